What follows belongs to an exercise in optimizing a design on an open flow for small area, a short achievable clock period and few clock cycles; a production flow would make more cautious choices.
The RTL was checked by simulation tests, not by an equivalence proof against the original design.
Order is by start time. A run may have started before the one above it ended, and the first run may already hold edits.
Not every run is shown, and edits may drop behaviour that the tests do not exercise.
No activity file was given, so power comes from the tool's default toggle rates.

## flow/design.v

```verilog
module audio_mixer (
    input  wire        clk,
    input  wire        rst,
    input  wire        bus_req,
    input  wire        bus_we,
    input  wire [1:0]  bus_size,
    input  wire [23:0] bus_addr,
    input  wire [31:0] bus_wdata,
    output reg         bus_ack,
    output reg  [31:0] bus_rdata,
    output reg         sink_valid,
    output reg         sink_last,
    output reg  [15:0] sink_left,
    output reg  [15:0] sink_right
);
    localparam integer CAP    = 40;
    localparam integer OFFSET = 24;
    localparam [3:0] F_ILLEGAL = 4'd1, F_BADFPS = 4'd2, F_STALE = 4'd3,
                     F_TOOLONG = 4'd4, F_OVERRUN = 4'd5, F_BUS = 4'd6;
    localparam [7:0] OP_NOP = 8'h00, OP_ENABLE = 8'h01, OP_DISABLE = 8'h02,
                     OP_PAUSE = 8'h03, OP_RESUME = 8'h04, OP_SETFPS = 8'h05,
                     OP_RESET = 8'h06, OP_MIX = 8'h07, OP_PUSH = 8'h08,
                     OP_TICK = 8'h09, OP_AUXLOAD = 8'h0A, OP_AUXCLEAR = 8'h0B;
    localparam [2:0] S_IDLE = 3'd0, S_MIX = 3'd1, S_PUSH = 3'd2,
                     S_DEL = 3'd3, S_DONE = 3'd4;
    reg        enabled, paused, cfg_stale, bufs_valid;
    reg  [1:0] fps;               
    reg  [6:0] wcur, rcur;        
    reg        aux_empty, aux_err;
    reg  [3:0] aux_len;           
    reg  [2:0] aux_pos;           
    reg        fault;
    reg  [3:0] fault_code;
    reg [31:0] drain_count;
    reg  [7:0] pcm_b   [0:31];
    reg  [7:0] syn_b   [0:31];
    reg  [7:0] aux_b   [0:15];
    reg  [7:0] mix_b   [0:31];
    reg  [7:0] ring_b  [0:CAP-1];
    reg  [2:0] state;
    reg  [1:0] cmd_kind;          
    reg  [4:0] cmd_n;             
    reg  [4:0] idx;               
    reg  [5:0] rpos;              
    reg  [4:0] mixlen;            
    reg  [3:0] frames;            
    reg  [7:0] fps_val;
    always @(*) begin
        case (fps)
            2'd0:    begin mixlen = 5'd16; frames = 4'd8; fps_val = 8'd30;  end
            2'd2:    begin mixlen = 5'd4;  frames = 4'd2; fps_val = 8'd120; end
            default: begin mixlen = 5'd8;  frames = 4'd4; fps_val = 8'd60;  end
        endcase
    end
    wire [31:0] status = {20'd0, fault_code, fault, 1'b0, bufs_valid, aux_err,
                          aux_empty, cfg_stale, paused, enabled};
    reg  [2:0] nbytes;
    always @(*) begin
        case (bus_size)
            2'd0:    nbytes = 3'd1;
            2'd1:    nbytes = 3'd2;
            2'd2:    nbytes = 3'd4;
            default: nbytes = 3'd0;
        endcase
    end
    wire aligned = (bus_size == 2'd0) ||
                   (bus_size == 2'd1 && bus_addr[0] == 1'b0) ||
                   (bus_size == 2'd2 && bus_addr[1:0] == 2'b00);
    wire in_regs  = (bus_addr[23:12] == 12'h000);
    wire in_pcm   = (bus_addr[23:16] == 8'h01);
    wire in_syn   = (bus_addr[23:16] == 8'h02);
    wire in_mix   = (bus_addr[23:16] == 8'h03);
    wire in_ring  = (bus_addr[23:18] == 6'b000001);
    wire in_aux   = bus_addr[23];
    wire [23:0] end16 = {8'd0, bus_addr[15:0]} + {21'd0, nbytes};
    wire [23:0] end18 = {6'd0, bus_addr[17:0]} + {21'd0, nbytes};
    wire [23:0] end23 = {1'd0, bus_addr[22:0]} + {21'd0, nbytes};
    reg  acc_ok;
    always @(*) begin
        acc_ok = 1'b0;
        if (bus_size != 2'd3 && aligned) begin
            if (in_regs)
                acc_ok = (bus_size == 2'd2) && (bus_addr[11:0] < 12'h02C);
            else if (in_pcm || in_syn || in_mix)
                acc_ok = (end16 <= 24'd32);
            else if (in_ring)
                acc_ok = (end18 <= CAP);
            else if (in_aux)
                acc_ok = (end23 <= 24'd16);
        end
    end
    wire [5:0] boff = bus_addr[5:0];
    reg [31:0] rd_b;
    reg  [5:0] rb;
    integer j;
    always @(*) begin
        for (j = 0; j < 4; j = j + 1) begin
            rb      = boff + j[5:0];
            rd_b[8*j +: 8] = 8'd0;
            if (in_pcm)
                rd_b[8*j +: 8] = pcm_b[rb[4:0]];
            else if (in_syn)
                rd_b[8*j +: 8] = syn_b[rb[4:0]];
            else if (in_aux)
                rd_b[8*j +: 8] = aux_b[rb[3:0]];
            else if (in_mix) begin
                if (bufs_valid && ({1'b0, rb[4:1]} < mixlen))
                    rd_b[8*j +: 8] = mix_b[rb[4:0]];
            end else if (in_ring) begin
                if (bufs_valid && rb < CAP)
                    rd_b[8*j +: 8] = ring_b[rb];
            end
        end
    end
    reg [31:0] reg_rdata;
    always @(*) begin
        case (bus_addr[5:2])
            4'h1:    reg_rdata = status;
            4'h2:    reg_rdata = {24'd0, fps_val};
            4'h3:    reg_rdata = {27'd0, mixlen};
            4'h4:    reg_rdata = {28'd0, frames};
            4'h5:    reg_rdata = CAP;
            4'h6:    reg_rdata = {25'd0, wcur};
            4'h7:    reg_rdata = {25'd0, rcur};
            4'h8:    reg_rdata = {28'd0, aux_len};
            4'h9:    reg_rdata = {29'd0, aux_pos};
            4'hA:    reg_rdata = drain_count;
            default: reg_rdata = 32'd0;
        endcase
    end
    reg [31:0] rdata_c;
    always @(*) begin
        rdata_c = 32'd0;
        if (acc_ok && !bus_we) begin
            if (in_regs)
                rdata_c = reg_rdata;
            else begin
                rdata_c[7:0] = rd_b[7:0];
                if (bus_size != 2'd0)
                    rdata_c[15:8] = rd_b[15:8];
                if (bus_size == 2'd2) begin
                    rdata_c[23:16] = rd_b[23:16];
                    rdata_c[31:24] = rd_b[31:24];
                end
            end
        end
    end
    wire        is_cmd   = bus_req && bus_we && acc_ok && in_regs &&
                           bus_addr[11:0] == 12'h000;
    wire [7:0]  op       = bus_wdata[7:0];
    wire [23:0] arg      = bus_wdata[31:8];
    wire        active   = enabled && !paused;
    wire        arg_zero = (arg == 24'd0);
    wire        op_noarg = (op == OP_NOP) || (op == OP_ENABLE) || (op == OP_DISABLE) ||
                           (op == OP_PAUSE) || (op == OP_RESUME) || (op == OP_RESET) ||
                           (op == OP_AUXCLEAR);
    wire        illegal  = (op > OP_AUXCLEAR) || (op_noarg && !arg_zero);
    wire        fps_ok   = (arg == 24'd30) || (arg == 24'd60) || (arg == 24'd120);
    wire [1:0]  fps_new  = (arg == 24'd30) ? 2'd0 : (arg == 24'd120) ? 2'd2 : 2'd1;
    wire        stream_op = (op == OP_MIX) || (op == OP_PUSH) || (op == OP_TICK);
    wire        too_long = (arg > {19'd0, mixlen});
    wire        overrun  = ({arg, 1'b0} > CAP);
    reg  [3:0] cmd_fault;
    always @(*) begin
        cmd_fault = 4'd0;
        if (illegal)
            cmd_fault = F_ILLEGAL;
        else if (op == OP_SETFPS && !fps_ok)
            cmd_fault = F_BADFPS;
        else if (stream_op && active) begin
            if (cfg_stale)
                cmd_fault = F_STALE;
            else if (too_long)
                cmd_fault = F_TOOLONG;
            else if (op != OP_MIX && overrun)
                cmd_fault = F_OVERRUN;
        end
    end
    wire [3:0]  ei    = idx[3:0];
    wire [15:0] pcm_e = {pcm_b[{ei, 1'b1}], pcm_b[{ei, 1'b0}]};
    wire [15:0] syn_e = {syn_b[{ei, 1'b1}], syn_b[{ei, 1'b0}]};
    wire [15:0] aux_e = aux_empty ? 16'd0 : {aux_b[{aux_pos, 1'b1}], aux_b[{aux_pos, 1'b0}]};
    wire signed [17:0] sum = $signed({{2{aux_e[15]}}, aux_e}) +
                             $signed({{2{pcm_e[15]}}, pcm_e}) +
                             $signed({{2{syn_e[15]}}, syn_e});
    wire [15:0] clipped = (sum >= 18'sd32768)  ? 16'h7FFF :
                          (sum < -18'sd32768)  ? 16'h8000 : sum[15:0];
    wire [2:0]  aux_pos_next = ({1'b0, aux_pos} + 4'd1 == aux_len) ? 3'd0 : aux_pos + 3'd1;
    function [5:0] ring_mod;
        input [6:0] c;
        begin
            if (c >= 2*CAP)
                ring_mod = c - 2*CAP;
            else if (c >= CAP)
                ring_mod = c - CAP;
            else
                ring_mod = c[5:0];
        end
    endfunction
    wire [7:0] w_adv = {1'b0, wcur} + {2'd0, cmd_n, 1'b0};
    wire [7:0] r_adv = {1'b0, rcur} + {2'd0, cmd_n, 1'b0};
    wire       drift = (r_adv > CAP);
    wire [3:0] fi = idx[3:0];
    always @(*) begin
        bus_ack    = 1'b0;
        bus_rdata  = rdata_c;
        sink_valid = (state == S_DEL);
        sink_last  = (state == S_DEL) && (idx == {1'b0, frames} - 5'd1);
        sink_left  = {mix_b[{fi[2:0], 2'b01}], mix_b[{fi[2:0], 2'b00}]};
        sink_right = {mix_b[{fi[2:0], 2'b11}], mix_b[{fi[2:0], 2'b10}]};
        if (state == S_IDLE)
            bus_ack = bus_req && !(is_cmd && !fault && cmd_fault == 4'd0 &&
                                   stream_op && active);
        else if (state == S_DONE)
            bus_ack = 1'b1;
    end
    integer k;
    task do_reset_bufs;
        begin
            for (k = 0; k < CAP; k = k + 1)
                ring_b[k] <= 8'd0;
            for (k = 0; k < 32; k = k + 1)
                if (k < 2 * mixlen)
                    mix_b[k] <= 8'd0;
            rcur       <= 7'd0;
            wcur       <= OFFSET;
            bufs_valid <= 1'b1;
            cfg_stale  <= 1'b0;
        end
    endtask
    task raise_fault;
        input [3:0] code;
        begin
            if (!fault) begin
                fault      <= 1'b1;
                fault_code <= code;
            end
        end
    endtask
    always @(posedge clk) begin
        if (rst) begin
            enabled     <= 1'b0;
            paused      <= 1'b0;
            cfg_stale   <= 1'b0;
            bufs_valid  <= 1'b0;
            fps         <= 2'd1;
            wcur        <= 7'd0;
            rcur        <= 7'd0;
            aux_empty   <= 1'b1;
            aux_err     <= 1'b0;
            aux_len     <= 4'd1;
            aux_pos     <= 3'd0;
            fault       <= 1'b0;
            fault_code  <= 4'd0;
            drain_count <= 32'd0;
            state       <= S_IDLE;
            cmd_kind    <= 2'd0;
            cmd_n       <= 5'd0;
            idx         <= 5'd0;
            rpos        <= 6'd0;
        end else begin
            case (state)
            S_IDLE: if (bus_req) begin
                if (!acc_ok) begin
                    raise_fault(F_BUS);
                end else if (bus_we && in_regs) begin
                    if (bus_addr[11:0] == 12'h000 && !fault) begin
                        if (cmd_fault != 4'd0) begin
                            raise_fault(cmd_fault);
                        end else begin
                            case (op)
                            OP_ENABLE: begin
                                enabled <= 1'b1;
                                paused  <= 1'b0;
                                do_reset_bufs;
                            end
                            OP_DISABLE: begin
                                enabled    <= 1'b0;
                                paused     <= 1'b0;
                                cfg_stale  <= 1'b0;
                                bufs_valid <= 1'b0;
                            end
                            OP_PAUSE:
                                if (enabled) paused <= 1'b1;
                            OP_RESUME:
                                if (enabled) begin
                                    paused <= 1'b0;
                                    do_reset_bufs;
                                end
                            OP_SETFPS:
                                if (fps_new != fps) begin
                                    fps <= fps_new;
                                    if (enabled) begin
                                        cfg_stale  <= 1'b1;
                                        bufs_valid <= 1'b0;
                                    end
                                end
                            OP_RESET:
                                if (enabled) do_reset_bufs;
                            OP_MIX, OP_PUSH, OP_TICK:
                                if (active) begin
                                    cmd_kind <= (op == OP_MIX) ? 2'd0 :
                                                (op == OP_PUSH) ? 2'd1 : 2'd2;
                                    cmd_n    <= arg[4:0];
                                    idx      <= 5'd0;
                                    rpos     <= ring_mod(wcur);
                                    if (op != OP_PUSH)
                                        state <= (arg == 24'd0) ? ((op == OP_MIX) ? S_DONE : S_DEL) : S_MIX;
                                    else
                                        state <= (arg == 24'd0) ? S_DEL : S_PUSH;
                                end
                            OP_AUXLOAD:
                                if (arg == 24'd0 || arg > 24'd8) begin
                                    aux_err <= 1'b1;
                                end else begin
                                    aux_len   <= arg[3:0];
                                    aux_pos   <= 3'd0;
                                    aux_empty <= 1'b0;
                                    aux_err   <= 1'b0;
                                end
                            OP_AUXCLEAR: begin
                                aux_empty <= 1'b1;
                                aux_len   <= 4'd1;
                                aux_pos   <= 3'd0;
                                aux_err   <= 1'b0;
                            end
                            default: ;
                            endcase
                        end
                    end
                end else if (bus_we) begin
                    if (in_pcm) begin
                        pcm_b[boff[4:0]] <= bus_wdata[7:0];
                        if (bus_size != 2'd0) pcm_b[boff[4:0] + 5'd1] <= bus_wdata[15:8];
                        if (bus_size == 2'd2) begin
                            pcm_b[boff[4:0] + 5'd2] <= bus_wdata[23:16];
                            pcm_b[boff[4:0] + 5'd3] <= bus_wdata[31:24];
                        end
                    end else if (in_syn) begin
                        syn_b[boff[4:0]] <= bus_wdata[7:0];
                        if (bus_size != 2'd0) syn_b[boff[4:0] + 5'd1] <= bus_wdata[15:8];
                        if (bus_size == 2'd2) begin
                            syn_b[boff[4:0] + 5'd2] <= bus_wdata[23:16];
                            syn_b[boff[4:0] + 5'd3] <= bus_wdata[31:24];
                        end
                    end else if (in_aux) begin
                        aux_b[boff[3:0]] <= bus_wdata[7:0];
                        if (bus_size != 2'd0) aux_b[boff[3:0] + 4'd1] <= bus_wdata[15:8];
                        if (bus_size == 2'd2) begin
                            aux_b[boff[3:0] + 4'd2] <= bus_wdata[23:16];
                            aux_b[boff[3:0] + 4'd3] <= bus_wdata[31:24];
                        end
                    end
                end
            end
            S_MIX: begin
                mix_b[{ei, 1'b0}] <= clipped[7:0];
                mix_b[{ei, 1'b1}] <= clipped[15:8];
                aux_pos <= aux_pos_next;
                if (idx == cmd_n - 5'd1) begin
                    idx   <= 5'd0;
                    state <= (cmd_kind == 2'd0) ? S_DONE : S_PUSH;
                end else begin
                    idx <= idx + 5'd1;
                end
            end
            S_PUSH: begin
                ring_b[rpos]        <= mix_b[{ei, 1'b0}];
                ring_b[rpos + 6'd1] <= mix_b[{ei, 1'b1}];
                rpos <= (rpos + 6'd2 == CAP) ? 6'd0 : rpos + 6'd2;
                if (idx == cmd_n - 5'd1) begin
                    idx   <= 5'd0;
                    state <= S_DEL;
                    if (drift) begin
                        wcur <= w_adv[6:0] - CAP;
                        rcur <= r_adv[6:0] - CAP;
                    end else begin
                        wcur <= w_adv[6:0];
                        rcur <= r_adv[6:0];
                    end
                end else begin
                    idx <= idx + 5'd1;
                end
            end
            S_DEL: begin
                if (idx == {1'b0, frames} - 5'd1) begin
                    idx         <= 5'd0;
                    state       <= S_DONE;
                    drain_count <= drain_count + 32'd1;
                end else begin
                    idx <= idx + 5'd1;
                end
            end
            S_DONE:
                state <= S_IDLE;
            default:
                state <= S_IDLE;
            endcase
        end
    end
endmodule
```

## flow/run.sh

```bash
#!/bin/bash
# synth_recipe.tcl (not shown) runs the flow's synth.tcl, then flattens the netlist and writes it again
# the make line also repeats each setting of config.mk as NAME=value (left out here)
make -C /OpenROAD-flow-scripts/flow DESIGN_CONFIG=/design/flow/config.mk WORK_HOME=/design/flow/orfs CLKGATE_MAP_FILE= SYNTH_SCRIPT=/design/flow/synth_recipe.tcl finish
```

## flow/config.mk

```make
export PLATFORM = sky130hd
export DESIGN_NAME = audio_mixer
export DESIGN_NICKNAME = audio_mixer
export VERILOG_FILES = /design/flow/design.v
export SDC_FILE = /design/flow/constraint.sdc
export NUM_CORES = 8
export LEC_CHECK = 0
export CAP_MARGIN = 20
export CORE_MARGIN = 2
export CORE_UTILIZATION = 40
export SLEW_MARGIN = 20
```

## flow/constraint.sdc

```tcl
create_clock -name core_clock -period 12.0 [get_ports {clk}]
set_input_delay 2.4000 -clock core_clock [delete_from_list [all_inputs] [get_ports {clk}]]
set_output_delay 2.4000 -clock core_clock [all_outputs]
set_load 0.01 [all_outputs]
```

==> summary.txt, run 1 <==
Pwr
  • Peak supply drop: 0.000101 V
  • Sequential power share: roughly two fifths
  • Gate power share: between 10% and 20%
  • Leakage: approximately 42 nW
  • Clk pwr share: between 40% and 50%
  • Net Sw Frac: between 30% and 40%
  • Power per Cell Area: 102 nW/µm²
  • Pint: roughly 0.0097 W
  • Sw power: roughly 0.0044 W

Critical path
  • Worst Path Class, Setup: in -> out
  • Startpoint types: primary input
  • WP data arrival: around 8.9 ns
  • CP startpoint: bus_addr[1]
  • Crit path capture type: primary output
  • Req. time, crit path: roughly 9.6 ns
  • CP max FO: 45

Global route
  • GRT overflow: 0
  • Total track usage: between 40 and 50%
  • Initial antenna violation count: 90
  • Vias in the first global route: about 110k
  • First-pass GRT wire length: approximately 990000 µm
  • Largest net degree at the start of global routing: between 100 and 150

Outcome
  • Outcome: timing/DRC/antenna clean

Clocking
  • CTS tree: done
  • Root Buffer: clkbuf_16
  • Post-CTS Hold Fix Bufs: 0
  • Postcts setup bufs: 0
  • H-tree levels: 4
  • Clock Tree Buf Depth: 4
  • Clk latency of the worst-skew pair: approximately 0.97 ns
  • Num CTS Buffers: approximately 180
  • Clock sink total: around 1400
  • PostCTS Resize Cnt: 0
  • Worst-path clk slew: 0.05 ns

Logic synthesis
  • Commonest cells in the netlist: mux4_2, edfxtp_1, clkbuf_1, mux2i_1, nand2_1
  • Ys Warns: 1
  • Largest area contributor in the netlist: edfxtp_1
  • Net Count, Synth: 10847
  • Yosys reg bits: roughly 1400
  • Distinct cells, synth: 97
  • EDFF count, synth: ~1300
  • Post-Syn Area: 127000 µm²
  • Main area contributors after synthesis: edfxtp_1, mux4_2, mux2i_1, o22ai_1, clkbuf_1
  • Mean Syn Cell Area: 11.9 µm²
  • Post-synth top area share: between 30% and 40%
  • Predominant post-synthesis flop cell: edfxtp_1
  • Ys async rst share: 0%
  • Sequential area share after synthesis: between 30% and 40%
  • Most common cell in the netlist: mux4_2
  • Mapped Cells: around 11000

STA
  • Setup TNS: 0 ns
  • Min Tclk post-route: 11.30 ns
  • RSZ-0062 raised after global routing: no
  • Worst-Margin Slew: 1.41 ns
  • Fin. Hold Viols: 0
  • Setup Skew: approximately 0.054 ns
  • Hold WS: approximately 0.47 ns
  • Tcrit/Tclk final: 94.2%
  • Final Max Tran Viols: 0
  • Setup violations, final: 0
  • Fmax: 88.5 MHz
  • Slew Limit Headroom: 5.02%

Floorplan
  • Die width: 567 µm
  • Die area: roughly 320000 µm²
  • Die H: ~570 µm
  • # rows: ~200
  • Starting Density: 40.3%
  • Core area: approximately 320000 µm²
  • # IOs: between 100 and 150

Routing
  • DRT Wirelength: between 700000 and 800000 µm
  • Routed len/inst: 51.5 µm
  • Drt pass-1 iters: 12
  • Antenna viol nets, final: 0
  • Drt via density: slightly above 8
  • # DRC: 0
  • Vias: about 120k
  • Detailed Route Iter0 Violations: between 20000 and 30000

Cells and area
  • Fin area: 138000 µm²
  • Non-Filler Instances: about 14000
  • Nets: around 10000
  • Syn-to-layout area delta: 9.02%
  • FF+latch area: approximately 42000 µm²
  • Core Util, Final: 43.9%
  • Layout cell share with drive strength beyond 1: 27.3%
  • Number of fill cells: 28724
  • Area of the multi-input gates: approximately 80000 µm²

Placement
  • IO buf count: 128
  • Placer Congestion: between 1 and 1.5
  • Placed Instances: 14101
  • DP Area: 132000 µm²
  • Post-DP HPWL: around 530000 µm

Worst hold path
  • Critical hold path startpoint: cmd_kind[1]
  • HP Class: reg -> reg

Run
  • Max-cap viol count: 0
-- stage by stage --
step / power, W / worst slack, ns
2_1_floorplan: 0.00692 / 1.67
3_3_place_gp: 0.00803 / 1.11
3_5_place_dp: 0.00805 / 1.10
4_1_cts: 0.0138 / 1.09
5_1_grt: 0.0142 / 0.899
6_report: 0.0141 / 0.700
-- layout make-up --
type	instances	area share, %
diodes	57	0.103
clock buffers	214	3.43
clock inverters	116	1.03
inverters	69	0.205
multi-input cells	7885	57.7
flip-flops and latches	1419	30.2
well taps	4160	3.76
repair buffers	573	3.65
-- logic make-up after synthesis --
kind of cell    Yosys count  share of synthesized area [%]
xor+xnor                 93                          0.642
mux                    2658                           37.7
compound gates         2688                           14.3
buf+inv                1398                           4.73
flops                  1419                           32.9
fa+ha+maj                83                          0.937
simple gates           2363                           8.83
-- placed cells by master, fill, tap and decap left out, types with 92 or more instances in the layout --
master,instances
nand2_1,790
a21o_1,275
edfxtp_1,1328
o211ai_1,92
mux4_2,1678
buf_4,422
o22ai_1,585
nand3_1,404
mux2i_1,817
a221oi_1,311
and3_1,139
o21ai_0,331
clkbuf_16,185
a21oi_1,519
mux2_2,160
nor2_1,677
-- worst max-delay path: stages --
cell             delay (ns)
buf_8                  0.44
ha_1                   0.57
a21oi_1                0.25
xnor2_4                0.93
buf_4                  0.60
buf_4                  0.42
mux4_2                 0.55
mux2i_1                0.86
buf_4                  0.31
a221oi_1               0.20
a22oi_1                0.54
nor2_1                 0.11
clkdlybuf4s50_1        0.53
-- power groups by stage --
stage               combinational (W)  sequential [W]  clock, W
floorplan                     0.00145         0.00547         0
global placement              0.00256         0.00547         0
detailed placement            0.00258         0.00547         0
CTS                           0.00259         0.00537   0.00589
global route                  0.00275         0.00536   0.00605
finish                        0.00278         0.00537   0.00593
-- per-layer routing --
layer,global-route usage [%],wire length [µm],vias to the layer above
met2,60.7,294000,12824
met3,22.9,131000,2857
met1,54.2,248000,60425
met4,34.0,72700,78
met5,1.06,1240,-
li1,-,-,43000
-- registers in the layout (all words and copies together) (netlist names), 6 cells and up, named ones only --
name	count
aux_b	128
drain_count	32
mix_b	256
pcm_b	256
rcur	6
ring_b	432
rpos	6
syn_b	256
wcur	6
-- worst paths after layout --
| path | end | slack, ns | cells after the start |
|---|---|---|---|
| max | bus_rdata[27] | 0.70 | 13 |
| min | cmd_kind[1] | 0.47 | 2 |
| max reg2reg | mix_b[23][4] | 4.39 | 18 |
| min reg2reg | cmd_kind[1] | 0.47 | 2 |
Testbench counts, summed over its fixed seeds: cycles 38,340.
==> run 2: changes to the inputs <==
==> flow/design.v (replaced) <==
module audio_mixer (
    input  wire        clk,
    input  wire        rst,
    input  wire        bus_req,
    input  wire        bus_we,
    input  wire [1:0]  bus_size,
    input  wire [23:0] bus_addr,
    input  wire [31:0] bus_wdata,
    output wire        bus_ack,
    output wire [31:0] bus_rdata,
    output wire        sink_valid,
    output wire        sink_last,
    output wire [15:0] sink_left,
    output wire [15:0] sink_right
);
    localparam [3:0] F_ILLEGAL = 4'd1, F_BADFPS = 4'd2, F_STALE = 4'd3,
                     F_TOOLONG = 4'd4, F_BUS = 4'd6;
    reg        enabled, paused, bufs_valid;
    reg  [1:0] fps;               
    reg        cinit;             
    reg  [4:0] rh;                
    reg        aux_empty, aux_err;
    reg  [3:0] aux_len;           
    reg  [2:0] aux_pos;           
    reg        fault;
    reg  [3:0] fault_code;
    reg [31:0] drain_count;
    reg  [7:0] pcm_b [0:31];
    reg  [7:0] syn_b [0:31];
    reg  [7:0] aux_b [0:15];
    reg [15:0] mixe  [0:15];
    reg [15:0] ringe [0:19];
    reg        busy;              
    reg        ack_r;             
    reg        proc_r;            
    reg  [2:0] j;                 
    reg  [4:0] rp;                
    reg [31:0] rdata_r;
    reg        sv_r, sl_r;
    reg [15:0] sleft_r, sright_r;
    wire cfg_stale = enabled & ~bufs_valid;
    wire active    = enabled & ~paused;
    reg  [4:0] mixlen;
    reg  [3:0] frames;
    reg  [7:0] fps_val;
    always @(*) begin
        case (fps)
            2'd0:    begin mixlen = 5'd16; frames = 4'd8; fps_val = 8'd30;  end
            2'd2:    begin mixlen = 5'd4;  frames = 4'd2; fps_val = 8'd120; end
            default: begin mixlen = 5'd8;  frames = 4'd4; fps_val = 8'd60;  end
        endcase
    end
    wire [31:0] status = {20'd0, fault_code, fault, 1'b0, bufs_valid, aux_err,
                          aux_empty, cfg_stale, paused, enabled};
    wire [5:0] wh = {1'b0, rh} + 6'd12;                
    wire [4:0] wbase = (wh >= 6'd20) ? wh[4:0] - 5'd20 : wh[4:0];
    wire [23:0] a = bus_addr;
    wire aligned = (bus_size == 2'd0) ||
                   (bus_size == 2'd1 && a[0] == 1'b0) ||
                   (bus_size == 2'd2 && a[1:0] == 2'b00);
    wire in_regs = (a[23:12] == 12'h000);
    wire in_pcm  = (a[23:16] == 8'h01);
    wire in_syn  = (a[23:16] == 8'h02);
    wire in_mix  = (a[23:16] == 8'h03);
    wire in_ring = (a[23:18] == 6'b000001);
    wire in_aux  = a[23];
    wire ok_regs = in_regs && bus_size == 2'd2 && a[11:6] == 6'd0 &&
                   a[5:2] <= 4'hA;
    wire ok_win  = (in_pcm || in_syn || in_mix) && a[15:5] == 11'd0;
    wire ok_ring = in_ring && a[17:6] == 12'd0 && a[5:0] < 6'd40;
    wire ok_aux  = in_aux && a[22:4] == 19'd0;
    wire acc_ok  = bus_size != 2'd3 && aligned && (ok_regs || ok_win || ok_ring || ok_aux);
    wire fast = bus_we && (a[23] || a[17] || a[16]);
    wire idle_req = bus_req && !busy;
    wire [2:0] wi = a[4:2];
    wire [31:0] pcm_w = {pcm_b[{wi, 2'd3}], pcm_b[{wi, 2'd2}], pcm_b[{wi, 2'd1}], pcm_b[{wi, 2'd0}]};
    wire [31:0] syn_w = {syn_b[{wi, 2'd3}], syn_b[{wi, 2'd2}], syn_b[{wi, 2'd1}], syn_b[{wi, 2'd0}]};
    wire [31:0] aux_w = {aux_b[{a[3:2], 2'd3}], aux_b[{a[3:2], 2'd2}],
                         aux_b[{a[3:2], 2'd1}], aux_b[{a[3:2], 2'd0}]};
    wire [31:0] mix_w = (bufs_valid && {1'b0, wi} < frames) ?
                        {mixe[{wi, 1'b1}], mixe[{wi, 1'b0}]} : 32'd0;
    wire [3:0]  ri = a[5:2];
    wire [31:0] ring_w = bufs_valid ? {ringe[{ri, 1'b1}], ringe[{ri, 1'b0}]} : 32'd0;
    reg [31:0] reg_w;
    always @(*) begin
        case (a[5:2])
            4'h1:    reg_w = status;
            4'h2:    reg_w = {24'd0, fps_val};
            4'h3:    reg_w = {27'd0, mixlen};
            4'h4:    reg_w = {28'd0, frames};
            4'h5:    reg_w = 32'd40;
            4'h6:    reg_w = cinit ? {25'd0, wh, 1'b0} : 32'd0;
            4'h7:    reg_w = {26'd0, rh, 1'b0};
            4'h8:    reg_w = {28'd0, aux_len};
            4'h9:    reg_w = {29'd0, aux_pos};
            4'hA:    reg_w = drain_count;
            default: reg_w = 32'd0;
        endcase
    end
    reg [31:0] win_w;
    always @(*) begin
        if (in_pcm)       win_w = pcm_w;
        else if (in_syn)  win_w = syn_w;
        else if (in_mix)  win_w = mix_w;
        else if (in_ring) win_w = ring_w;
        else              win_w = aux_w;
    end
    reg [31:0] rdata_c;
    always @(*) begin
        rdata_c = 32'd0;
        if (acc_ok) begin
            if (in_regs)
                rdata_c = reg_w;
            else if (bus_size == 2'd2)
                rdata_c = win_w;
            else if (bus_size == 2'd1)
                rdata_c[15:0] = a[1] ? win_w[31:16] : win_w[15:0];
            else
                case (a[1:0])
                    2'd0: rdata_c[7:0] = win_w[7:0];
                    2'd1: rdata_c[7:0] = win_w[15:8];
                    2'd2: rdata_c[7:0] = win_w[23:16];
                    default: rdata_c[7:0] = win_w[31:24];
                endcase
        end
    end
    wire [31:0] wd = bus_wdata;
    wire [31:0] wa;
    assign wa[7:0]   = wd[7:0];
    assign wa[15:8]  = (bus_size == 2'd0) ? wd[7:0] : wd[15:8];
    assign wa[23:16] = (bus_size == 2'd2) ? wd[23:16] : wd[7:0];
    assign wa[31:24] = (bus_size == 2'd2) ? wd[31:24] :
                       (bus_size == 2'd1) ? wd[15:8] : wd[7:0];
    wire wr_data = idle_req && fast && acc_ok;
    wire wr_pcm  = wr_data && in_pcm;
    wire wr_syn  = wr_data && in_syn;
    wire wr_aux  = wr_data && in_aux;
    function covers;
        input [4:0] b;
        input [4:0] ad;
        input [1:0] sz;
        begin
            case (sz)
                2'd0:    covers = (b == ad);
                2'd1:    covers = (b[4:1] == ad[4:1]);
                default: covers = (b[4:2] == ad[4:2]);
            endcase
        end
    endfunction
    wire [7:0]  op       = wd[7:0];
    wire [23:0] arg      = wd[31:8];
    wire        arg_zero = (arg == 24'd0);
    wire        op_noarg = (op == 8'h00) || (op == 8'h01) || (op == 8'h02) ||
                           (op == 8'h03) || (op == 8'h04) || (op == 8'h06) ||
                           (op == 8'h0B);
    wire        illegal  = (op > 8'h0B) || (op_noarg && !arg_zero);
    wire        fps_ok   = (arg == 24'd30) || (arg == 24'd60) || (arg == 24'd120);
    wire [1:0]  fps_new  = (arg == 24'd30) ? 2'd0 : (arg == 24'd120) ? 2'd2 : 2'd1;
    wire        op_mix   = (op == 8'h07);
    wire        op_push  = (op == 8'h08);
    wire        op_tick  = (op == 8'h09);
    wire        stream   = op_mix || op_push || op_tick;
    wire        too_long = (arg > {19'd0, mixlen});
    reg  [3:0] cmd_fault;
    always @(*) begin
        cmd_fault = 4'd0;
        if (illegal)
            cmd_fault = F_ILLEGAL;
        else if (op == 8'h05 && !fps_ok)
            cmd_fault = F_BADFPS;
        else if (stream && active) begin
            if (cfg_stale)
                cmd_fault = F_STALE;
            else if (too_long)
                cmd_fault = F_TOOLONG;
        end
    end
    wire cmd_go = idle_req && bus_we && acc_ok && in_regs && a[5:2] == 4'h0 &&
                  !fault && cmd_fault == 4'd0;
    wire start  = cmd_go && stream && active;
    wire reset_bufs = cmd_go && ((op == 8'h01) || (enabled && (op == 8'h04 || op == 8'h06)));
    wire        mixing  = op[0];                  
    wire        pushing = op[3];                  
    wire [4:0]  n       = wd[12:8];
    wire        proc    = start || proc_r;
    wire [4:0]  i0      = {1'b0, j, 1'b0};
    wire        v0      = i0 < n;
    wire        v1      = (i0 + 5'd1) < n;
    wire [2:0] p1 = ({1'b0, aux_pos} + 4'd1 == aux_len) ? 3'd0 : aux_pos + 3'd1;
    wire [2:0] p2 = ({1'b0, p1} + 4'd1 == aux_len) ? 3'd0 : p1 + 3'd1;
    wire [15:0] pcm0 = {pcm_b[{j, 2'd1}], pcm_b[{j, 2'd0}]};
    wire [15:0] pcm1 = {pcm_b[{j, 2'd3}], pcm_b[{j, 2'd2}]};
    wire [15:0] syn0 = {syn_b[{j, 2'd1}], syn_b[{j, 2'd0}]};
    wire [15:0] syn1 = {syn_b[{j, 2'd3}], syn_b[{j, 2'd2}]};
    wire [15:0] aux0 = aux_empty ? 16'd0 : {aux_b[{aux_pos, 1'b1}], aux_b[{aux_pos, 1'b0}]};
    wire [15:0] aux1 = aux_empty ? 16'd0 : {aux_b[{p1, 1'b1}], aux_b[{p1, 1'b0}]};
    function [15:0] clip3;
        input [15:0] x, y, z;
        reg signed [17:0] s;
        begin
            s = $signed({{2{x[15]}}, x}) + $signed({{2{y[15]}}, y}) +
                $signed({{2{z[15]}}, z});
            if (s[17:15] == 3'b000 || s[17:15] == 3'b111)
                clip3 = s[15:0];
            else
                clip3 = {s[17], {15{~s[17]}}};
        end
    endfunction
    wire [15:0] c0 = clip3(aux0, pcm0, syn0);
    wire [15:0] c1 = clip3(aux1, pcm1, syn1);
    wire [15:0] m0 = mixe[{j, 1'b0}];
    wire [15:0] m1 = mixe[{j, 1'b1}];
    wire [15:0] l0 = (mixing && v0) ? c0 : m0;
    wire [15:0] l1 = (mixing && v1) ? c1 : m1;
    wire [4:0]  pos  = busy ? rp : wbase;
    wire [4:0]  pos2 = (pos >= 5'd18) ? pos - 5'd18 : pos + 5'd2;
    wire [15:0] xe   = pos[0] ? l1 : l0;         
    wire [15:0] xo   = pos[0] ? l0 : l1;         
    wire        rw0  = proc && pushing && v0;
    wire [15:0] l0_g = l0 & {16{~reset_bufs}};
    wire [15:0] l1_g = l1 & {16{~reset_bufs}};
    wire [15:0] xe_g = xe & {16{~reset_bufs}};
    wire [15:0] xo_g = xo & {16{~reset_bufs}};
    wire        rw1  = proc && pushing && v1;
    wire [3:0]  npairs = pushing ? frames : ((n + 5'd1) >> 1);
    wire        last   = ({1'b0, j} + 4'd1 >= npairs);
    assign bus_ack    = ack_r || (bus_req && !busy && fast);
    assign bus_rdata  = rdata_r;
    assign sink_valid = sv_r;
    assign sink_last  = sl_r;
    assign sink_left  = sleft_r;
    assign sink_right = sright_r;
    integer k;
    always @(posedge clk) begin
        for (k = 0; k < 32; k = k + 1) begin
            if (wr_pcm && covers(k[4:0], a[4:0], bus_size)) pcm_b[k] <= wa[8*(k%4) +: 8];
            if (wr_syn && covers(k[4:0], a[4:0], bus_size)) syn_b[k] <= wa[8*(k%4) +: 8];
        end
        for (k = 0; k < 16; k = k + 1)
            if (wr_aux && covers(k[4:0], {1'b0, a[3:0]}, bus_size)) aux_b[k] <= wa[8*(k%4) +: 8];
        for (k = 0; k < 16; k = k + 1)
            if (reset_bufs || (proc && k / 2 == j))
                mixe[k] <= (k % 2 == 0) ? l0_g : l1_g;
        for (k = 0; k < 20; k = k + 1)
            if (reset_bufs || (rw0 && pos == k) || (rw1 && pos == (k + 19) % 20))
                ringe[k] <= (k % 2 == 0) ? xe_g : xo_g;
        if (proc) begin
            sleft_r  <= l0;
            sright_r <= l1;
        end
    end
    always @(posedge clk) begin
        if (rst) begin
            enabled     <= 1'b0;
            paused      <= 1'b0;
            bufs_valid  <= 1'b0;
            fps         <= 2'd1;
            cinit       <= 1'b0;
            rh          <= 5'd0;
            aux_empty   <= 1'b1;
            aux_err     <= 1'b0;
            aux_len     <= 4'd1;
            aux_pos     <= 3'd0;
            fault       <= 1'b0;
            fault_code  <= 4'd0;
            drain_count <= 32'd0;
            busy        <= 1'b0;
            ack_r       <= 1'b0;
            proc_r      <= 1'b0;
            j           <= 3'd0;
            sv_r        <= 1'b0;
            sl_r        <= 1'b0;
        end else begin
            sv_r <= proc && pushing;
            sl_r <= proc && pushing && last;
            if (busy) begin
                if (ack_r) begin
                    busy  <= 1'b0;
                    ack_r <= 1'b0;
                end
            end else if (bus_req) begin
                if (!acc_ok) begin
                    if (!fault) begin
                        fault      <= 1'b1;
                        fault_code <= F_BUS;
                    end
                end else if (cmd_go) begin
                    case (op)
                    8'h01: begin
                        enabled <= 1'b1;
                        paused  <= 1'b0;
                    end
                    8'h02: begin
                        enabled    <= 1'b0;
                        paused     <= 1'b0;
                        bufs_valid <= 1'b0;
                    end
                    8'h03:
                        if (enabled) paused <= 1'b1;
                    8'h04:
                        if (enabled) paused <= 1'b0;
                    8'h05:
                        if (fps_new != fps) begin
                            fps <= fps_new;
                            if (enabled) bufs_valid <= 1'b0;
                        end
                    8'h0A:
                        if (arg_zero || arg > 24'd8) begin
                            aux_err <= 1'b1;
                        end else begin
                            aux_len   <= arg[3:0];
                            aux_pos   <= 3'd0;
                            aux_empty <= 1'b0;
                            aux_err   <= 1'b0;
                        end
                    8'h0B: begin
                        aux_empty <= 1'b1;
                        aux_len   <= 4'd1;
                        aux_pos   <= 3'd0;
                        aux_err   <= 1'b0;
                    end
                    default: ;
                    endcase
                end else if (idle_req && bus_we && in_regs && a[5:2] == 4'h0 &&
                             !fault && cmd_fault != 4'd0) begin
                    fault      <= 1'b1;
                    fault_code <= cmd_fault;
                end
                if (!fast) begin
                    busy   <= 1'b1;
                    ack_r  <= !start;
                end
                rdata_r <= bus_we ? 32'd0 : rdata_c;
            end
            if (reset_bufs) begin
                bufs_valid <= 1'b1;
                cinit      <= 1'b1;
                rh         <= 5'd0;
            end
            if (start && pushing) begin
                drain_count <= drain_count + 32'd1;
                rh <= ({1'b0, rh} + {1'b0, n} > 6'd20) ? rh + n - 5'd20 : rh + n;
            end
            if (proc) begin
                if (mixing)
                    aux_pos <= v1 ? p2 : (v0 ? p1 : aux_pos);
                rp     <= pos2;
                proc_r <= !last;
                ack_r  <= last;
                j      <= last ? 3'd0 : j + 3'd1;
            end
        end
    end
endmodule
==> run 2 against run 1 <==
  * Largest power group is now sequential cells
  * Sequential cell count shrank 70
  * Cell count shrank 48%
  * Clock skew down 0.012 ns
  * Non-clock buffer count fell by 236
  * Critical path type is now reg -> reg
  * Combinational power shrank 74%
  * Power down 27%
  * Fmax rose by 14%
  * Wire length shrank 58%
  * Synthesized area is 48% lower
  * Worst setup slack better by 1.4 ns
  * Sequential share of layout area grew 23 points
==> summary.txt, run 2 <==
Cells and area
  • Commonest non-fill, non-tap cell in the layout: edfxtp_1
  • Nets: approximately 5400
  • FF+latch area: approximately 40000 µm²
  • Number of fill cells: around 15000
  • Most frequent cells in the layout: edfxtp_1, nand2_1, nor2_1
  • Largest reg by FF count: ringe
  • Max reg flops: between 300 and 400
  • Core Util, Final: 45.9%
  • Layout cell share with drive strength beyond 1: between 10% and 20%
  • Area of the multi-input gates: about 24000 µm²
  • Syn-to-layout area delta: 13.9%

Pwr
  • Gate power share: around 7.1%
  • Clk pwr share: between 40% and 50%
  • Net Sw Frac: approximately a quarter
  • Sequential power share: approximately half
  • Power per Cell Area: roughly 140 nW/µm²
  • Sw power: between 0.002 and 0.0025 W
  • Pint: between 0.007 and 0.008 W
  • Leakage: 24.2 nW
  • Overall power: 0.0102 W
  • Peak supply drop: between 0.0001 and 0.00015 V

Logic synthesis
  • Sequential area share after synthesis: between 60% and 70%
  • Commonest cells in the netlist: edfxtp_1, nand2_1, clkbuf_1, nor2_1, a21oi_1
  • Ys Warns: 6
  • Mean Syn Cell Area: ~13 µm²
  • Largest area contributor in the netlist: edfxtp_1
  • Ys async rst share: 0%
  • Post-synth top area share: approximately three fifths
  • Mapped Cells: between 5000 and 6000
  • EDFF count, synth: 1285
  • Main area contributors after synthesis: edfxtp_1, a222oi_1, a221oi_1, a22oi_1, mux2_2
  • Yosys reg bits: between 1000 and 1500
  • Predominant post-synthesis flop cell: edfxtp_1
  • Post-Syn Area: about 66000 µm²
  • Most common cell in the netlist: edfxtp_1
  • Distinct cells, synth: 91
  • Net Count, Synth: 5299

Critical path
  • CP bufs+invs: 5
  • Max stage delay on crit path: 1.10 ns
  • CP max FO: 52
  • Crit path capture type: flip-flop
  • Worst Path Class, Setup: reg -> reg
  • Delay-heaviest family, CP: compound AO/OA/AOI/OAI gates
  • Req. time, crit path: 12.42 ns
  • Startpoint types: flip-flop
  • Slowest-stage cell, CP: a21oi_1
  • WP data arrival: approximately 10 ns

STA
  • Setup Skew: around 0.042 ns
  • Worst-Margin Slew: about 1.4 ns
  • Final worst slack: approximately 2.1 ns
  • Fmax: 101 MHz
  • Final Max Tran Viols: 0
  • Setup violations, final: 0
  • Hold WS: a little under 0.5 ns
  • Fin. Hold Viols: 0
  • Slew Limit Headroom: about 4.1%
  • Setup TNS: 0 ns
  • RSZ-0062 raised after global routing: no
  • Min Tclk post-route: around 9.9 ns
  • Tcrit/Tclk final: 82.7%

Routing
  • DRT Wirelength: slightly above 300000 µm
  • Routed len/inst: 41.5 µm
  • Antenna viol nets, final: 0
  • Drt via density: just over 7
  • Wl on met1: about 110000 µm
  • Met3 wire len: 45600 µm
  • Detailed Route Iter0 Violations: about 12000
  • Top Metal Used: met5
  • # DRC: 0
  • Drt pass-1 iters: 10
  • Met2 wire len: around 130000 µm
  • Vias: ~54000

Run
  • Max-cap viol count: 0

Clocking
  • Root Buffer: clkbuf_16
  • CTS tree: done
  • Postcts setup bufs: 0
  • Worst-path clk slew: approximately 0.06 ns
  • Post-CTS Hold Fix Bufs: 0
  • Clock Tree Buf Depth: 3
  • Clk latency of the worst-skew pair: ~0.84 ns
  • Clock sink total: approximately 1300
  • Num CTS Buffers: roughly 150
  • PostCTS Resize Cnt: 0
  • H-tree levels: 4

Placement
  • Placer Congestion: between 1 and 1.5
  • Post-DP HPWL: approximately 210000 µm
  • Post-Place Worst Slack: between 2 and 2.5 ns
  • IO buf count: ~130

Floorplan
  • Core area: ~160000 µm²
  • Starting Density: between 40% and 50%
  • Die area: 167000 µm²
  • # rows: roughly 150
  • # IOs: roughly 130
  • Die width: just over 400 µm
  • Die H: ~410 µm

Global route
  • Total track usage: a little over a third
  • Initial antenna violation count: 25
  • Largest net degree at the start of global routing: slightly above 90
  • Vias in the first global route: 49120
  • First-pass GRT wire length: 418000 µm
  • GRT overflow: 0

Worst hold path
  • HP Class: reg -> reg

Outcome
  • Outcome: timing/DRC/antenna clean
[run 2: power groups by stage]
stage / Clock [W] / Combinational (W) / Sequential, W
after floorplan: 0 / 0.000312 / 0.00528
after global placement: 0 / 0.000675 / 0.00528
after detailed placement: 0 / 0.000680 / 0.00528
after CTS: 0.00435 / 0.000681 / 0.00518
after global routing: 0.00453 / 0.000721 / 0.00518
final: 0.00434 / 0.000724 / 0.00518
[run 2: routing by layer]
layer / global-route usage, % / up-vias
met3: 11.7 / 991
met5: 0 / -
li1: - / 21122
met1: 47.1 / 26947
met2: 51.8 / 5032
met4: 22.3 / 10
[run 2: final cells by class]
class	count	area share (%)
inverters	96	0.482
repair buffers	337	3.85
diodes	14	0.0469
clock inverters	71	0.731
well taps	2175	3.64
clock buffers	190	5.25
flip-flops and latches	1349	53.3
multi-input cells	3265	32.7
[run 2: cell families after synthesis]
kind of cell | after synthesis | share of synthesized area [%]
compound gates | 1728 | 19.4
mux | 280 | 5.50
flops | 1349 | 60.7
simple gates | 1093 | 8.10
fa+ha+maj | 114 | 2.57
xor+xnor | 50 | 0.667
buf+inv | 510 | 2.99
[run 2: worst register-to-register path, stage by stage (launching register included)]
cell and delay [ns]:
dfxtp_1 0.30, buf_4 0.39, inv_1 0.42, ha_1 0.52, xnor2_1 0.14, nor3_1 0.08, and2_1 0.20, nor2_4 0.09
buf_4 0.51, inv_1 0.13, ha_1 0.49, or4_1 0.90, nand3_1 0.18, o221ai_1 0.25, fa_1 0.60, inv_1 0.05
ha_1 0.23, fa_1 0.49, a211oi_1 0.35, o21ai_0 0.26, nand4_1 0.35, a21oi_1 0.13, o21bai_2 0.54, o21ai_0 0.24
a21oi_1 1.10, o22ai_1 0.56
[run 2: stage by stage]
step           std cells  instance area (µm²)
3_5_place_dp        7219                70200
4_1_cts             7480                74700
6_report            7497                74800
5_1_grt             7484                74700
3_3_place_gp        7219                70200
2_1_floorplan       5124                65700
[run 2: worst paths after layout]
kind                            slack, ns          start  cells after the start       endpoint
worst max-delay path                 2.08     aux_pos[2]                     25  ringe[15][12]
worst min-delay path                 0.49  fault_code[0]                      2  fault_code[0]
worst max register to register       2.08     aux_pos[2]                     25  ringe[15][12]
worst min register to register       0.49  fault_code[0]                      2  fault_code[0]
Testbench counts for the RTL of run 2, summed over its fixed seeds: cycles 20,385.
==> run 3: changes to the inputs <==
--- a/flow/design.v
+++ b/flow/design.v
@@ -24,2 +24,3 @@
     reg  [2:0] aux_pos;           
+    reg  [2:0] ap1;               
     reg        fault;
@@ -35,7 +36,16 @@
     reg        proc_r;            
-    reg  [2:0] j;                 
+    reg  [3:0] ix;                
+    reg        k_mix, k_push;     
+    reg  [4:0] n_r;               
     reg  [4:0] rp;                
+    reg        rd2;               
+    reg        rd_pcm, rd_syn, rd_mix, rd_aux;
     reg [31:0] rdata_r;
-    reg        sv_r, sl_r;
     reg [15:0] sleft_r, sright_r;
+    reg        sv_r, sl_r;
+    reg        mw_r;              
+    reg  [2:0] mp_r;
+    reg        rw0_r, rw1_r;      
+    reg  [4:0] rq_r;
+    reg        clr_r;             
     wire cfg_stale = enabled & ~bufs_valid;
@@ -74,11 +84,30 @@
     wire idle_req = bus_req && !busy;
-    wire [2:0] wi = a[4:2];
-    wire [31:0] pcm_w = {pcm_b[{wi, 2'd3}], pcm_b[{wi, 2'd2}], pcm_b[{wi, 2'd1}], pcm_b[{wi, 2'd0}]};
-    wire [31:0] syn_w = {syn_b[{wi, 2'd3}], syn_b[{wi, 2'd2}], syn_b[{wi, 2'd1}], syn_b[{wi, 2'd0}]};
-    wire [31:0] aux_w = {aux_b[{a[3:2], 2'd3}], aux_b[{a[3:2], 2'd2}],
-                         aux_b[{a[3:2], 2'd1}], aux_b[{a[3:2], 2'd0}]};
-    wire [31:0] mix_w = (bufs_valid && {1'b0, wi} < frames) ?
-                        {mixe[{wi, 1'b1}], mixe[{wi, 1'b0}]} : 32'd0;
-    wire [3:0]  ri = a[5:2];
-    wire [31:0] ring_w = bufs_valid ? {ringe[{ri, 1'b1}], ringe[{ri, 1'b0}]} : 32'd0;
+    wire rd_go  = idle_req && !bus_we && acc_ok;
+    wire rd_win = in_pcm || in_syn || in_mix || in_aux;
+    reg  [7:0] wsel;              
+    reg  [7:0] asel0, asel1;      
+    reg  [9:0] rsel;              
+    reg [31:0] pcm_w, syn_w, mix_w, ring_w;
+    reg [15:0] aux_r0, aux_r1;
+    integer m;
+    always @(*) begin
+        for (m = 0; m < 8; m = m + 1) begin
+            wsel[m]  = (ix[2:0] == m);
+            asel0[m] = rd_aux ? ({ix[1:0], 1'b0} == m) : (aux_pos == m);
+            asel1[m] = rd_aux ? ({ix[1:0], 1'b1} == m) : (ap1 == m);
+        end
+        for (m = 0; m < 10; m = m + 1)
+            rsel[m] = (a[5:2] == m);
+        pcm_w = 32'd0; syn_w = 32'd0; mix_w = 32'd0; ring_w = 32'd0;
+        aux_r0 = 16'd0; aux_r1 = 16'd0;
+        for (m = 0; m < 8; m = m + 1) begin
+            pcm_w = pcm_w | ({32{wsel[m]}} & {pcm_b[4*m+3], pcm_b[4*m+2], pcm_b[4*m+1], pcm_b[4*m]});
+            syn_w = syn_w | ({32{wsel[m]}} & {syn_b[4*m+3], syn_b[4*m+2], syn_b[4*m+1], syn_b[4*m]});
+            mix_w = mix_w | ({32{wsel[m]}} & {mixe[2*m+1], mixe[2*m]});
+            aux_r0 = aux_r0 | ({16{asel0[m]}} & {aux_b[2*m+1], aux_b[2*m]});
+            aux_r1 = aux_r1 | ({16{asel1[m]}} & {aux_b[2*m+1], aux_b[2*m]});
+        end
+        for (m = 0; m < 10; m = m + 1)
+            ring_w = ring_w | ({32{rsel[m]}} & {ringe[2*m+1], ringe[2*m]});
+    end
     reg [31:0] reg_w;
@@ -99,10 +128,8 @@
     end
-    reg [31:0] win_w;
-    always @(*) begin
-        if (in_pcm)       win_w = pcm_w;
-        else if (in_syn)  win_w = syn_w;
-        else if (in_mix)  win_w = mix_w;
-        else if (in_ring) win_w = ring_w;
-        else              win_w = aux_w;
-    end
+    wire [31:0] word0 = in_regs ? reg_w : (bufs_valid ? ring_w : 32'd0);
+    wire [31:0] word1 = ({32{rd_pcm}} & pcm_w) |
+                        ({32{rd_syn}} & syn_w) |
+                        ({32{rd_mix}} & mix_w) |
+                        ({32{rd_aux}} & {aux_r1, aux_r0});
+    wire [31:0] word  = rd2 ? word1 : word0;
     reg [31:0] rdata_c;
@@ -110,17 +137,13 @@
         rdata_c = 32'd0;
-        if (acc_ok) begin
-            if (in_regs)
-                rdata_c = reg_w;
-            else if (bus_size == 2'd2)
-                rdata_c = win_w;
-            else if (bus_size == 2'd1)
-                rdata_c[15:0] = a[1] ? win_w[31:16] : win_w[15:0];
-            else
-                case (a[1:0])
-                    2'd0: rdata_c[7:0] = win_w[7:0];
-                    2'd1: rdata_c[7:0] = win_w[15:8];
-                    2'd2: rdata_c[7:0] = win_w[23:16];
-                    default: rdata_c[7:0] = win_w[31:24];
-                endcase
-        end
+        if (bus_size == 2'd2)
+            rdata_c = word;
+        else if (bus_size == 2'd1)
+            rdata_c[15:0] = a[1] ? word[31:16] : word[15:0];
+        else
+            case (a[1:0])
+                2'd0: rdata_c[7:0] = word[7:0];
+                2'd1: rdata_c[7:0] = word[15:8];
+                2'd2: rdata_c[7:0] = word[23:16];
+                default: rdata_c[7:0] = word[31:24];
+            endcase
     end
@@ -158,6 +181,3 @@
     wire [1:0]  fps_new  = (arg == 24'd30) ? 2'd0 : (arg == 24'd120) ? 2'd2 : 2'd1;
-    wire        op_mix   = (op == 8'h07);
-    wire        op_push  = (op == 8'h08);
-    wire        op_tick  = (op == 8'h09);
-    wire        stream   = op_mix || op_push || op_tick;
+    wire        stream   = (op == 8'h07) || (op == 8'h08) || (op == 8'h09);
     wire        too_long = (arg > {19'd0, mixlen});
@@ -177,21 +197,15 @@
     end
-    wire cmd_go = idle_req && bus_we && acc_ok && in_regs && a[5:2] == 4'h0 &&
-                  !fault && cmd_fault == 4'd0;
+    wire cmd_in = idle_req && bus_we && acc_ok && in_regs && a[5:2] == 4'h0 && !fault;
+    wire cmd_go = cmd_in && cmd_fault == 4'd0;
     wire start  = cmd_go && stream && active;
     wire reset_bufs = cmd_go && ((op == 8'h01) || (enabled && (op == 8'h04 || op == 8'h06)));
-    wire        mixing  = op[0];                  
-    wire        pushing = op[3];                  
+    wire        mixing  = proc_r ? k_mix  : op[0];       
+    wire        pushing = proc_r ? k_push : op[3];       
     wire [4:0]  n       = wd[12:8];
     wire        proc    = start || proc_r;
-    wire [4:0]  i0      = {1'b0, j, 1'b0};
-    wire        v0      = i0 < n;
-    wire        v1      = (i0 + 5'd1) < n;
-    wire [2:0] p1 = ({1'b0, aux_pos} + 4'd1 == aux_len) ? 3'd0 : aux_pos + 3'd1;
-    wire [2:0] p2 = ({1'b0, p1} + 4'd1 == aux_len) ? 3'd0 : p1 + 3'd1;
-    wire [15:0] pcm0 = {pcm_b[{j, 2'd1}], pcm_b[{j, 2'd0}]};
-    wire [15:0] pcm1 = {pcm_b[{j, 2'd3}], pcm_b[{j, 2'd2}]};
-    wire [15:0] syn0 = {syn_b[{j, 2'd1}], syn_b[{j, 2'd0}]};
-    wire [15:0] syn1 = {syn_b[{j, 2'd3}], syn_b[{j, 2'd2}]};
-    wire [15:0] aux0 = aux_empty ? 16'd0 : {aux_b[{aux_pos, 1'b1}], aux_b[{aux_pos, 1'b0}]};
-    wire [15:0] aux1 = aux_empty ? 16'd0 : {aux_b[{p1, 1'b1}], aux_b[{p1, 1'b0}]};
+    wire [4:0]  i0      = {1'b0, ix[2:0], 1'b0};
+    wire        v0      = proc_r ? (i0 < n_r) : (n != 5'd0);
+    wire        v1      = proc_r ? (i0 + 5'd1 < n_r) : (n > 5'd1);
+    wire [15:0] aux0 = aux_empty ? 16'd0 : aux_r0;
+    wire [15:0] aux1 = aux_empty ? 16'd0 : aux_r1;
     function [15:0] clip3;
@@ -208,21 +222,14 @@
     endfunction
-    wire [15:0] c0 = clip3(aux0, pcm0, syn0);
-    wire [15:0] c1 = clip3(aux1, pcm1, syn1);
-    wire [15:0] m0 = mixe[{j, 1'b0}];
-    wire [15:0] m1 = mixe[{j, 1'b1}];
-    wire [15:0] l0 = (mixing && v0) ? c0 : m0;
-    wire [15:0] l1 = (mixing && v1) ? c1 : m1;
-    wire [4:0]  pos  = busy ? rp : wbase;
+    wire [15:0] c0 = clip3(aux0, pcm_w[15:0], syn_w[15:0]);
+    wire [15:0] c1 = clip3(aux1, pcm_w[31:16], syn_w[31:16]);
+    wire [15:0] l0 = reset_bufs ? 16'd0 : (mixing && v0) ? c0 : mix_w[15:0];
+    wire [15:0] l1 = reset_bufs ? 16'd0 : (mixing && v1) ? c1 : mix_w[31:16];
+    wire [4:0]  pos  = proc_r ? rp : wbase;
     wire [4:0]  pos2 = (pos >= 5'd18) ? pos - 5'd18 : pos + 5'd2;
-    wire [15:0] xe   = pos[0] ? l1 : l0;         
-    wire [15:0] xo   = pos[0] ? l0 : l1;         
-    wire        rw0  = proc && pushing && v0;
-    wire [15:0] l0_g = l0 & {16{~reset_bufs}};
-    wire [15:0] l1_g = l1 & {16{~reset_bufs}};
-    wire [15:0] xe_g = xe & {16{~reset_bufs}};
-    wire [15:0] xo_g = xo & {16{~reset_bufs}};
-    wire        rw1  = proc && pushing && v1;
-    wire [3:0]  npairs = pushing ? frames : ((n + 5'd1) >> 1);
-    wire        last   = ({1'b0, j} + 4'd1 >= npairs);
-    assign bus_ack    = ack_r || (bus_req && !busy && fast);
+    wire [4:0]  nn     = proc_r ? n_r : n;
+    wire [3:0]  npairs = pushing ? frames : ((nn + 5'd1) >> 1);
+    wire        last   = (ix + 4'd1 >= npairs);
+    wire [2:0] p2 = ({1'b0, ap1} + 4'd1 == aux_len) ? 3'd0 : ap1 + 3'd1;
+    wire [2:0] p3 = ({1'b0, p2} + 4'd1 == aux_len) ? 3'd0 : p2 + 3'd1;
+    assign bus_ack    = ack_r || fast;
     assign bus_rdata  = rdata_r;
@@ -232,2 +239,4 @@
     assign sink_right = sright_r;
+    wire [15:0] xe = rq_r[0] ? sright_r : sleft_r;      
+    wire [15:0] xo = rq_r[0] ? sleft_r : sright_r;      
     integer k;
@@ -241,11 +250,12 @@
         for (k = 0; k < 16; k = k + 1)
-            if (reset_bufs || (proc && k / 2 == j))
-                mixe[k] <= (k % 2 == 0) ? l0_g : l1_g;
+            if (clr_r || (mw_r && k / 2 == mp_r))
+                mixe[k] <= (k % 2 == 0) ? sleft_r : sright_r;
         for (k = 0; k < 20; k = k + 1)
-            if (reset_bufs || (rw0 && pos == k) || (rw1 && pos == (k + 19) % 20))
-                ringe[k] <= (k % 2 == 0) ? xe_g : xo_g;
-        if (proc) begin
-            sleft_r  <= l0;
-            sright_r <= l1;
-        end
+            if (clr_r || (rw0_r && rq_r == k) || (rw1_r && rq_r == (k + 19) % 20))
+                ringe[k] <= (k % 2 == 0) ? xe : xo;
+        sleft_r  <= l0;
+        sright_r <= l1;
+        rdata_r  <= (rd_go || rd2) ? rdata_c : 32'd0;
+        mp_r     <= ix[2:0];
+        rq_r     <= pos;
     end
@@ -263,2 +273,3 @@
             aux_pos     <= 3'd0;
+            ap1         <= 3'd0;
             fault       <= 1'b0;
@@ -269,8 +280,21 @@
             proc_r      <= 1'b0;
-            j           <= 3'd0;
+            ix          <= 4'd0;
+            rd2         <= 1'b0;
+            rd_pcm      <= 1'b0;
+            rd_syn      <= 1'b0;
+            rd_mix      <= 1'b0;
+            rd_aux      <= 1'b0;
             sv_r        <= 1'b0;
             sl_r        <= 1'b0;
+            mw_r        <= 1'b0;
+            rw0_r       <= 1'b0;
+            rw1_r       <= 1'b0;
+            clr_r       <= 1'b0;
         end else begin
-            sv_r <= proc && pushing;
-            sl_r <= proc && pushing && last;
+            sv_r  <= proc && pushing;
+            sl_r  <= proc && pushing && last;
+            mw_r  <= proc;
+            rw0_r <= proc && pushing && v0;
+            rw1_r <= proc && pushing && v1;
+            clr_r <= reset_bufs;
             if (busy) begin
@@ -280,2 +304,11 @@
                 end
+                if (rd2) begin
+                    ack_r  <= 1'b1;
+                    ix     <= 4'd0;
+                    rd2    <= 1'b0;
+                    rd_pcm <= 1'b0;
+                    rd_syn <= 1'b0;
+                    rd_mix <= 1'b0;
+                    rd_aux <= 1'b0;
+                end
             end else if (bus_req) begin
@@ -312,2 +345,3 @@
                             aux_pos   <= 3'd0;
+                            ap1       <= (arg[3:0] == 4'd1) ? 3'd0 : 3'd1;
                             aux_empty <= 1'b0;
@@ -319,2 +353,3 @@
                         aux_pos   <= 3'd0;
+                        ap1       <= 3'd0;
                         aux_err   <= 1'b0;
@@ -323,4 +358,3 @@
                     endcase
-                end else if (idle_req && bus_we && in_regs && a[5:2] == 4'h0 &&
-                             !fault && cmd_fault != 4'd0) begin
+                end else if (cmd_in) begin
                     fault      <= 1'b1;
@@ -329,6 +363,18 @@
                 if (!fast) begin
-                    busy   <= 1'b1;
-                    ack_r  <= !start;
+                    busy  <= 1'b1;
+                    ack_r <= !start && !(rd_go && rd_win);
+                end
+                if (rd_go && rd_win) begin
+                    ix     <= {1'b0, a[4:2]};
+                    rd2    <= 1'b1;
+                    rd_pcm <= in_pcm;
+                    rd_syn <= in_syn;
+                    rd_mix <= in_mix && bufs_valid && {1'b0, a[4:2]} < frames;
+                    rd_aux <= in_aux;
+                end
+                if (start) begin
+                    k_mix  <= op[0];
+                    k_push <= op[3];
+                    n_r    <= n;
                 end
-                rdata_r <= bus_we ? 32'd0 : rdata_c;
             end
@@ -344,4 +390,9 @@
             if (proc) begin
-                if (mixing)
-                    aux_pos <= v1 ? p2 : (v0 ? p1 : aux_pos);
+                if (mixing && v1) begin
+                    aux_pos <= p2;
+                    ap1     <= p3;
+                end else if (mixing && v0) begin
+                    aux_pos <= ap1;
+                    ap1     <= p2;
+                end
                 rp     <= pos2;
@@ -349,3 +400,3 @@
                 ack_r  <= last;
-                j      <= last ? 3'd0 : j + 3'd1;
+                ix     <= last ? 4'd0 : ix + 4'd1;
             end
==> flow/flow/run.sh (new file) <==
#!/bin/bash
# Layout flow: the standard layout (standard.sh: ORFS with the standard flow's
# config.mk, constraints and synthesis), with two settings changed on the
# make command line:
#  - the port buffers are sky130_fd_sc_hd__buf_4 instead of the cell that
#    buffer_ports picks by default (a slow delay buffer);
set -euo pipefail
bash standard.sh \
  SETUP_SLACK_MARGIN=6.5 \
  "BUFFER_PORTS_ARGS=-buffer_cell sky130_fd_sc_hd__buf_4" \
  finish > flow_make.log 2>&1
==> flow/standard.sh (new file) <==
#!/bin/bash
# synth_recipe.tcl (not shown) runs the flow's synth.tcl, then flattens the netlist and writes it again
# the make line also repeats each setting of config.mk as NAME=value (left out here)
make -C /OpenROAD-flow-scripts/flow DESIGN_CONFIG=/design/flow/config.mk WORK_HOME=/design/flow/orfs CLKGATE_MAP_FILE= SYNTH_SCRIPT=/design/flow/synth_recipe.tcl "${@:-finish}"
--- a/flow/config.mk
+++ b/flow/config.mk
@@ -9,3 +9,3 @@
 export CORE_MARGIN = 2
-export CORE_UTILIZATION = 40
+export CORE_UTILIZATION = 55
 export SLEW_MARGIN = 20
removed: flow/run.sh
==> run 3 against run 2 <==
  * Still clean on timing, DRC and antenna
  * Cell area shrank 9.8%
  * Core utilization increased by 17 points
  * Cell count shrank 23%
  * Combinational power fell by 55%
  * Global-route usage increased by 0.51 points
  * Count of clock-buffer cells in the layout down 20
  * Wire length is 34% lower
  * Via count decreased by 24%
  * Non-clock buffer count down 39
  * Clock power is 5.5% lower
==> summary.txt, run 3 <==
Logic synthesis
  • Most common cell in the netlist: edfxtp_1
  • Predominant post-synthesis flop cell: edfxtp_1
  • Sequential area share after synthesis: about two thirds
  • Distinct cells, synth: between 90 and 100
  • Ys Warns: 6
  • Mean Syn Cell Area: around 14 µm²
  • Yosys reg bits: 1377
  • Largest area contributor in the netlist: edfxtp_1
  • EDFF count, synth: between 1000 and 1500
  • Ys async rst share: 0%
  • Net Count, Synth: 4262
  • Post-synth top area share: a little over three fifths
  • Post-Syn Area: between 50000 and 60000 µm²
  • Commonest cells in the netlist: edfxtp_1, a222oi_1, nor2_1, nand2_1, clkbuf_1
  • Main area contributors after synthesis: edfxtp_1, dfxtp_1, a222oi_1, mux2i_1, nor2_1
  • Mapped Cells: slightly above 4000

Pwr
  • Clk pwr share: ~42%
  • Leakage: 22.5 nW
  • Sequential power share: between 50% and 60%
  • Net Sw Frac: 21.4%
  • Sw power: 0.00207 W
  • Power per Cell Area: ~140 nW/µm²
  • Gate power share: 3.3%
  • Pint: approximately 0.0076 W
  • Peak supply drop: 0.000145 V

Routing
  • Antenna viol nets, final: 0
  • DRT Wirelength: between 200000 and 250000 µm
  • Detailed Route Iter0 Violations: 6960
  • Routed len/inst: around 36 µm
  • Drt via density: between 7 and 8
  • Vias: ~41000
  • # DRC: 0
  • Drt pass-1 iters: 10

Global route
  • Vias in the first global route: slightly below 40000
  • Initial antenna violation count: 16
  • First-pass GRT wire length: around 290000 µm
  • Largest net degree at the start of global routing: around 160
  • GRT overflow: 0
  • Total track usage: between 30% and 40%

Placement
  • Placed Instances: ~5400
  • IO buf count: approximately 130
  • DP Area: between 60000 and 70000 µm²
  • Placer Congestion: 1.04
  • Post-DP HPWL: 136000 µm

Cells and area
  • Most frequent cells in the layout: edfxtp_1, buf_4, a222oi_1
  • Layout cell share with drive strength beyond 1: 17.6%
  • Commonest non-fill, non-tap cell in the layout: edfxtp_1
  • Syn-to-layout area delta: 14.5%
  • Nets: between 4000 and 5000
  • Largest reg by FF count: ringe
  • Non-Filler Instances: slightly below 6000
  • Fin area: 67400 µm²
  • Max reg flops: 320

Critical path
  • CP bufs+invs: 6
  • Reg2reg setup slack: 6.38 ns
  • Crit path capture type: flip-flop
  • Max stage delay on crit path: 0.59 ns
  • FF-to-FF End: sleft_r[1]
  • R2R cell count: 20
  • CP endpoint: sleft_r[1]
  • Delay-heaviest family, CP: compound AO/OA/AOI/OAI gates
  • WP data arrival: a little over 6 ns
  • Req. time, crit path: between 10 and 15 ns
  • Critical Path Stages: 20
  • Worst Path Class, Setup: reg -> reg
  • Crit-path cells: inv_4, ha_4, buf_4, a222oi_1, nand2_1, a222oi_1, buf_4, fa_1, inv_1, ha_4, a211oi_4, o21ai_2, a2111oi_4, o21ai_2, mux2_4, a221o_1, a211oi_4, buf_4, buf_12, a211oi_4
  • CP startpoint: ix[1]
  • Startpoint types: flip-flop
  • Reg2reg start: ix[1]
  • CP max FO: 7
  • Slowest-stage cell, CP: a222oi_1

Clocking
  • H-tree levels: 4
  • Clk latency of the worst-skew pair: between 0.7 and 0.8 ns
  • Num CTS Buffers: between 100 and 150
  • Clock Tree Buf Depth: 3
  • Root Buffer: clkbuf_16
  • Worst-path clk slew: approximately 0.060 ns
  • Clock sink total: around 1400
  • CTS tree: done

Floorplan
  • Die H: roughly 330 µm
  • Die width: roughly 330 µm
  • Starting Density: between 50% and 60%
  • # IOs: ~130
  • # rows: 120
  • Die area: 110000 µm²
  • Core area: around 110000 µm²

STA
  • Slew Limit Headroom: between 20% and 30%
  • Setup TNS: 0 ns
  • Setup violations, final: 0
  • Tcrit/Tclk final: ~47%
  • Worst-Margin Slew: 1.17 ns
  • Fmax: approximately 180 MHz
  • Min Tclk post-route: roughly 5.6 ns
  • Final Max Tran Viols: 0
  • RSZ-0062 raised after global routing: yes
  • Setup Skew: between 0.02 and 0.03 ns
  • Fin. Hold Viols: 0

Outcome
  • Outcome: timing/DRC/antenna clean

Worst hold path
  • WHS Path Cells: 2
  • HP Class: reg -> reg

Run
  • Max-cap viol count: 0
run 3: cell count changes in the layout (fill, tap and decap cells not counted), sizes merged, moves of 75 or more:
cell / change
nand2: -75
a21oi: -117
dfxtp: +85
a221oi: -135
a22oi: -107
o21ai: -125
clkdlybuf4s50: -120
run 3: power by group through the flow:
stage | clock, W | combinational, W | sequential, W
4_1_cts | 0.00413 | 0.000311 | 0.00526
3_5_place_dp | 0 | 0.000308 | 0.00536
6_report | 0.00410 | 0.000323 | 0.00526
2_1_floorplan | 0 | 0.000137 | 0.00535
5_1_grt | 0.00433 | 0.000335 | 0.00526
3_3_place_gp | 0 | 0.000300 | 0.00536
run 3: metal layers:
layer | GRT usage (%) | up-vias | wire length [µm]
met3 | 8.71 | 501 | 23100
met2 | 56.9 | 2752 | 94200
met1 | 49.5 | 20581 | 78200
met4 | 15.9 | 24 | 10300
li1 | - | 17019 | -
met5 | 0 | - | 161
run 3: logic make-up after synthesis:
group	after synthesis	synth area share, %
simple gates	864	7.21
mux	211	4.02
compound gates	1115	15.1
flops	1377	67.7
buf+inv	357	2.31
fa+ha+maj	106	2.70
xor+xnor	64	0.952
run 3: timing repair:
| item | 4_1_cts | 5_1_grt |
|---|---|---|
| pin swaps | 45 | 32 |
| gates resized for setup | 79 | 75 |
| endpoints found under the hold margin | 0 | 0 |
| hold buffers | 0 | 0 |
| setup endpoints to repair | 419 | 43 |
| cloned | 3 | 6 |
| setup buffers | 57 | 20 |
run 3: worst min-delay path: cells and delay by family, from the launching register on:
family,cells,cell delay (ns)
flip-flops,1,0.34
AND/OR/NAND/NOR,2,0.12
run 3: area by class of cell:
cell class	instances	area, µm²
flip-flops and latches	1377	39900
fillers	7806	39200
multi-input cells	2360	18500
clock buffers	170	3690
repair buffers	298	2710
well taps	1403	1760
clock inverters	77	564
inverters	82	320
diodes	5	12.5
run 3: stage by stage:
| stage | hold WS [ns] | utilization, % | setup slack (ns) | power [W] |
|---|---|---|---|---|
| 2_1_floorplan | 0.397 | - | 6.53 | 0.00548 |
| 3_3_place_gp | 0.476 | 57.7 | 5.06 | 0.00566 |
| 3_5_place_dp | 0.491 | 57.7 | 5.08 | 0.00567 |
| 4_1_cts | 0.503 | 62.6 | 6.45 | 0.00970 |
| 5_1_grt | 0.532 | 63.2 | 6.32 | 0.00992 |
| 6_report | 0.499 | 63.3 | 6.38 | 0.00969 |
run 3: worst min-delay path by stage:
| stage | to | startpoint |
|---|---|---|
| floorplan | mp_r[2] | ix[2] |
| global placement | cinit | cinit |
| detailed placement | cinit | cinit |
| CTS | cinit | cinit |
| global route | fault_code[2] | fault_code[2] |
| finish | cinit | cinit |
Testbench counts for the RTL of run 3, summed over its fixed seeds: cycles 20,769.
==> run 4: changes to the inputs <==
--- a/flow/design.v
+++ b/flow/design.v
@@ -261,2 +261,14 @@
     end
+    reg [31:0] dc_all1;
+    integer d;
+    always @(*) begin
+        dc_all1[0] = 1'b1;
+        for (d = 1; d < 32; d = d + 1)
+            dc_all1[d] = dc_all1[d-1] & drain_count[d-1];
+    end
+    wire dc_inc = start && pushing;
+    always @(posedge clk)
+        for (d = 0; d < 32; d = d + 1)
+            if (rst || (dc_inc && dc_all1[d]))
+                drain_count[d] <= ~drain_count[d] & ~rst;
     always @(posedge clk) begin
@@ -276,3 +288,2 @@
             fault_code  <= 4'd0;
-            drain_count <= 32'd0;
             busy        <= 1'b0;
@@ -386,3 +397,2 @@
             if (start && pushing) begin
-                drain_count <= drain_count + 32'd1;
                 rh <= ({1'b0, rh} + {1'b0, n} > 6'd20) ? rh + n - 5'd20 : rh + n;
--- a/flow/config.mk
+++ b/flow/config.mk
@@ -10,2 +10,4 @@
 export CORE_UTILIZATION = 55
+export CTS_CLUSTER_DIAMETER = 90
+export CTS_CLUSTER_SIZE = 24
 export SLEW_MARGIN = 20
==> run 4 against run 3 <==
  * Cell area shrank 4.7%
  * Core utilization is 2.2 points lower
  * Synthesized cell count decreased by 2.9%
  * Critical path type is now in -> reg
  * Combinational power grew 6%
  * Worst setup slack better by 0.054 ns
  * Via count fell by 2.9%
  * First-iteration DRC count up 1.5%
==> summary.txt, run 4 <==
Global route
  • Total track usage: about 36%
  • GRT overflow: 0
  • Largest net degree at the start of global routing: 87
  • First-pass GRT wire length: between 200000 and 300000 µm
  • Initial antenna violation count: 14
  • Vias in the first global route: around 37000

Floorplan
  • # rows: 119
  • Starting Density: 55.4%
  • Die width: about 330 µm
  • Die H: between 300 and 400 µm
  • Core area: roughly 110000 µm²
  • Die area: 109000 µm²
  • # IOs: roughly 130

STA
  • Min Tclk post-route: 5.56 ns
  • Tcrit/Tclk final: roughly 46%
  • Hold WS: 0.452 ns
  • Slew Limit Headroom: approximately 23%
  • Final Max Tran Viols: 0
  • Setup TNS: 0 ns
  • Final worst slack: 6.44 ns
  • Setup Skew: around 0.03 ns
  • Setup violations, final: 0
  • Fin. Hold Viols: 0
  • RSZ-0062 raised after global routing: yes
  • Worst-Margin Slew: roughly 1.2 ns
  • Fmax: between 150 and 200 MHz

Critical path
  • Worst Path Class, Setup: in -> reg
  • Startpoint types: primary input
  • Crit path capture type: flip-flop
  • CP max FO: 40
  • Req. time, crit path: roughly 12 ns
  • WP data arrival: between 5 and 6 ns

Logic synthesis
  • Mapped Cells: between 3000 and 4000
  • Sequential area share after synthesis: between 60% and 70%
  • Distinct cells, synth: between 80 and 90
  • Post-Syn Area: between 50000 and 60000 µm²
  • Commonest cells in the netlist: edfxtp_1, nor2_1, a222oi_1, nand2_1, clkbuf_1
  • Main area contributors after synthesis: edfxtp_1, a222oi_1, dfxtp_1, mux2i_1, nor2_1
  • Net Count, Synth: between 4000 and 5000
  • Post-synth top area share: between 60% and 70%
  • EDFF count, synth: 1260
  • Ys async rst share: 0%
  • Largest area contributor in the netlist: edfxtp_1
  • Most common cell in the netlist: edfxtp_1
  • Predominant post-synthesis flop cell: edfxtp_1
  • Yosys reg bits: about 1400
  • Ys Warns: 6
  • Mean Syn Cell Area: roughly 15 µm²

Cells and area
  • Layout cell share with drive strength beyond 1: between 10% and 20%
  • Commonest non-fill, non-tap cell in the layout: edfxtp_1
  • Core Util, Final: 61.0%
  • Largest reg by FF count: ringe
  • Non-Filler Instances: ~5500
  • Most frequent cells in the layout: edfxtp_1, a222oi_1, nor2_1, buf_4, nand2_1
  • Max reg flops: 320
  • Nets: roughly 4200
  • Syn-to-layout area delta: 10.1%

Routing
  • Detailed Route Iter0 Violations: 7062
  • Vias: approximately 40000
  • Routed len/inst: ~37 µm
  • Drt pass-1 iters: 14
  • # DRC: 0
  • DRT Wirelength: 201000 µm
  • Drt via density: between 7 and 8
  • Antenna viol nets, final: 0

Placement
  • IO buf count: about 130
  • Post-Place Worst Slack: just under 5 ns
  • Placed Instances: between 5000 and 6000
  • Placer Congestion: approximately 1.0
  • Post-DP HPWL: about 140000 µm

Clocking
  • Post-CTS Hold Fix Bufs: 0
  • Num CTS Buffers: 69
  • Clk latency of the worst-skew pair: about 0.7 ns
  • CTS tree: done
  • Clock Tree Buf Depth: 3
  • Root Buffer: clkbuf_16
  • Worst-path clk slew: 0.11 ns
  • H-tree levels: 3
  • Clock sink total: ~1400

Pwr
  • Peak supply drop: 0.000152 V
  • Power per Cell Area: around 130 nW/µm²
  • Leakage: approximately 21 nW

Run
  • Max-cap viol count: 0

Outcome
  • Outcome: timing/DRC/antenna clean

Worst hold path
  • HP Class: reg -> reg
## run 4: cells by family (layout without fill, tap and decap cells)
kind of cell               after synthesis  after routing  synth area share, %
AOI/OAI and AO/OA                     1041           1041                 14.3
xor gates and xnor gates                40             40                0.600
adders and majority gates              106            106                 2.72
buffers and inverters                  338            449                 2.20
DFF                                   1377           1377                 68.9
muxes                                  211            211                 4.10
other                                    0              5                    0
and+or+nand+nor                        863            864                 7.16
## run 4: worst paths after layout
check / startpoint / to / slack (ns) / depth (start not counted)
hold reg to reg: ix[1] / mp_r[1] / 0.45 / 0
hold / removal: ix[1] / mp_r[1] / 0.45 / 0
setup / recovery: bus_addr[2] / drain_count[31] / 6.44 / 10
setup reg to reg: ix[0] / sleft_r[9] / 6.64 / 20
## run 4: layout make-up
type,instances,area (µm²)
Antenna cell,5,12.5
Sequential cell,1377,40200
Multi-Input combinational cell,2262,17600
Fill cell,7796,41000
Timing Repair Buffer,272,2440
Inverter,72,288
Clock buffer,91,1830
Clock inverter,14,130
Tap cell,1391,1740
## run 4: worst max-delay path, stage by stage
cell and delay, ns:
buf_4 0.12, buf_4 0.31, or2_1 0.44, or3_1 0.43
nor4_1 0.34, nand3_1 0.46, nor4_4 0.53, nand4_1 0.29
nor4_4 0.38, a41o_1 0.23
## run 4: per-stage QoR
| stage | cell area (µm²) | total power, W |
|---|---|---|
| after floorplan | 58400 | 0.00553 |
| after global placement | 61000 | 0.00572 |
| after detailed placement | 61000 | 0.00573 |
| after CTS | 63600 | 0.00822 |
| after global routing | 64200 | 0.00840 |
| final | 64200 | 0.00822 |
## run 4: metal layers
layer | part of all wire [%] | vias to the layer above | track usage, %
li1 | - | 16298 | -
met1 | 39 | 20277 | 51.2
met2 | 46 | 2740 | 55.1
met3 | 11 | 359 | 7.22
met4 | 4.6 | 18 | 14.6
met5 | 0.062 | - | 0
## run 4: what timing repair did
item	in CTS	in global routing
setup endpoints to repair	226	313
setup buffers	24	19
resized for setup	85	78
gates cloned	2	6
pin swaps	11	22
## run 4: report_power, final
part / switching, W / internal [W] / leakage, nW
Sequential: 0.0000351 / 0.00525 / 12.3
Combinational: 0.000254 / 0.0000883 / 8.13
Clock: 0.00150 / 0.00110 / 0.954
Total: 0.00179 / 0.00644 / 21.4
Testbench counts for the RTL of run 4, summed over its fixed seeds: cycles 20,769.
==> run 5: changes to the inputs <==
--- a/flow/design.v
+++ b/flow/design.v
@@ -43,2 +43,3 @@
     reg [31:0] rdata_r;
+    reg        rok_r;             
     reg [15:0] sleft_r, sright_r;
@@ -50,2 +51,3 @@
     reg        clr_r;             
+    reg        upd_r;             
     wire cfg_stale = enabled & ~bufs_valid;
@@ -156,6 +158,7 @@
                        (bus_size == 2'd1) ? wd[15:8] : wd[7:0];
-    wire wr_data = idle_req && fast && acc_ok;
-    wire wr_pcm  = wr_data && in_pcm;
-    wire wr_syn  = wr_data && in_syn;
-    wire wr_aux  = wr_data && in_aux;
+    wire sz_ok   = bus_size != 2'd3 && aligned;
+    wire wr_win  = idle_req && bus_we && sz_ok && a[15:5] == 11'd0 && a[23:18] == 6'd0;
+    wire wr_pcm  = wr_win && a[17:16] == 2'b01;
+    wire wr_syn  = wr_win && a[17:16] == 2'b10;
+    wire wr_aux  = idle_req && bus_we && sz_ok && a[23] && a[22:4] == 19'd0;
     function covers;
@@ -197,3 +200,3 @@
     end
-    wire cmd_in = idle_req && bus_we && acc_ok && in_regs && a[5:2] == 4'h0 && !fault;
+    wire cmd_in = idle_req && bus_we && bus_size == 2'd2 && a == 24'd0 && !fault;
     wire cmd_go = cmd_in && cmd_fault == 4'd0;
@@ -224,4 +227,4 @@
     wire [15:0] c1 = clip3(aux1, pcm_w[31:16], syn_w[31:16]);
-    wire [15:0] l0 = reset_bufs ? 16'd0 : (mixing && v0) ? c0 : mix_w[15:0];
-    wire [15:0] l1 = reset_bufs ? 16'd0 : (mixing && v1) ? c1 : mix_w[31:16];
+    wire [15:0] l0 = (mixing && v0) ? c0 : mix_w[15:0];
+    wire [15:0] l1 = (mixing && v1) ? c1 : mix_w[31:16];
     wire [4:0]  pos  = proc_r ? rp : wbase;
@@ -234,3 +237,3 @@
     assign bus_ack    = ack_r || fast;
-    assign bus_rdata  = rdata_r;
+    assign bus_rdata  = rdata_r & {32{rok_r}};
     assign sink_valid = sv_r;
@@ -239,4 +242,6 @@
     assign sink_right = sright_r;
-    wire [15:0] xe = rq_r[0] ? sright_r : sleft_r;      
-    wire [15:0] xo = rq_r[0] ? sleft_r : sright_r;      
+    wire [15:0] wl = sleft_r & {16{~clr_r}};
+    wire [15:0] wr = sright_r & {16{~clr_r}};
+    wire [15:0] xe = rq_r[0] ? wr : wl;      
+    wire [15:0] xo = rq_r[0] ? wl : wr;      
     integer k;
@@ -251,3 +256,3 @@
             if (clr_r || (mw_r && k / 2 == mp_r))
-                mixe[k] <= (k % 2 == 0) ? sleft_r : sright_r;
+                mixe[k] <= (k % 2 == 0) ? wl : wr;
         for (k = 0; k < 20; k = k + 1)
@@ -257,3 +262,5 @@
         sright_r <= l1;
-        rdata_r  <= (rd_go || rd2) ? rdata_c : 32'd0;
+        rdata_r  <= rdata_c;
+        if (idle_req)
+            rok_r <= acc_ok;
         mp_r     <= ix[2:0];
@@ -268,3 +275,3 @@
     end
-    wire dc_inc = start && pushing;
+    wire dc_inc = upd_r;
     always @(posedge clk)
@@ -303,2 +310,3 @@
             clr_r       <= 1'b0;
+            upd_r       <= 1'b0;
         end else begin
@@ -310,2 +318,3 @@
             clr_r <= reset_bufs;
+            upd_r <= start && op[3];
             if (busy) begin
@@ -396,4 +405,4 @@
             end
-            if (start && pushing) begin
-                rh <= ({1'b0, rh} + {1'b0, n} > 6'd20) ? rh + n - 5'd20 : rh + n;
+            if (upd_r) begin
+                rh <= ({1'b0, rh} + {1'b0, n_r} > 6'd20) ? rh + n_r - 5'd20 : rh + n_r;
             end
--- a/flow/config.mk
+++ b/flow/config.mk
@@ -7,3 +7,3 @@
 export LEC_CHECK = 0
-export CAP_MARGIN = 20
+export CAP_MARGIN = 5
 export CORE_MARGIN = 2
@@ -12,2 +12,2 @@
 export CTS_CLUSTER_SIZE = 24
-export SLEW_MARGIN = 20
+export SLEW_MARGIN = 5
==> run 5 against run 4 <==
  * Power increased by 1.8%
  * Fmax decreased by 0.40%
  * Count of clock-buffer cells in the layout increased by 16
  * Largest power group unchanged
  * Synthesized area increased by 1.1%
  * Worst setup slack got worse by 0.022 ns
  * Sequential power about the same
  * Largest cell class unchanged
  * Clock power increased by 5%
  * Cell count increased by 2.2%
  * Synthesized cell count increased by 2.1%
  * Combinational power increased by 7.3%
==> summary.txt, run 5 <==
Outcome
  • Outcome: timing/DRC/antenna clean

Clocking
  • Root Buffer: clkbuf_16
  • Worst-path clk slew: roughly 0.10 ns
  • Clk latency of the worst-skew pair: a little over 0.7 ns
  • Clock Tree Buf Depth: 3
  • Post-CTS Hold Fix Bufs: 0
  • H-tree levels: 3
  • Clock sink total: 1379
  • Num CTS Buffers: 70
  • CTS tree: done

Routing
  • DRT Wirelength: roughly 210000 µm
  • Antenna viol nets, final: 0
  • # DRC: 0
  • Drt pass-1 iters: 12
  • Detailed Route Iter0 Violations: ~7500
  • Routed len/inst: 37.0 µm
  • Vias: 40432
  • Drt via density: ~7.2

Placement
  • Post-Place Worst Slack: ~5.2 ns
  • Placer Congestion: a little over 1
  • DP Area: a little over 60000 µm²
  • Post-DP HPWL: around 140000 µm
  • IO buf count: ~130

Logic synthesis
  • Post-Syn Area: around 60000 µm²
  • Largest area contributor in the netlist: edfxtp_1
  • Mean Syn Cell Area: 14.5 µm²
  • Commonest cells in the netlist: edfxtp_1, a222oi_1, nor2_1, nand2_1, clkbuf_1
  • Sequential area share after synthesis: 68.2%
  • Mapped Cells: about 4100
  • Ys Warns: 6
  • EDFF count, synth: between 1000 and 1500
  • Most common cell in the netlist: edfxtp_1
  • Post-synth top area share: between 60% and 70%
  • Ys async rst share: 0%
  • Net Count, Synth: 4227
  • Main area contributors after synthesis: edfxtp_1, a222oi_1, dfxtp_1, mux2i_1, a221o_1
  • Distinct cells, synth: 92
  • Yosys reg bits: roughly 1400
  • Predominant post-synthesis flop cell: edfxtp_1

Floorplan
  • # rows: 120
  • Die H: between 300 and 400 µm
  • # IOs: between 100 and 150
  • Starting Density: around 55%
  • Die area: approximately 110000 µm²
  • Core area: 107000 µm²
  • Die width: ~330 µm

Cells and area
  • Fin area: between 60000 and 70000 µm²
  • Syn-to-layout area delta: 10.1%
  • Most frequent cells in the layout: edfxtp_1, buf_4, a222oi_1
  • FF+latch area: between 40000 and 50000 µm²
  • Nets: between 4000 and 5000
  • Core Util, Final: around three fifths
  • Layout cell share with drive strength beyond 1: 14.9%
  • Area of the multi-input gates: roughly 18000 µm²
  • Number of fill cells: a little under 8000
  • Max reg flops: between 300 and 400
  • Largest reg by FF count: ringe
  • Commonest non-fill, non-tap cell in the layout: edfxtp_1

Critical path
  • Req. time, crit path: 9.60 ns
  • Crit-path cells: buf_8, or2_4, o21ai_4, nand2b_1, buf_6
  • CP bufs+invs: 2
  • Worst Path Class, Setup: in -> out
  • Startpoint types: primary input
  • Max stage delay on crit path: 0.25 ns
  • Crit path capture type: primary output
  • Delay-heaviest family, CP: simple AND/OR/NAND/NOR gates
  • Slowest-stage cell, CP: or2_4
  • CP max FO: 2
  • WP data arrival: between 3 and 4 ns

Run
  • Max-cap viol count: 0

STA
  • Fin. Hold Viols: 0
  • Setup violations, final: 0
  • RSZ-0062 raised after global routing: yes
  • Fmax: roughly 180 MHz
  • Final Max Tran Viols: 0
  • Setup Skew: around 0.047 ns
  • Setup TNS: 0 ns
  • Tcrit/Tclk final: about 47%
  • Slew Limit Headroom: 4.87%
  • Min Tclk post-route: approximately 5.6 ns
  • Final worst slack: 6.41 ns
  • Worst-Margin Slew: between 1 and 1.5 ns

Global route
  • GRT overflow: 0
  • First-pass GRT wire length: just under 300000 µm
  • Largest net degree at the start of global routing: 97
  • Vias in the first global route: 38284
  • Initial antenna violation count: 10
  • Total track usage: between 30% and 40%

Pwr
  • Peak supply drop: between 0.0001 and 0.00015 V
  • Leakage: about 22 nW
  • Power per Cell Area: ~130 nW/µm²

Worst hold path
  • HP Class: reg -> reg
## run 5: final cells by class
type / count / area share, %
diodes: 3 / 0.0116
clock buffers: 107 / 3.04
clock inverters: 10 / 0.206
inverters: 72 / 0.432
multi-input cells: 2334 / 27.8
flip-flops and latches: 1379 / 62.0
well taps: 1403 / 2.70
repair buffers: 294 / 3.81
## run 5: repair_timing
item,4_1_cts,5_1_grt
setup buffers,32,24
pin swaps,13,18
cloned,0,3
endpoints found under the setup margin,289,265
resized for setup,78,67
## run 5: worst reg2reg max path, cell delays in order (launching register included)
cell and delay [ns]:
dfxtp_4 0.42, clkinvlp_4 0.16, ha_4 0.25, buf_4 0.16, buf_12 0.20, a222oi_1 0.76, mux2i_1 0.22, a221o_2 0.45
fa_1 0.51, ha_1 0.24, nor4_1 0.59, a21oi_1 0.15, a211oi_1 0.26, o21ai_0 0.14, nand3_1 0.12, nand4_1 0.10
a32oi_1 0.20, buf_4 0.24, a221o_1 0.15
## run 5: kinds of logic after synthesis
logic type      Yosys count  share of synthesized area (%)
compound gates         1065                           14.6
fa+ha+maj               106                           2.69
buf+inv                 346                           2.23
xor+xnor                 42                          0.624
mux                     206                           3.99
flops                  1379                           68.2
simple gates            915                           7.60
## run 5: per-stage QoR
step	total power, W	cells	hold slack, ns
floorplan	0.00554	4059	0.393
global placement	0.00573	5423	0.459
detailed placement	0.00574	5423	0.465
CTS	0.00837	5572	0.450
global route	0.00855	5599	0.438
finish	0.00837	5602	0.437
## run 5: final timing paths
check                                   from      endpoint  slack, ns  depth (start not counted)
worst max-delay path            bus_addr[16]       bus_ack       6.41                          5
worst min register to register         ix[0]       mp_r[0]       0.44                          0
worst min-delay path                   ix[0]       mp_r[0]       0.44                          0
worst max register to register         ix[0]  sright_r[14]       6.60                         18
## run 5: per-layer routing
| metal | vias up | wire length, µm | GRT usage [%] |
|---|---|---|---|
| met5 | - | 39 | 0 |
| met4 | 6 | 8860 | 14.3 |
| met3 | 399 | 24400 | 7.82 |
| met2 | 2800 | 95700 | 58.0 |
| met1 | 20616 | 78100 | 50.9 |
| li1 | 16611 | - | - |
## run 5: report_power, final
group	internal, W	total (W)	switching [W]
clock network	0.00117	0.00272	0.00155
logic	0.0000938	0.000367	0.000273
registers	0.00526	0.00528	0.0000220
Testbench counts for the RTL of run 5, summed over its fixed seeds: cycles 20,769.
==> run 6: changes to the inputs <==
--- a/flow/design.v
+++ b/flow/design.v
@@ -131,7 +131,11 @@
     wire [31:0] word0 = in_regs ? reg_w : (bufs_valid ? ring_w : 32'd0);
-    wire [31:0] word1 = ({32{rd_pcm}} & pcm_w) |
-                        ({32{rd_syn}} & syn_w) |
-                        ({32{rd_mix}} & mix_w) |
-                        ({32{rd_aux}} & {aux_r1, aux_r0});
-    wire [31:0] word  = rd2 ? word1 : word0;
+    wire        hit2  = rd_go && (in_pcm || in_syn || in_mix) && a[4:2] == ix[2:0];
+    wire        s_pcm = rd2 ? rd_pcm : in_pcm;
+    wire        s_syn = rd2 ? rd_syn : in_syn;
+    wire        s_mix = rd2 ? rd_mix : (in_mix && bufs_valid && {1'b0, a[4:2]} < frames);
+    wire [31:0] word1 = ({32{s_pcm}} & pcm_w) |
+                        ({32{s_syn}} & syn_w) |
+                        ({32{s_mix}} & mix_w) |
+                        ({32{rd2 && rd_aux}} & {aux_r1, aux_r0});
+    wire [31:0] word  = (rd2 || hit2) ? word1 : word0;
     reg [31:0] rdata_c;
@@ -207,3 +211,4 @@
     wire [4:0]  n       = wd[12:8];
-    wire        proc    = start || proc_r;
+    wire        go_now  = start && ix == 4'd0;
+    wire        proc    = go_now || proc_r;
     wire [4:0]  i0      = {1'b0, ix[2:0], 1'b0};
@@ -326,3 +331,3 @@
                     ack_r  <= 1'b1;
-                    ix     <= 4'd0;
+                    ix     <= {1'b0, ix[2:0] + 3'd1};
                     rd2    <= 1'b0;
@@ -384,5 +389,12 @@
                     busy  <= 1'b1;
-                    ack_r <= !start && !(rd_go && rd_win);
+                    ack_r <= !start && !(rd_go && rd_win && !hit2);
+                end
+                if (hit2)
+                    ix <= {1'b0, a[4:2] + 3'd1};
+                if (start && !go_now) begin
+                    ix     <= 4'd0;
+                    proc_r <= 1'b1;
+                    rp     <= wbase;
                 end
-                if (rd_go && rd_win) begin
+                if (rd_go && rd_win && !hit2) begin
                     ix     <= {1'b0, a[4:2]};
==> run 6 against run 5 <==
  * Global-route usage decreased by 1.8 points
  * Synthesized cell count increased by 2.8%
  * Die area increased by 1.1%
  * Cell area increased by 0.24%
  * Clock power about the same
  * Cell count increased by 1.2%
  * Highest routed layer unchanged
==> summary.txt, run 6 <==
Logic synthesis
  • Net Count, Synth: ~4300
  • Post-Syn Area: ~60000 µm²
  • Mapped Cells: 4174
  • Mux share of post-synthesis cell area: 4.02%
  • Yosys reg bits: around 1400
  • Post-synth top area share: 63.5%
  • Post-synthesis compound-gate area fraction: roughly 15%
  • Distinct cells, synth: 95
  • Ys async rst share: 0%
  • Main area contributors after synthesis: edfxtp_1, a222oi_1, dfxtp_1, mux2i_1, nor2_1
  • Main combinational cell family by area after synthesis: compound AO/OA/AOI/OAI gates
  • Simple-Gate Fraction of Synth Area: under 10%
  • Mean Syn Cell Area: around 14 µm²
  • Predominant post-synthesis flop cell: edfxtp_1
  • Commonest cells in the netlist: edfxtp_1, nor2_1, nand2_1, a222oi_1, clkbuf_1
  • Ys Warns: 6
  • Largest area contributor in the netlist: edfxtp_1
  • Xor/xnor share of the synthesized area: less than 1%
  • Adder-Cell Fraction of Synth Area: between 2 and 3%
  • Most common cell in the netlist: edfxtp_1
  • Sequential area share after synthesis: 67.5%
  • EDFF count, synth: 1261

Critical path
  • Worst Path Class, Setup: in -> out
  • WP data arrival: 3.12 ns
  • Reg2reg start: ix[0]
  • FF-to-FF End: sleft_r[0]
  • CP bufs+invs: 2
  • Crit-path cells: buf_8, or2_4, o21ai_4, nand2_2, buf_6
  • Delay-heaviest family, CP: simple AND/OR/NAND/NOR gates
  • CP max FO: 3
  • Req. time, crit path: ~9.6 ns
  • Max stage delay on crit path: about 0.27 ns
  • Reg2reg setup slack: ~6.7 ns
  • Slowest-stage cell, CP: or2_4
  • R2R cell count: 18
  • Crit path capture type: primary output
  • Startpoint types: primary input

Floorplan
  • Starting Density: 55.5%
  • Die width: ~330 µm
  • # IOs: between 100 and 150
  • Die area: around 110000 µm²
  • Die H: ~330 µm
  • # rows: 120
  • Core area: roughly 110000 µm²

Clocking
  • Worst-path clk slew: ~0.1 ns
  • Clock sink total: 1379
  • Root Buffer: clkbuf_16
  • Num CTS Buffers: 70
  • Clk latency of the worst-skew pair: about 0.7 ns
  • Clock Tree Buf Depth: 3
  • H-tree levels: 3
  • CTS tree: done

Cells and area
  • Fin area: 65100 µm²
  • Non-Filler Instances: 5668
  • Commonest non-fill, non-tap cell in the layout: edfxtp_1
  • Max reg flops: 320
  • Syn-to-layout area delta: 9.12%
  • Number of fill cells: ~8300
  • Largest reg by FF count: ringe
  • Layout cell share with drive strength beyond 1: between 10% and 20%
  • Most frequent cells in the layout: edfxtp_1, nor2_1, a222oi_1
  • Nets: roughly 4400

Routing
  • Detailed Route Iter0 Violations: 6763
  • Antenna viol nets, final: 0
  • Routed len/inst: roughly 35 µm
  • Vias: 40306
  • Drt pass-1 iters: 9
  • # DRC: 0
  • Drt via density: approximately 7
  • DRT Wirelength: 200000 µm

Global route
  • Largest net degree at the start of global routing: 68
  • Initial antenna violation count: 10
  • GRT overflow: 0
  • Vias in the first global route: around 37000
  • Total track usage: 35.1%
  • First-pass GRT wire length: 278000 µm

STA
  • Setup TNS: 0 ns
  • Min Tclk post-route: roughly 5.5 ns
  • Tcrit/Tclk final: 46.0%
  • Final Max Tran Viols: 0
  • RSZ-0062 raised after global routing: yes
  • Fin. Hold Viols: 0
  • Worst-Margin Slew: about 1.3 ns
  • Slew Limit Headroom: between 10% and 20%
  • Setup violations, final: 0
  • Setup Skew: 0.0339 ns
  • Fmax: roughly 180 MHz
  • Hold WS: around 0.44 ns

Pwr
  • Peak supply drop: around 0.00012 V
  • Leakage: ~22 nW
  • Power per Cell Area: approximately 130 nW/µm²

Placement
  • Placer Congestion: roughly 1
  • Post-DP HPWL: around 130000 µm
  • DP Area: a little over 60000 µm²
  • Placed Instances: 5503
  • IO buf count: roughly 130

Worst hold path
  • Critical hold path startpoint: ix[0]
  • Hold EP: mp_r[0]
  • WHS Path Cells: 0
  • HP Class: reg -> reg

Run
  • Max-cap viol count: 0

Outcome
  • Outcome: timing/DRC/antenna clean
run 6: cell types whose count changed after synthesis, sizes merged, moves of 12 or more:
cell / before / now
nor3: 25 / 41
buf: 53 / 90
nand4: 28 / 15
clkbuf: 221 / 189
a31oi: 21 / 35
o22ai: 11 / 23
o21ai: 91 / 107
mux2i: 119 / 131
a221o: 101 / 81
or3: 4 / 16
a22oi: 93 / 118
run 6: layer usage:
layer	global-route usage, %	share of wire, %
met1	51.3	40
met2	52.4	44
met3	6.81	11
met4	13.8	4.7
met5	0	0.045
run 6: cell type report:
type	count	area, µm²	share of cell area, %
Tap cell	1403	1760	2.70
Clock inverter	14	170	0.262
Antenna cell	1	2.50	0.00385
Inverter	84	327	0.502
Clock buffer	93	1880	2.89
Timing Repair Buffer	260	2280	3.51
Sequential cell	1379	40200	61.9
Multi-Input combinational cell	2434	18400	28.3
run 6: worst max path at each step:
stage	start	end	cells past startpoint	slack [ns]
3_3_place_gp	ix[0]	sright_r[3]	21	5.17
3_5_place_dp	ix[0]	sleft_r[2]	21	5.10
6_report	bus_addr[17]	bus_ack	5	6.48
4_1_cts	bus_addr[16]	bus_ack	5	6.44
5_1_grt	ix[1]	sright_r[3]	20	6.43
2_1_floorplan	ap1[2]	sright_r[12]	21	6.53
run 6: through the flow:
stage / utilization [%] / power [W] / setup slack (ns)
2_1_floorplan: - / 0.00555 / 6.53
3_3_place_gp: 57.7 / 0.00573 / 5.17
5_1_grt: 60.6 / 0.00853 / 6.43
3_5_place_dp: 57.7 / 0.00574 / 5.10
4_1_cts: 60.1 / 0.00834 / 6.44
6_report: 60.6 / 0.00834 / 6.48
run 6: cell families after synthesis:
| kind of cell | after synthesis |
|---|---|
| xor gates and xnor gates | 48 |
| muxes | 215 |
| AOI/OAI and AO/OA | 1123 |
| and+or+nand+nor | 934 |
| DFF | 1379 |
| adders and majority gates | 112 |
| buffers and inverters | 363 |
run 6: power by group:
part,switching [W],internal (W)
sequential,0.0000204,0.00526
combinational,0.000272,0.0000925
clock,0.00154,0.00115
run 6: worst register-to-register path, delay by kind of cell, from the launching register on:
kind / cells / cell delay, ns
buffers and inverters: 4 / 0.76
adder cells (fa/ha/maj): 3 / 1.18
multiplexers: 1 / 0.17
AND/OR/NAND/NOR: 1 / 0.09
AO/OA/AOI/OAI: 9 / 2.63
flip-flops: 1 / 0.41
run 6: repair_timing:
action	4_1_cts	5_1_grt
pin swaps	12	21
resized for setup	66	47
setup buffers	19	33
hold endpoints to repair	0	0
hold buffers	0	0
endpoints found under the setup margin	40	66
cloned	0	5
Testbench counts for the RTL of run 6, summed over its fixed seeds: cycles 20,385.
==> run 7: changes to the inputs <==
--- a/flow/design.v
+++ b/flow/design.v
@@ -42,5 +42,6 @@
     reg        rd_pcm, rd_syn, rd_mix, rd_aux;
-    reg [31:0] rdata_r;
     reg        rok_r;             
-    reg [15:0] sleft_r, sright_r;
+    reg [31:0] zr;
+    wire [15:0] sleft_r  = zr[15:0];
+    wire [15:0] sright_r = zr[31:16];
     reg        sv_r, sl_r;
@@ -242,3 +243,3 @@
     assign bus_ack    = ack_r || fast;
-    assign bus_rdata  = rdata_r & {32{rok_r}};
+    assign bus_rdata  = zr & {32{rok_r}};
     assign sink_valid = sv_r;
@@ -265,5 +266,3 @@
                 ringe[k] <= (k % 2 == 0) ? xe : xo;
-        sleft_r  <= l0;
-        sright_r <= l1;
-        rdata_r  <= rdata_c;
+        zr <= (busy ? proc_r : bus_we) ? {l1, l0} : rdata_c;
         if (idle_req)
==> run 7 against run 6 <==
  * Still clean on timing, DRC and antenna
  * Via count up 1.6%
  * Cell area decreased by 0.27%
  * Register-to-register slack worse by 0.12 ns
  * Global-route usage grew 1.4 points
  * First-iteration DRC count is 10% higher
  * Critical path type is now in -> reg
==> summary.txt, run 7 <==
Critical path
  • Req. time, crit path: ~12 ns
  • Reg2reg start: ix[0]
  • Crit path capture type: flip-flop
  • Crit-path cells: buf_4, nor4_4, nand3_1, nor2_1, nor4b_1, nand2_1, nor2_1
  • FF-to-FF End: zr[17]
  • Delay-heaviest family, CP: simple AND/OR/NAND/NOR gates
  • Reg2reg setup slack: 6.54 ns
  • Startpoint types: primary input
  • Most used cell, CP: nor2_1
  • CP bufs+invs: 1
  • WP data arrival: 5.89 ns
  • Worst Path Class, Setup: in -> reg
  • Slowest-stage cell, CP: nor2_1
  • R2R cell count: 18
  • Max stage delay on crit path: between 0.9 and 1 ns
  • CP max FO: 12

STA
  • Hold WS: between 0.4 and 0.5 ns
  • Final Max Tran Viols: 0
  • Tcrit/Tclk final: between 40% and 50%
  • Setup TNS: 0 ns
  • Fin. Hold Viols: 0
  • Setup Skew: about 0.036 ns
  • Worst-Margin Slew: 1.39 ns
  • Final worst slack: 6.42 ns
  • Slew Limit Headroom: 7.60%
  • Setup violations, final: 0
  • RSZ-0062 raised after global routing: yes
  • Min Tclk post-route: approximately 5.6 ns
  • Fmax: between 150 and 200 MHz

Global route
  • M3 GR Usage: just over 6%
  • Met2 Usage GRT: 57.4%
  • First-pass GRT wire length: around 280000 µm
  • Largest net degree at the start of global routing: slightly below 90
  • Vias in the first global route: between 30000 and 40000
  • Initial antenna violation count: 14
  • GRT overflow: 0
  • GRT busiest layer: met2
  • Total track usage: roughly 37%
  • GR Layer Usage met1: 51.7%

Logic synthesis
  • Post-Syn Area: about 60000 µm²
  • Mapped Cells: about 4100
  • Main combinational cell family by area after synthesis: compound AO/OA/AOI/OAI gates
  • Xor/xnor share of the synthesized area: 0.732%
  • Post-synthesis compound-gate area fraction: between 10% and 20%
  • Adder-Cell Fraction of Synth Area: under 10%
  • Ys async rst share: 0%
  • Largest area contributor in the netlist: edfxtp_1
  • Post-synth top area share: 64.6%
  • Yosys reg bits: ~1300
  • Net Count, Synth: around 4300
  • Mean Syn Cell Area: between 10 and 15 µm²
  • Mux share of post-synthesis cell area: between 3 and 4%
  • Main area contributors after synthesis: edfxtp_1, a222oi_1, dfxtp_1, mux2i_1, a22oi_1
  • Commonest cells in the netlist: edfxtp_1, a222oi_1, nor2_1, nand2_1, clkbuf_1
  • Simple-Gate Fraction of Synth Area: 7.33%
  • Distinct cells, synth: 94
  • Sequential area share after synthesis: approximately two thirds
  • Most common cell in the netlist: edfxtp_1
  • Ys Warns: 6
  • EDFF count, synth: roughly 1300
  • Predominant post-synthesis flop cell: edfxtp_1

Pwr
  • Sw power: between 0.0015 and 0.002 W
  • Net Sw Frac: approximately 22%
  • Overall power: 0.00829 W
  • Peak supply drop: 0.000121 V
  • Gate power share: slightly below 5%
  • Sequential power share: roughly 63%
  • Leakage: roughly 22 nW
  • Power per Cell Area: 128 nW/µm²
  • Pint: around 0.0065 W
  • Clk pwr share: 32.5%

Routing
  • Routed len/inst: ~37 µm
  • # DRC: 0
  • Drt pass-1 iters: 9
  • DRT Wirelength: slightly above 200000 µm
  • Detailed Route Iter0 Violations: around 7500
  • Drt via density: about 7.3
  • Antenna viol nets, final: 0
  • Vias: between 40000 and 50000

Clocking
  • Root Buffer: clkbuf_16
  • Clock sink total: about 1300
  • Post-CTS Hold Fix Bufs: 0
  • CTS tree: done
  • Clk latency of the worst-skew pair: 0.70 ns
  • Num CTS Buffers: between 60 and 70
  • Worst-path clk slew: 0.09 ns
  • H-tree levels: 3
  • Clock Tree Buf Depth: 3

Floorplan
  • Core area: between 100000 and 150000 µm²
  • # IOs: approximately 130
  • Starting Density: between 50% and 60%
  • Die H: around 330 µm
  • Die area: approximately 110000 µm²
  • # rows: 119
  • Die width: 330 µm

Cells and area
  • Nets: 4358
  • Max reg flops: between 300 and 400
  • Syn-to-layout area delta: 10.7%
  • Commonest non-fill, non-tap cell in the layout: edfxtp_1
  • Most frequent cells in the layout: edfxtp_1, buf_4, a222oi_1
  • Largest reg by FF count: ringe
  • Core Util, Final: between 60% and 70%
  • Layout cell share with drive strength beyond 1: 14.8%
  • Number of fill cells: between 7000 and 8000
  • # diodes: 0

Worst hold path
  • WHS Path Cells: 1
  • Critical hold path startpoint: ack_r
  • HP Class: reg -> reg
  • Hold EP: busy

Placement
  • Post-DP HPWL: 139000 µm
  • IO buf count: roughly 130
  • Post-Place Worst Slack: a little under 5 ns
  • Placer Congestion: around 1.0

Run
  • Max-cap viol count: 0

Outcome
  • Outcome: timing/DRC/antenna clean
run 7: cell count changes after synthesis, moves of 14 or more:
cell,previous run,this run
nand3_1,66,51
a31oi_1,35,54
o21ai_1,1,21
mux2_2,71,57
inv_1,78,56
nand2b_1,20,34
a21oi_1,154,174
a21o_1,28,42
o21ai_0,103,86
clkbuf_1,189,214
nand2_1,260,230
dfxtp_1,118,86
nor2_1,269,253
run 7: worst max-delay path by stage:
| stage | depth (start not counted) | startpoint | slack, ns | endpoint |
|---|---|---|---|---|
| 2_1_floorplan | 22 | ix[2] | 6.51 | zr[5] |
| 3_3_place_gp | 17 | ix[0] | 5.13 | zr[5] |
| 3_5_place_dp | 17 | ix[0] | 4.94 | zr[5] |
| 4_1_cts | 5 | bus_addr[16] | 6.39 | bus_ack |
| 5_1_grt | 7 | bus_addr[19] | 6.22 | syn_b[24][3] |
| 6_report | 7 | bus_addr[19] | 6.42 | syn_b[24][6] |
run 7: per-layer routing:
| metal | up-vias | wire (µm) |
|---|---|---|
| li1 | 16810 | - |
| met2 | 2738 | 95000 |
| met4 | 10 | 9480 |
| met5 | - | 70 |
| met3 | 464 | 22300 |
| met1 | 20928 | 78900 |
run 7: kinds of logic (layout without fill, tap and decap cells):
family                     after synthesis  count (layout)
DFF                                   1347            1347
AOI/OAI and AO/OA                     1173            1173
and+or+nand+nor                        877             877
buffers and inverters                  343             478
muxes                                  188             188
adders and majority gates              112             112
xor gates and xnor gates                49              49
run 7: area by class of cell:
cell class / count / area, µm² / area share [%]
sequential: 1347 / 39600 / 61.0
multi-input combinational: 2399 / 18300 / 28.2
timing repair buffer: 309 / 2840 / 4.37
clock buffer: 97 / 1950 / 3.00
tap: 1391 / 1740 / 2.68
inverter: 58 / 243 / 0.374
clock inverter: 14 / 181 / 0.280
run 7: metrics by stage:
step	area [µm²]	std cells
2_1_floorplan	58700	4089
3_3_place_gp	61100	5420
3_5_place_dp	61100	5420
4_1_cts	63900	5560
5_1_grt	64900	5615
6_report	64900	5615
run 7: timing repair:
action / 4_1_cts / 5_1_grt
endpoints found under the setup margin: 44 / 347
setup buffers: 28 / 47
pin swaps: 12 / 36
gates resized for setup: 83 / 106
gates cloned: 1 / 8
run 7: power by group through the flow:
stage	logic [W]	registers [W]	clock network (W)
global placement	0.000369	0.00530	0
detailed placement	0.000380	0.00530	0
floorplan	0.000175	0.00529	0
finish	0.000402	0.00519	0.00269
global route	0.000416	0.00520	0.00286
CTS	0.000383	0.00519	0.00270
Testbench counts for the RTL of run 7, summed over its fixed seeds: cycles 20,385.
==> run 8: changes to the inputs <==
--- a/flow/design.v
+++ b/flow/design.v
@@ -32,3 +32,7 @@
     reg [15:0] mixe  [0:15];
-    reg [15:0] ringe [0:19];
+    reg [15:0] rr    [0:19];      
+    reg  [3:0] hw;                
+    reg  [3:0] zc;                
+    reg        rrd_r;             
+    reg        pre_r;             
     reg        busy;              
@@ -50,3 +54,2 @@
     reg        rw0_r, rw1_r;      
-    reg  [4:0] rq_r;
     reg        clr_r;             
@@ -89,6 +92,8 @@
     wire rd_win = in_pcm || in_syn || in_mix || in_aux;
+    wire zeroing = (zc != 4'd0);
+    wire rrd     = in_ring && bufs_valid;
+    wire rhit    = (a[5:2] == hw) && !zeroing;
     reg  [7:0] wsel;              
     reg  [7:0] asel0, asel1;      
-    reg  [9:0] rsel;              
-    reg [31:0] pcm_w, syn_w, mix_w, ring_w;
+    reg [31:0] pcm_w, syn_w, mix_w;
     reg [15:0] aux_r0, aux_r1;
@@ -101,5 +106,3 @@
         end
-        for (m = 0; m < 10; m = m + 1)
-            rsel[m] = (a[5:2] == m);
-        pcm_w = 32'd0; syn_w = 32'd0; mix_w = 32'd0; ring_w = 32'd0;
+        pcm_w = 32'd0; syn_w = 32'd0; mix_w = 32'd0;
         aux_r0 = 16'd0; aux_r1 = 16'd0;
@@ -112,4 +115,2 @@
         end
-        for (m = 0; m < 10; m = m + 1)
-            ring_w = ring_w | ({32{rsel[m]}} & {ringe[2*m+1], ringe[2*m]});
     end
@@ -131,3 +132,3 @@
     end
-    wire [31:0] word0 = in_regs ? reg_w : (bufs_valid ? ring_w : 32'd0);
+    wire [31:0] word0 = in_regs ? reg_w : (bufs_valid ? {rr[1], rr[0]} : 32'd0);
     wire        hit2  = rd_go && (in_pcm || in_syn || in_mix) && a[4:2] == ix[2:0];
@@ -209,10 +210,12 @@
     wire reset_bufs = cmd_go && ((op == 8'h01) || (enabled && (op == 8'h04 || op == 8'h06)));
-    wire        mixing  = proc_r ? k_mix  : op[0];       
-    wire        pushing = proc_r ? k_push : op[3];       
+    wire        mixing  = busy ? k_mix  : op[0];         
+    wire        pushing = busy ? k_push : op[3];         
     wire [4:0]  n       = wd[12:8];
-    wire        go_now  = start && ix == 4'd0;
-    wire        proc    = go_now || proc_r;
+    wire        ring_at = !zeroing && ((busy ? rp[4:1] : wbase[4:1]) == hw);
+    wire        go_now  = start && ix == 4'd0 && (!op[3] || ring_at);
+    wire        pre_ok  = pre_r && (!k_push || ring_at);
+    wire        proc    = go_now || proc_r || pre_ok;
     wire [4:0]  i0      = {1'b0, ix[2:0], 1'b0};
-    wire        v0      = proc_r ? (i0 < n_r) : (n != 5'd0);
-    wire        v1      = proc_r ? (i0 + 5'd1 < n_r) : (n > 5'd1);
+    wire        v0      = busy ? (i0 < n_r) : (n != 5'd0);
+    wire        v1      = busy ? (i0 + 5'd1 < n_r) : (n > 5'd1);
     wire [15:0] aux0 = aux_empty ? 16'd0 : aux_r0;
@@ -235,5 +238,9 @@
     wire [15:0] l1 = (mixing && v1) ? c1 : mix_w[31:16];
-    wire [4:0]  pos  = proc_r ? rp : wbase;
-    wire [4:0]  pos2 = (pos >= 5'd18) ? pos - 5'd18 : pos + 5'd2;
-    wire [4:0]  nn     = proc_r ? n_r : n;
+    wire        rrd_go  = idle_req && !bus_we && acc_ok && rrd;
+    wire        rot_rd  = (rrd_go || rrd_r) && !zeroing;
+    wire        rot_al  = pre_r && k_push && !zeroing && !ring_at;
+    wire        rot_wr  = rw0_r && (rp[0] || rw1_r);
+    wire        in_pl   = rw0_r && !rp[0] && !rw1_r;      
+    wire        rot     = zeroing || rot_rd || rot_al || rot_wr;
+    wire [4:0]  nn     = busy ? n_r : n;
     wire [3:0]  npairs = pushing ? frames : ((nn + 5'd1) >> 1);
@@ -250,4 +257,2 @@
     wire [15:0] wr = sright_r & {16{~clr_r}};
-    wire [15:0] xe = rq_r[0] ? wr : wl;      
-    wire [15:0] xo = rq_r[0] ? wl : wr;      
     integer k;
@@ -263,6 +268,12 @@
                 mixe[k] <= (k % 2 == 0) ? wl : wr;
-        for (k = 0; k < 20; k = k + 1)
-            if (clr_r || (rw0_r && rq_r == k) || (rw1_r && rq_r == (k + 19) % 20))
-                ringe[k] <= (k % 2 == 0) ? xe : xo;
-        zr <= (busy ? proc_r : bus_we) ? {l1, l0} : rdata_c;
+        if (rot) begin
+            for (k = 1; k < 18; k = k + 1)
+                rr[k] <= rr[k + 2];
+            rr[0]  <= (rot_wr && rp[0] && rw1_r) ? sright_r : rr[2];
+            rr[18] <= zeroing ? 16'd0 : (rot_wr && !rp[0]) ? sleft_r : rr[0];
+            rr[19] <= zeroing ? 16'd0 : rot_wr ? (rp[0] ? sleft_r : sright_r) : rr[1];
+        end else if (in_pl) begin
+            rr[0]  <= sleft_r;
+        end
+        zr <= (busy ? (proc_r || pre_r) : bus_we) ? {l1, l0} : rdata_c;
         if (idle_req)
@@ -270,3 +281,2 @@
         mp_r     <= ix[2:0];
-        rq_r     <= pos;
     end
@@ -313,2 +323,6 @@
             rw1_r       <= 1'b0;
+            hw          <= 4'd0;
+            zc          <= 4'd0;
+            rrd_r       <= 1'b0;
+            pre_r       <= 1'b0;
             clr_r       <= 1'b0;
@@ -328,2 +342,6 @@
                 end
+                if (rrd_r && rhit) begin
+                    ack_r <= 1'b1;
+                    rrd_r <= 1'b0;
+                end
                 if (rd2) begin
@@ -388,4 +406,6 @@
                     busy  <= 1'b1;
-                    ack_r <= !start && !(rd_go && rd_win && !hit2);
+                    ack_r <= !start && !(rd_go && rd_win && !hit2) && !(rrd_go && !rhit);
                 end
+                if (rrd_go && !rhit)
+                    rrd_r <= 1'b1;
                 if (hit2)
@@ -394,5 +414,6 @@
                     ix     <= 4'd0;
-                    proc_r <= 1'b1;
-                    rp     <= wbase;
+                    pre_r  <= 1'b1;
                 end
+                if (start)
+                    rp <= wbase;
                 if (rd_go && rd_win && !hit2) begin
@@ -411,2 +432,13 @@
             end
+            if (pre_ok)
+                pre_r <= 1'b0;
+            if (reset_bufs) begin
+                hw <= 4'd6;              
+                zc <= 4'd10;
+            end else begin
+                if (rot)
+                    hw <= (hw == 4'd9) ? 4'd0 : hw + 4'd1;
+                if (zeroing)
+                    zc <= zc - 4'd1;
+            end
             if (reset_bufs) begin
@@ -427,3 +459,2 @@
                 end
-                rp     <= pos2;
                 proc_r <= !last;
==> run 8 against run 7 <==
  * Sequential power rose by 28%
  * Sequential share of layout area grew 2.4 points
  * Register-to-register slack improved by 0.09 ns
  * Still clean on timing, DRC and antenna
  * Sequential cell count rose by 5
  * First-iteration DRC count is 22% lower
  * Highest routed layer unchanged
  * Largest cell class unchanged
  * Count of clock-buffer cells in the layout decreased by 4
  * Worst setup slack improved by 0.028 ns
  * Non-clock buffer count fell by 71
==> summary.txt, run 8 <==
Outcome
  • Outcome: timing/DRC/antenna clean

Routing
  • Drt pass-1 iters: 9
  • Detailed Route Iter0 Violations: between 5000 and 6000
  • Drt via density: approximately 6.9
  • Routed len/inst: ~34 µm
  • # DRC: 0
  • DRT Wirelength: between 150000 and 200000 µm
  • Antenna viol nets, final: 0
  • Vias: ~38000

STA
  • Setup violations, final: 0
  • RSZ-0062 raised after global routing: yes
  • Min Tclk post-route: 5.55 ns
  • Tcrit/Tclk final: between 40% and 50%
  • Worst-Margin Slew: about 1.2 ns
  • Slew Limit Headroom: about a fifth
  • Final Max Tran Viols: 0
  • Fin. Hold Viols: 0
  • Setup TNS: 0 ns
  • Fmax: ~180 MHz
  • Setup Skew: around 0.036 ns

Cells and area
  • Syn-to-layout area delta: 8.93%
  • Layout cell share with drive strength beyond 1: 12.0%
  • Max reg flops: 320
  • Commonest non-fill, non-tap cell in the layout: edfxtp_1
  • Core Util, Final: roughly three fifths
  • Nets: 4164
  • Most frequent cells in the layout: edfxtp_1, nor2_1, nand2_1
  • Largest reg by FF count: rr

Logic synthesis
  • Main combinational cell family by area after synthesis: compound AO/OA/AOI/OAI gates
  • Predominant post-synthesis flop cell: edfxtp_1
  • Post-Syn Area: around 57000 µm²
  • Sequential area share after synthesis: between 60% and 70%
  • Mux share of post-synthesis cell area: roughly 3.4%
  • Yosys reg bits: approximately 1400
  • Post-synthesis compound-gate area fraction: between 10% and 20%
  • Commonest cells in the netlist: edfxtp_1, nor2_1, nand2_1, a222oi_1, a21oi_1
  • Net Count, Synth: around 4000
  • Most common cell in the netlist: edfxtp_1
  • Simple-Gate Fraction of Synth Area: under 10%
  • Main area contributors after synthesis: edfxtp_1, a222oi_1, dfxtp_1, mux2i_1, nor2_1
  • Adder-Cell Fraction of Synth Area: around 2.9%
  • Largest area contributor in the netlist: edfxtp_1
  • Mean Syn Cell Area: between 10 and 15 µm²
  • Ys Warns: 6
  • Xor/xnor share of the synthesized area: 0.885%
  • Mapped Cells: roughly 3900
  • Post-synth top area share: approximately 66%
  • EDFF count, synth: around 1300
  • Distinct cells, synth: 97
  • Ys async rst share: 0%

Critical path
  • Slowest-stage cell, CP: or3_4
  • CP startpoint: bus_addr[23]
  • R2R cell count: 20
  • Max stage delay on crit path: 0.35 ns
  • Crit-path cells: buf_4, or3_4, nand2_4, nand2b_4, buf_6
  • WP data arrival: 3.15 ns
  • Reg2reg setup slack: 6.63 ns
  • CP max FO: 7
  • Startpoint types: primary input
  • Reg2reg start: ix[1]
  • Worst Path Class, Setup: in -> out
  • Req. time, crit path: about 9.6 ns
  • Crit path capture type: primary output

Clocking
  • H-tree levels: 3
  • Clk latency of the worst-skew pair: approximately 0.69 ns
  • Post-CTS Hold Fix Bufs: 0
  • Num CTS Buffers: 69
  • CTS tree: done
  • Worst-path clk slew: roughly 0.09 ns
  • Root Buffer: clkbuf_16
  • Clock Tree Buf Depth: 3
  • Clock sink total: around 1400

Global route
  • First-pass GRT wire length: about 260000 µm
  • Largest net degree at the start of global routing: 93
  • GRT busiest layer: met2
  • Total track usage: between 30% and 40%
  • M3 GR Usage: roughly 7.5%
  • Vias in the first global route: 35614
  • GR Layer Usage met1: roughly 47%
  • GRT overflow: 0
  • Met2 Usage GRT: between 50% and 60%
  • Initial antenna violation count: 15

Floorplan
  • Die area: ~110000 µm²
  • Core area: between 100000 and 150000 µm²
  • Die width: around 330 µm
  • # rows: between 100 and 150
  • Die H: 327 µm
  • Starting Density: ~55%
  • # IOs: between 100 and 150

Placement
  • Post-DP HPWL: 124000 µm
  • IO buf count: approximately 130
  • Placer Congestion: 0.987

Pwr
  • Pint: approximately 0.0076 W
  • Peak supply drop: roughly 0.00043 V
  • Sw power: approximately 0.0027 W
  • Clk pwr share: between 20% and 30%
  • Gate power share: a little over a tenth
  • Power per Cell Area: ~170 nW/µm²
  • Leakage: ~21 nW
  • Net Sw Frac: a little over a quarter
  • Sequential power share: ~64%

Worst hold path
  • WHS Path Cells: 0
  • Critical hold path startpoint: rr[9][6]
  • HP Class: reg -> reg

Run
  • Max-cap viol count: 0
-- run 8: layer usage --
layer	up-vias	share of wire, %	wire, µm
met5	-	0.038	70
met4	10	4.3	7970
met3	398	10	19100
met2	2157	45	83200
met1	19101	40	73200
li1	15925	-	-
-- run 8: cell families (layout without fill, tap and decap cells) --
| kind of cell | after synthesis | in the layout |
|---|---|---|
| multiplexers | 170 | 170 |
| AO/OA/AOI/OAI | 1043 | 1043 |
| AND/OR/NAND/NOR | 890 | 892 |
| buffers and inverters | 323 | 401 |
| other | 0 | 6 |
| XOR/XNOR | 58 | 58 |
| flip-flops | 1352 | 1352 |
| adder cells (fa/ha/maj) | 110 | 110 |
-- run 8: worst paths after layout --
| path | end |
|---|---|
| max | bus_ack |
| min | rr[7][6] |
| max reg2reg | zr[6] |
| min reg2reg | rr[7][6] |
-- run 8: final cells by class --
| class | instances | area, µm² |
|---|---|---|
| Multi-Input combinational cell | 2273 | 16800 |
| Tap cell | 1380 | 1730 |
| Sequential cell | 1352 | 39700 |
| Clock buffer | 93 | 1840 |
| Timing Repair Buffer | 238 | 2060 |
| Fill cell | 7827 | 41000 |
| Clock inverter | 12 | 155 |
| Inverter | 58 | 228 |
| Antenna cell | 6 | 15.0 |
-- run 8: power by group through the flow --
stage	sequential (W)	clock (W)	combinational [W]
6_report	0.00662	0.00259	0.00111
5_1_grt	0.00667	0.00278	0.00121
4_1_cts	0.00661	0.00263	0.00110
3_5_place_dp	0.00671	0	0.00104
3_3_place_gp	0.00668	0	0.00100
2_1_floorplan	0.00650	0	0.000696
-- run 8: stage by stage --
stage	cells	area, µm²	hold slack (ns)	worst slack [ns]	power, W
final	5412	62500	0.420	6.45	0.0103
after global routing	5408	62500	0.428	6.43	0.0107
after CTS	5391	62200	0.409	6.45	0.0103
after detailed placement	5260	59700	0.405	4.97	0.00775
after global placement	5260	59700	0.400	5.23	0.00769
after floorplan	3946	57500	0.400	6.51	0.00719
-- run 8: critical path, delay by kind of cell --
| kind | cells | cell delay (ns) |
|---|---|---|
| buf+inv | 2 | 0.25 |
| simple gates | 3 | 0.49 |
-- run 8: timing repair --
action,CTS,global route
setup buffers,23,15
setup endpoints to repair,307,126
gates cloned,3,0
gates resized for setup,54,56
pin swaps,12,20
Testbench counts for the RTL of run 8, summed over its fixed seeds: cycles 20,665.
==> run 9: changes to the inputs <==
==> flow/flow/run.sh (replaced) <==
#!/bin/bash
# Layout flow: the standard layout (standard.sh: ORFS with the standard flow's
# config.mk, constraints and synthesis), with these settings changed on the
# make command line:
#  - the port buffers are sky130_fd_sc_hd__buf_4 instead of the cell that
#    buffer_ports picks by default (a slow delay buffer);
#  - clock tree synthesis clusters up to 24 sinks within 90 um per leaf
#    buffer and inserts no dummy loads.
# make's output goes to flow_make.log in the work folder; ORFS keeps each
# step's log under orfs/logs/.
set -euo pipefail
bash standard.sh \
  SETUP_SLACK_MARGIN=6.5 \
  "BUFFER_PORTS_ARGS=-buffer_cell sky130_fd_sc_hd__buf_4" \
  "CTS_ARGS=-sink_clustering_enable -repair_clock_nets -sink_clustering_size 24 -sink_clustering_max_diameter 90 -dont_use_dummy_load" \
  finish > flow_make.log 2>&1
--- a/flow/config.mk
+++ b/flow/config.mk
@@ -10,4 +10,2 @@
 export CORE_UTILIZATION = 55
-export CTS_CLUSTER_DIAMETER = 90
-export CTS_CLUSTER_SIZE = 24
 export SLEW_MARGIN = 5
==> run 9 against run 8 <==
  * First-iteration DRC count is 0.40% lower
  * Core utilization down 0.16 points
  * Hold slack got worse by 0.041 ns
  * Still clean on timing, DRC and antenna
  * Sequential power hardly changed
  * Global-route usage decreased by 0.10 points
  * Power decreased by 1.6%
==> summary.txt, run 9 <==
Outcome
  • Outcome: timing/DRC/antenna clean

STA
  • Setup violations, final: 0
  • Fin. Hold Viols: 0
  • RSZ-0062 raised after global routing: yes
  • Setup TNS: 0 ns
  • Final Max Tran Viols: 0
  • Tcrit/Tclk final: 46.3%
  • Fmax: 180 MHz
  • Worst-Margin Slew: 1.21 ns
  • Min Tclk post-route: approximately 5.6 ns
  • Setup Skew: approximately 0.06 ns
  • Slew Limit Headroom: approximately a fifth

Global route
  • GRT overflow: 0
  • Vias in the first global route: between 30000 and 40000
  • First-pass GRT wire length: 257000 µm
  • Total track usage: about a third
  • Initial antenna violation count: 15
  • Largest net degree at the start of global routing: between 90 and 100

Pwr
  • Power per Cell Area: about 160 nW/µm²
  • Peak supply drop: 0.000445 V
  • Leakage: 21.0 nW

Floorplan
  • Die H: approximately 330 µm
  • Starting Density: about 55%
  • # rows: 118
  • # IOs: about 130
  • Die area: 107000 µm²
  • Core area: 103000 µm²
  • Die width: around 330 µm

Cells and area
  • Layout cell share with drive strength beyond 1: around an eighth
  • Max reg flops: 320
  • Non-Filler Instances: 5384
  • Nets: about 4200
  • Largest reg by FF count: rr
  • Syn-to-layout area delta: 8.65%
  • Most frequent cells in the layout: edfxtp_1, nor2_1, nand2_1
  • Commonest non-fill, non-tap cell in the layout: edfxtp_1
  • Fin area: just over 60000 µm²

Clocking
  • Worst-path clk slew: 0.09 ns
  • Num CTS Buffers: 69
  • Clock sink total: 1352
  • Clk latency of the worst-skew pair: between 0.6 and 0.7 ns
  • Clock Tree Buf Depth: 3
  • Post-CTS Hold Fix Bufs: 0
  • Root Buffer: clkbuf_16
  • H-tree levels: 3
  • CTS tree: done

Logic synthesis
  • Ys Warns: 6
  • Net Count, Synth: a little over 4000
  • Commonest cells in the netlist: edfxtp_1, nor2_1, nand2_1, a222oi_1, a21oi_1
  • Post-Syn Area: between 50000 and 60000 µm²
  • Most common cell in the netlist: edfxtp_1
  • Distinct cells, synth: 97
  • Yosys reg bits: approximately 1400
  • Post-synth top area share: about two thirds
  • Mean Syn Cell Area: roughly 15 µm²
  • Mapped Cells: approximately 4000
  • Largest area contributor in the netlist: edfxtp_1
  • Predominant post-synthesis flop cell: edfxtp_1
  • Sequential area share after synthesis: 69.1%
  • Main area contributors after synthesis: edfxtp_1, a222oi_1, dfxtp_1, mux2i_1, nor2_1
  • Ys async rst share: 0%
  • EDFF count, synth: between 1000 and 1500

Routing
  • Vias: 37437
  • Routed len/inst: 34.0 µm
  • Drt pass-1 iters: 10
  • Drt via density: 6.95
  • Detailed Route Iter0 Violations: about 5800
  • DRT Wirelength: between 150000 and 200000 µm
  • Antenna viol nets, final: 0
  • # DRC: 0

Placement
  • Placed Instances: between 5000 and 6000
  • Post-DP HPWL: between 100000 and 150000 µm
  • IO buf count: ~130
  • DP Area: approximately 60000 µm²
  • Placer Congestion: ~0.99

Critical path
  • Startpoint types: primary input
  • Crit path capture type: flip-flop
  • WP data arrival: a little over 6 ns
  • CP max FO: 21
  • Worst Path Class, Setup: in -> reg
  • Req. time, crit path: between 10 and 15 ns

Worst hold path
  • HP Class: reg -> reg

Run
  • Max-cap viol count: 0
==> run 9: critical path, cell delays in order <==
cell,delay [ns]
buf_4,0.17
inv_1,0.13
ha_1,0.44
o21a_1,0.20
a2111oi_1,0.57
nor4b_2,0.13
buf_4,0.26
a221oi_1,1.00
a31o_2,0.31
nor2_1,0.07
o21ai_0,0.25
nand4_1,0.13
==> run 9: final timing paths <==
path                                   from        end  slack [ns]  cells past startpoint
worst max register to register        ix[0]      zr[6]        6.62                     19
worst min register to register    rr[13][1]  rr[11][1]        0.38                      0
worst min-delay path              rr[13][1]  rr[11][1]        0.38                      0
worst max-delay path            bus_addr[2]      zr[6]        6.45                     12
==> run 9: through the flow <==
stage | setup slack, ns | utilization [%] | hold slack [ns] | total power, W
floorplan | 6.51 | - | 0.400 | 0.00719
global placement | 5.23 | 57.7 | 0.400 | 0.00769
detailed placement | 4.97 | 57.7 | 0.405 | 0.00775
CTS | 6.45 | 59.8 | 0.380 | 0.0102
global route | 6.43 | 60.2 | 0.383 | 0.0105
finish | 6.45 | 60.3 | 0.379 | 0.0102
==> run 9: logic make-up after synthesis <==
group                      count (synthesis)  share of synthesized area (%)
DFF                                     1352                           69.1
AOI/OAI and AO/OA                       1043                           14.1
and+or+nand+nor                          890                           7.31
buffers and inverters                    323                           2.33
muxes                                    170                           3.36
adders and majority gates                110                           2.86
xor gates and xnor gates                  58                          0.885
==> run 9: per-layer routing <==
metal	GRT usage [%]	share of wire, %
met2	51.6	45
met4	12.2	4.3
met5	0	0.038
met3	7.49	10
met1	47.4	40
==> run 9: report_power, final <==
part | switching, W | leakage [nW] | internal (W)
Sequential | 0.000348 | 12.2 | 0.00627
Clock | 0.00141 | 0.850 | 0.00103
Combinational | 0.000846 | 7.90 | 0.000257
==> run 9: layout make-up <==
| cell class | count | area, µm² |
|---|---|---|
| sequential | 1352 | 39700 |
| clock buffer | 69 | 1730 |
| timing repair buffer | 244 | 2120 |
| antenna | 8 | 20.0 |
| tap | 1380 | 1730 |
| fill | 7833 | 41100 |
| multi-input combinational | 2273 | 16900 |
| inverter | 58 | 228 |
==> run 9: timing repair <==
item,in CTS,in global routing
resized for setup,53,57
cloned,3,0
endpoints found under the setup margin,308,153
setup buffers,25,19
pin swaps,14,18
==> run 10: changes to the inputs <==
--- a/flow/flow/run.sh
+++ b/flow/flow/run.sh
@@ -12,3 +12,3 @@
 bash standard.sh \
-  SETUP_SLACK_MARGIN=6.5 \
+  SETUP_SLACK_MARGIN=6.6 \
   "BUFFER_PORTS_ARGS=-buffer_cell sky130_fd_sc_hd__buf_4" \
==> run 10 against run 9 <==
  * Via count grew 1.1%
  * Combinational power is essentially flat
  * Die area is the same
  * Largest power group unchanged
  * Highest routed layer unchanged
==> summary.txt, run 10 <==
Outcome
  • Outcome: timing/DRC/antenna clean

Critical path
  • Startpoint types: primary input
  • CP bufs+invs: 2
  • Delay-heaviest family, CP: simple AND/OR/NAND/NOR gates
  • Crit-path cells: buf_12, or3_4, nand2_4, nand2b_4, buf_6
  • CP max FO: 2
  • Max stage delay on crit path: between 0.3 and 0.4 ns
  • Slowest-stage cell, CP: or3_4
  • Req. time, crit path: roughly 9.6 ns
  • Reg2reg setup slack: between 6 and 7 ns
  • Worst Path Class, Setup: in -> out
  • Crit path capture type: primary output
  • WP data arrival: approximately 3.2 ns

Floorplan
  • Die H: between 300 and 400 µm
  • # IOs: 129
  • # rows: around 120
  • Die width: about 330 µm
  • Die area: 107000 µm²
  • Starting Density: roughly 55%
  • Core area: 103000 µm²

Global route
  • GRT overflow: 0
  • Largest net degree at the start of global routing: 93
  • Total track usage: 34.1%
  • Initial antenna violation count: 11
  • First-pass GRT wire length: about 260000 µm
  • Vias in the first global route: 35758

Logic synthesis
  • Ys Warns: 6
  • Yosys reg bits: about 1400
  • Commonest cells in the netlist: edfxtp_1, nor2_1, nand2_1, a222oi_1, a21oi_1
  • Distinct cells, synth: 97
  • Ys async rst share: 0%
  • EDFF count, synth: around 1300
  • Sequential area share after synthesis: between 60% and 70%
  • Post-Syn Area: between 50000 and 60000 µm²
  • Most common cell in the netlist: edfxtp_1
  • Predominant post-synthesis flop cell: edfxtp_1
  • Largest area contributor in the netlist: edfxtp_1
  • Mean Syn Cell Area: approximately 15 µm²
  • Post-synth top area share: 66.0%
  • Mapped Cells: roughly 3900
  • Main area contributors after synthesis: edfxtp_1, a222oi_1, dfxtp_1, mux2i_1, nor2_1
  • Net Count, Synth: approximately 4000

Cells and area
  • Non-Filler Instances: about 5400
  • Most frequent cells in the layout: edfxtp_1, nor2_1, nand2_1
  • Largest reg by FF count: rr
  • Max reg flops: between 300 and 400
  • Layout cell share with drive strength beyond 1: around 13%
  • Number of fill cells: between 7000 and 8000
  • Commonest non-fill, non-tap cell in the layout: edfxtp_1
  • Syn-to-layout area delta: 9.54%
  • Nets: 4188

STA
  • Final Max Tran Viols: 0
  • Setup TNS: 0 ns
  • Fmax: around 180 MHz
  • Tcrit/Tclk final: a little under half
  • Min Tclk post-route: between 5 and 6 ns
  • Setup Skew: about 0.082 ns
  • RSZ-0062 raised after global routing: yes
  • Fin. Hold Viols: 0
  • Worst-Margin Slew: approximately 1.3 ns
  • Slew Limit Headroom: around 12%
  • Setup violations, final: 0

Routing
  • Drt via density: 7.01
  • Routed len/inst: 34.6 µm
  • Drt pass-1 iters: 10
  • Antenna viol nets, final: 0
  • Vias: roughly 38000
  • # DRC: 0
  • DRT Wirelength: between 150000 and 200000 µm
  • Detailed Route Iter0 Violations: between 6000 and 7000

Placement
  • Post-DP HPWL: 124000 µm
  • Placer Congestion: 1.01
  • IO buf count: 128
  • Placed Instances: 5254

Clocking
  • Clk latency of the worst-skew pair: about 0.7 ns
  • CTS tree: done
  • H-tree levels: 3
  • Worst-path clk slew: 0.09 ns
  • Clock sink total: between 1000 and 1500
  • Num CTS Buffers: 70
  • Clock Tree Buf Depth: 3
  • Root Buffer: clkbuf_16

Pwr
  • Leakage: approximately 21 nW
  • Power per Cell Area: 162 nW/µm²
  • Peak supply drop: between 0.0003 and 0.0004 V

Worst hold path
  • HP Class: reg -> reg

Run
  • Max-cap viol count: 0
run 10: cell counts after synthesis:
No cell type changed its count.
run 10: final timing paths:
kind	end	from	depth (start not counted)
max	bus_ack	bus_addr[16]	5
min	rr[17][2]	rr[19][2]	0
max reg2reg	zr[7]	ix[0]	19
min reg2reg	rr[17][2]	rr[19][2]	0
run 10: repair_timing:
action | CTS | global route
setup endpoints to repair | 306 | 399
setup buffers | 40 | 21
hold buffers | 0 | 0
pin swaps | 14 | 34
gates cloned | 8 | 1
resized for setup | 65 | 99
run 10: final cells by class:
class                      instances  area [µm²]  share of cell area [%]
tap                             1380        1730                    2.75
antenna                            3        7.51                  0.0119
multi-input combinational       2273       17000                    27.1
inverter                          58         224                   0.356
clock buffer                      70        1750                    2.79
sequential                      1352       39700                    63.1
timing repair buffer             261        2440                    3.88
run 10: logic make-up after synthesis:
group | synth area share [%]
DFF | 69.1
muxes | 3.36
buffers and inverters | 2.33
and+or+nand+nor | 7.31
AOI/OAI and AO/OA | 14.1
adders and majority gates | 2.86
xor gates and xnor gates | 0.885
run 10: where the power goes:
| group | internal, W | switching [W] | leakage (nW) | total, W |
|---|---|---|---|---|
| registers | 0.00626 | 0.000339 | 12.2 | 0.00660 |
| clock network | 0.00104 | 0.00140 | 0.863 | 0.00245 |
| logic | 0.000277 | 0.000847 | 8.11 | 0.00112 |
| total | 0.00758 | 0.00259 | 21.2 | 0.0102 |
run 10: stage by stage:
| stage | hold slack (ns) | util (%) | setup slack [ns] | area (µm²) | total power (W) |
|---|---|---|---|---|---|
| after floorplan | 0.391 | - | 6.60 | 57500 | 0.00720 |
| after global placement | 0.400 | 57.7 | 5.19 | 59700 | 0.00767 |
| after detailed placement | 0.405 | 57.7 | 4.93 | 59700 | 0.00773 |
| after CTS | 0.403 | 60.2 | 6.45 | 62300 | 0.0102 |
| after global routing | 0.414 | 60.8 | 6.43 | 62900 | 0.0105 |
| final | 0.412 | 60.8 | 6.45 | 62900 | 0.0102 |
run 10: layer usage:
metal  up-vias  track usage, %  wire (µm)
met5         -               0         16
met4         2            13.7       8830
met3       380            7.13      19200
met2      2279            52.1      84300
met1     19275            48.3      74400
li1      15921               -          -

## re-timing with driven ports
In the flow no input, the clock included, has a driving cell. The finished layouts below were timed again as built, in two steps.
Step 1 assumes that a clkbuf_16 drives the clock port and a buf_2 every other input.
Step 2 moves the port delays by t, midway between the first and last clock arrival at a register: inputs arrive t later, outputs are due t later. That takes back most of the time a late clock gives input paths.
Three values: ideal, step 1, step 2; two values: the first two.
| run | t (ns) | setup slack, ns | worst slew at a driven data input, ns |
|---|---|---|---|
| run 1 | 1.024 | 0.700 / 0.643 / 0.643 | 0.09 |
| run 2 | 0.898 | 2.078 / 2.078 / 2.078 | 0.06 |
| run 3 | 0.813 | 6.383 / 6.383 / 5.764 | 0.24 |
| run 4 | 0.750 | 6.437 / 6.444 / 5.743 | 0.20 |
| run 5 | 0.759 | 6.415 / 6.345 / 5.846 | 0.11 |
| run 6 | 0.766 | 6.484 / 6.436 / 5.754 | 0.19 |
| run 7 | 0.758 | 6.425 / 6.419 / 5.710 | 0.18 |
| run 8 | 0.748 | 6.452 / 6.406 / 5.790 | 0.13 |
| run 9 | 0.726 | 6.447 / 6.406 / 5.762 | 0.12 |
| run 10 | 0.727 | 6.452 / 6.402 / 5.842 | 0.11 |
After both steps every run listed still meets setup and hold. For run 6, which loses most, drivers alone change the setup slack by -0.048 ns; drivers and shift together by -0.730 ns.
